From an optimization exercise on the open Yosys and OpenROAD flow, aimed at a short achievable clock period and few clock cycles; shortcuts taken in it are not production practice. In this exercise RTL edits were held to simulation tests only and were not proved equivalent to the original. The runs stand in the order in which they began. Some may have run side by side, so a run need not build on the results above it, and the first need not be the original design. The series may have gaps, and a smaller design here may also do less where the tests do not look. Power is estimated from default activity; no workload was simulated.

--- flow/run.sh ---
#!/bin/bash
# synth_recipe.tcl (not shown) runs the flow's synth.tcl, then flattens the netlist and writes it again
# the make line also repeats each setting of config.mk as NAME=value (left out here)
make -C /OpenROAD-flow-scripts/flow DESIGN_CONFIG=/design/flow/config.mk WORK_HOME=/design/flow/orfs CLKGATE_MAP_FILE= SYNTH_SCRIPT=/design/flow/synth_recipe.tcl finish
--- flow/config.mk ---
export PLATFORM = sky130hd
export DESIGN_NAME = dstu_mac_pad
export DESIGN_NICKNAME = dstu_mac_pad
export VERILOG_FILES = /design/flow/design.v
export SDC_FILE = /design/flow/constraint.sdc
export NUM_CORES = 4
export LEC_CHECK = 0
export CAP_MARGIN = 20
export CORE_MARGIN = 2
export CORE_UTILIZATION = 40
export SLEW_MARGIN = 20
--- flow/constraint.sdc ---
create_clock -name core_clock -period 10.0 [get_ports {clk}]
set_input_delay 2.0000 -clock core_clock [delete_from_list [all_inputs] [get_ports {clk}]]
set_output_delay 2.0000 -clock core_clock [all_outputs]
set_load 0.01 [all_outputs]
--- flow/design.v ---
module dstu_mac_pad (
    input  wire        clk,
    input  wire        rst,
    input  wire [1:0]  macsel,
    input  wire        cmd_valid,
    output wire        cmd_ready,
    input  wire [31:0] cmd_word,
    input  wire [31:0] cmd_arg0,
    input  wire [31:0] cmd_arg1,
    input  wire [31:0] cmd_arg2,
    output reg         rsp_valid,
    output reg  [2:0]  rsp_err,
    output wire [31:0] rsp_ret,
    input  wire [2:0]  sr_sel,
    output reg  [31:0] sr_data,
    output wire [31:0] kb_addr,
    input  wire [7:0]  kb_data,
    output wire [31:0] ib_addr,
    input  wire [7:0]  ib_data,
    output wire        ob_we,
    output wire [31:0] ob_addr,
    output wire [7:0]  ob_data,
    output wire [1:0]  eng_cfg,
    input  wire [7:0]  eng_blklen,
    output wire        eng_abs_valid,
    output reg  [7:0]  eng_abs_byte,
    input  wire        eng_abs_ready,
    output wire        eng_reset,
    output wire        eng_final,
    input  wire        eng_dig_valid,
    input  wire [7:0]  eng_dig_byte,
    output wire        eng_dig_ready
);
    localparam [31:0] ALG_ID  = 32'h44535455;    
    localparam integer KEY_MAX = 64;
    localparam [1:0] UNINIT = 2'd0, KEYED = 2'd1, STALE = 2'd2, CFGFAULT = 2'd3;
    localparam [2:0] E_OK = 3'd0, E_CFG = 3'd1, E_STATE = 3'd2, E_LEN = 3'd3, E_ILL = 3'd4;
    localparam [7:0] OP_INIT = 8'h01, OP_UPDB = 8'h02, OP_UPDM = 8'h03, OP_FINAL = 8'h04,
                     OP_RESET = 8'h05, OP_GETSIZE = 8'h06, OP_GETNAME = 8'h07;
    localparam [3:0] S_IDLE  = 4'd0,
                     S_CHK   = 4'd1,    
                     S_IPREP = 4'd2,    
                     S_IABS  = 4'd3,    
                     S_UABS  = 4'd4,    
                     S_BABS  = 4'd5,    
                     S_FPAD  = 4'd6,    
                     S_FKEY  = 4'd7,    
                     S_FFIN  = 4'd8,    
                     S_FDIG  = 4'd9;    
    reg  [3:0]  state;
    reg         rdy;
    reg  [1:0]  fsm;
    reg  [1:0]  cfg;           
    reg  [6:0]  macsize;
    reg  [63:0] cnt;
    reg  [7:0]  cmod;          
    reg  [6:0]  klen;
    reg  [7:0]  ikey [0:KEY_MAX-1];
    reg  [31:0] ret;
    reg  [2:0]  err;
    reg  [3:0]  sticky;
    reg         is_fin;
    reg  [31:0] a_olen;        
    reg  [31:0] a_off;         
    reg  [31:0] a_len;         
    reg  [7:0]  ubyte;         
    reg  [6:0]  key_len;       
    reg  [8:0]  pos;           
    reg  [8:0]  rcnt;          
    reg  [31:0] rlen;          
    reg  [31:0] ib_i;          
    reg  [31:0] ib_a;          
    reg  [8:0]  kb_a;          
    reg         dv;            
    reg         first;         
    reg  [63:0] vsh;           
    reg  [6:0]  kleft;         
    reg  [6:0]  dleft;         
    reg  [31:0] wa;            
    reg         ob_we_q;
    reg  [31:0] ob_a_q;
    reg  [7:0]  ob_d_q;
    reg         eng_reset_q;
    reg  [7:0]  blk;           
    wire [7:0]  c_opc = cmd_word[7:0];
    wire [7:0]  c_mod = cmd_word[15:8];
    wire [15:0] c_rsv = cmd_word[31:16];
    wire c_mod0  = (c_mod == 8'd0);
    wire c_legal = (c_rsv == 16'd0) &&
                   ((c_opc == OP_INIT) ||
                    ((c_opc >= OP_UPDB) && (c_opc <= OP_GETNAME) && c_mod0));
    wire c_klbig = (cmd_arg0[31:7] != 25'd0) || (cmd_arg0[6] && (cmd_arg0[5:0] != 6'd0));
    wire        pk_len  = (rcnt >= 9'd9) && (rcnt <= 9'd12);
    wire        pk_mark = (pos == {2'b00, key_len});
    wire        pk_key  = (pos < {2'b00, key_len});
    reg  [7:0]  pk_const;
    always @(*) begin
        if (pk_len)
            pk_const = (rcnt == 9'd12) ? {key_len[4:0], 3'b000} :
                       (rcnt == 9'd11) ? {6'd0, key_len[6:5]} : 8'h00;
        else if (pk_mark)
            pk_const = 8'h80;
        else
            pk_const = 8'h00;
    end
    wire        pk_use_kb = !pk_len && !pk_mark && pk_key;
    wire        pb_len  = (rcnt >= 9'd5) && (rcnt <= 9'd12);
    wire [7:0]  pb_byte = pb_len ? vsh[7:0] : (first ? 8'h80 : 8'h00);
    assign cmd_ready     = rdy;
    assign rsp_ret       = ret;
    assign kb_addr       = {23'd0, kb_a};
    assign ib_addr       = ib_a;
    assign ob_we         = ob_we_q;
    assign ob_addr       = ob_a_q;
    assign ob_data       = ob_d_q;
    assign eng_cfg       = cfg;
    assign eng_reset     = rst | eng_reset_q;
    assign eng_final     = (state == S_FFIN);
    assign eng_dig_ready = (state == S_FDIG);
    assign eng_abs_valid = ((state == S_IABS) && dv) || ((state == S_UABS) && dv) ||
                           (state == S_BABS) || (state == S_FPAD) || (state == S_FKEY);
    always @(*) begin
        case (state)
            S_IABS:  eng_abs_byte = pk_use_kb ? kb_data : pk_const;
            S_UABS:  eng_abs_byte = ib_data;
            S_BABS:  eng_abs_byte = ubyte;
            S_FPAD:  eng_abs_byte = pb_byte;
            S_FKEY:  eng_abs_byte = ikey[0];
            default: eng_abs_byte = 8'h00;
        endcase
    end
    always @(*) begin
        case (sr_sel)
            3'd0:    sr_data = {20'd0, sticky, 1'b0, err, 1'b0, ~rdy, fsm};
            3'd1:    sr_data = ret;
            3'd2:    sr_data = {25'd0, macsize};
            3'd3:    sr_data = {24'd0, eng_blklen};
            3'd4:    sr_data = cnt[31:0];
            3'd5:    sr_data = cnt[63:32];
            3'd6:    sr_data = {25'd0, klen};
            default: sr_data = 32'd0;
        endcase
    end
    wire fire = eng_abs_valid && eng_abs_ready;
    wire [10:0] m1 = {3'd0, blk};
    wire [10:0] m2 = {2'd0, blk, 1'b0};
    wire [10:0] m3 = m1 + m2;
    wire [10:0] m4 = {1'd0, blk, 2'b00};
    wire [10:0] m5 = m4 + m1;
    wire [10:0] m6 = {m3[9:0], 1'b0};
    wire [10:0] kl = {4'd0, key_len};
    wire [10:0] plen = (kl < m1) ? m1 : (kl < m2) ? m2 : (kl < m3) ? m3 :
                       (kl < m4) ? m4 : (kl < m5) ? m5 : m6;
    wire [8:0]  e_rem   = {1'b0, blk} - {1'b0, cmod};
    wire [8:0]  extra   = (e_rem < 9'd12) ? {1'b0, blk} : e_rem;
    wire [32:0] upd_end = {1'b0, a_off} + {1'b0, a_len};
    wire [32:0] fin_end = {1'b0, a_off} + {26'd0, macsize};
    wire        len_bad = (is_fin ? fin_end : upd_end) > {1'b0, a_olen};
    wire [7:0]  cmod_inc = (cmod == blk - 8'd1) ? 8'd0 : cmod + 8'd1;
    task respond(input [2:0] code);
        begin
            err       <= code;
            rsp_valid <= 1'b1;
            rsp_err   <= code;
            case (code)
                E_CFG:   sticky[0] <= 1'b1;
                E_STATE: sticky[1] <= 1'b1;
                E_LEN:   sticky[2] <= 1'b1;
                E_ILL:   sticky[3] <= 1'b1;
                default: ;
            endcase
            state     <= S_IDLE;
            rdy       <= 1'b1;
        end
    endtask
    integer k;
    always @(posedge clk) begin
        blk <= eng_blklen;
        if (rst) begin
            state       <= S_IDLE;
            rdy         <= 1'b1;
            cfg         <= macsel;
            case (macsel)
                2'b00:   begin macsize <= 7'd32; fsm <= UNINIT;   end
                2'b01:   begin macsize <= 7'd48; fsm <= UNINIT;   end
                2'b10:   begin macsize <= 7'd64; fsm <= UNINIT;   end
                default: begin macsize <= 7'd0;  fsm <= CFGFAULT; end
            endcase
            cnt         <= 64'd0;
            cmod        <= 8'd0;
            klen        <= 7'd0;
            ret         <= 32'd0;
            err         <= E_OK;
            sticky      <= 4'd0;
            rsp_valid   <= 1'b0;
            rsp_err     <= E_OK;
            eng_reset_q <= 1'b1;
            ob_we_q     <= 1'b0;
        end else begin
            rsp_valid   <= 1'b0;
            eng_reset_q <= 1'b0;
            ob_we_q     <= 1'b0;
            case (state)
                S_IDLE: begin
                    if (cmd_valid) begin
                        is_fin <= (c_opc == OP_FINAL);
                        a_olen <= cmd_arg0;
                        a_off  <= cmd_arg1;
                        a_len  <= cmd_arg2;
                        ubyte  <= cmd_arg0[7:0];
                        key_len <= cmd_arg0[6:0];
                        ib_a   <= cmd_arg1;
                        ib_i   <= cmd_arg1;
                        wa     <= cmd_arg1;
                        rlen   <= cmd_arg2;
                        kb_a   <= 9'd0;
                        pos    <= 9'd0;
                        dv     <= 1'b0;
                        if (!c_legal)
                            respond(E_ILL);
                        else if (fsm == CFGFAULT)
                            respond(E_CFG);
                        else begin
                            case (c_opc)
                                OP_INIT:
                                    if (!c_mod0 || c_klbig)
                                        respond(E_CFG);
                                    else begin
                                        state <= S_IPREP;
                                        rdy   <= 1'b0;
                                    end
                                OP_UPDB:
                                    if (fsm != KEYED)
                                        respond(E_STATE);
                                    else begin
                                        state <= S_BABS;
                                        rdy   <= 1'b0;
                                    end
                                OP_UPDM, OP_FINAL: begin
                                    state <= S_CHK;
                                    rdy   <= 1'b0;
                                end
                                OP_RESET: begin
                                    cnt         <= 64'd0;
                                    cmod        <= 8'd0;
                                    eng_reset_q <= 1'b1;
                                    if (fsm == KEYED)
                                        fsm <= STALE;
                                    respond(E_OK);
                                end
                                OP_GETSIZE: begin
                                    ret <= {25'd0, macsize};
                                    respond(E_OK);
                                end
                                default: begin   
                                    ret <= ALG_ID;
                                    respond(E_OK);
                                end
                            endcase
                        end
                    end
                end
                S_CHK: begin
                    if (len_bad)
                        respond(E_LEN);
                    else if (fsm != KEYED)
                        respond(E_STATE);
                    else if (is_fin) begin
                        rcnt  <= extra;
                        vsh   <= {cnt[60:0], 3'b000};
                        first <= 1'b1;
                        state <= S_FPAD;
                    end else if (a_len == 32'd0)
                        respond(E_OK);
                    else begin
                        dv    <= 1'b1;
                        ib_a  <= ib_a + 32'd1;
                        state <= S_UABS;
                    end
                end
                S_IPREP: begin
                    rcnt  <= plen[8:0];
                    dv    <= 1'b1;
                    kb_a  <= kb_a + 9'd1;
                    state <= S_IABS;
                end
                S_IABS: begin
                    if (fire) begin
                        if (pos < {2'b00, key_len})
                            ikey[pos[5:0]] <= ~kb_data;
                        pos  <= pos + 9'd1;
                        rcnt <= rcnt - 9'd1;
                        kb_a <= kb_a + 9'd1;
                        if (rcnt == 9'd1) begin
                            klen <= key_len;
                            cnt  <= 64'd0;
                            cmod <= 8'd0;
                            fsm  <= KEYED;
                            respond(E_OK);
                        end
                    end else begin
                        dv   <= !dv;
                        kb_a <= dv ? pos : kb_a + 9'd1;
                    end
                end
                S_UABS: begin
                    if (fire) begin
                        cnt  <= cnt + 64'd1;
                        cmod <= cmod_inc;
                        ib_i <= ib_i + 32'd1;
                        ib_a <= ib_a + 32'd1;
                        rlen <= rlen - 32'd1;
                        if (rlen == 32'd1)
                            respond(E_OK);
                    end else begin
                        dv   <= !dv;
                        ib_a <= dv ? ib_i : ib_a + 32'd1;
                    end
                end
                S_BABS: begin
                    if (fire) begin
                        cnt  <= cnt + 64'd1;
                        cmod <= cmod_inc;
                        respond(E_OK);
                    end
                end
                S_FPAD: begin
                    if (fire) begin
                        first <= 1'b0;
                        rcnt  <= rcnt - 9'd1;
                        if (pb_len)
                            vsh <= {8'd0, vsh[63:8]};
                        if (rcnt == 9'd1) begin
                            kleft <= klen;
                            state <= (klen == 7'd0) ? S_FFIN : S_FKEY;
                        end
                    end
                end
                S_FKEY: begin
                    if (fire) begin
                        for (k = 0; k < KEY_MAX - 1; k = k + 1)
                            ikey[k] <= ikey[k + 1];
                        kleft <= kleft - 7'd1;
                        if (kleft == 7'd1)
                            state <= S_FFIN;
                    end
                end
                S_FFIN: begin
                    cnt   <= 64'd0;
                    cmod  <= 8'd0;
                    dleft <= macsize;
                    state <= S_FDIG;
                end
                S_FDIG: begin
                    if (eng_dig_valid) begin
                        ob_we_q <= 1'b1;
                        ob_a_q  <= wa;
                        ob_d_q  <= eng_dig_byte;
                        wa      <= wa + 32'd1;
                        dleft   <= dleft - 7'd1;
                        if (dleft == 7'd1) begin
                            ret <= {25'd0, macsize};
                            fsm <= STALE;
                            respond(E_OK);
                        end
                    end
                end
                default:
                    state <= S_IDLE;
            endcase
        end
    end
endmodule
==> impl_metrics.yaml, run 1 <==
yosys:
  synth_comb_area_leader: "compound AO/OA/AOI/OAI gates"
  netlist.top_cell.by_area: "edfxtp_1"
  syn_area_mm2: 0.0491
  synth_fa_ha_area_share_pct: 3.91
  yosys-top-cells-area: "edfxtp_1 54%, a21o_1 8.4%, dfxtp_1 4.3%"
  synth_warnings: 1
  async_reset_ff_share_pct: 0
  synth-seq-area-share_pct: 58.8
  syn_inst: 4274
  synthTopCellsByCount: "891 x edfxtp_1, 547 x a21o_1, 448 x nand2_1"
  synth_ff_type: "edfxtp_1"
  synth.most_common_cell: "edfxtp_1"
  synth_edf_count: 891
  synthDistinctLibCells: 80
  ys_seq_elements: 997
  synth-compound-area-share_pct: 16.2
  synth_area_per_cell_um2: 11.5
  synth_xor_area_share_pct: 4.48
  yosysTopAreaCellShare_pct: 54.5
  synth_simple_gate_area_share_pct: 11.6
  yosys-mux-area-fraction_pct: 1.40
clock_tree:
  clock_sinks: 997
  cts_tree: "done"
  cts.path.max_buffers: 3
  post_cts_resize_count: 0
  cts_setup_buffers: 0
  holdBufCountCts: 0
  root_buffer: "clkbuf_16"
  numCtsBuffers: 104
  clkTransAtPathRegs_ns: 0.06
  clock_latency_ns: 0.71
  h-tree-depth: 3
grt:
  grt_first_pass_wirelength_mm: 205
  grt_overflow: 0
  use_met3_pct: 3.28
  grt_pass1_vias: 33273
  grt_most_used_layer: "met2"
  grt_max_degree: 215
  grt_use_total_pct: 21.0
  grt_use_met2_pct: 33.1
  grtUsageMet1_pct: 29.6
  antenna_found_initial: 7
drt:
  wl_per_cell_um: 21.5
  drt_iter0_markers: 3009
  detail_route.first_pass.iterations: 5
  via_count: 34182
  drcViolationCount: 0
  antenna_left: 0
  via_per_inst: 5.47
  wl_mm: 134
setup_path:
  critPathRequiredTime_ns: 8.00
  r2r_cells: 20
  reg2reg_to: "vsh[21]"
  end_kind: "output pin"
  worst-path-max-fanout: 9
  r2r_slack_ns: 3.34
  worstPathArrival_ns: 4.73
  reg2reg_from: "is_fin"
  start_kind: "flip-flop"
  path_class: "flip-flop to output pin"
run:
  cap_viol_max_count: 0
timing:
  fin_ws_ns: 3.27
  maxSlewViolCount: 0
  hold_viol: 0
  maxSlewHeadroom_pct: 28.0
  fin_crit_ns: 6.73
  period_share_pct: 67.3
  max_clock_freq_ghz: 0.149
  setup_violations: 0
  tightest_slew_ns: 1.07
  fin_tns_setup_ns: 0
  rsz0062_at_grt: "false"
  skew_ns: 0.0630
floorplan:
  start_util_pct: 40.3
  rows: 128
  die-area_mm2: 0.126
  io_pins: 358
  coreArea_mm2: 0.122
  die_x_um: 354
  die_h_um: 354
pwr:
  ir_drop_mv: 0.156
  power.leakage_nw: 22.4
  cellPowerDensity_mw_per_mm2: 164
final_layout:
  syn2layout_area_growth_pct: 16.8
  nets: 4847
  drive_gt1_share_pct: 6.50
  fill_cells: 11147
min_path:
  hold_class: "flip-flop to flip-flop"
  min_path_cells: 0
  holdPathEnd: "ob_a_q[31]"
  hp-start: "wa[31]"
placement:
  port_buffers: 316
  post-place-ws_ns: 2.89
  dp_hpwl_mm: 93.4
  globalplace.congestion: 0.887
run_status:
  status: "finished clean"
==> state kept, by name (all words and copies together), names as in the netlist, 32 cells and up <==
name / count
ib_a: 32
ob_a_q: 32
ib_i: 32
vsh: 64
cnt: 64
a_off: 32
a_olen: 32
wa: 32
ikey: 512
a_len: 32
rlen: 32
==> cells in the final DEF, fill, tap and decap left out, drive strengths merged, types with 41 or more instances in the layout <==
cell	n
nand3	110
clkbuf	128
nor3	60
a21o	547
nor2b	56
nand2	448
o21ai	266
ha	147
buf	76
a21oi	148
conb	41
and3	50
nand4	48
clkinv	47
dfxtp	106
inv	127
edfxtp	891
clkdlybuf4s50	314
xnor2	136
xor2	115
nor2	295
==> critical path: stages (launching register included) <==
cell	delay, ns
edfxtp_1	0.77
inv_1	0.26
ha_1	0.36
nor2b_1	0.13
o21ai_0	0.13
o21ai_0	0.11
nor4_1	0.19
buf_4	0.19
nor3b_1	0.79
a22oi_1	0.20
o221ai_1	0.28
clkdlybuf4s50_1	0.59
==> where the power goes <==
part | internal (mW) | switching (mW) | leakage, nW | total, mW
clock | 2.21 | 1.69 | 1.65 | 3.89
sequential | 4.61 | 0.0794 | 9.03 | 4.69
combinational | 0.345 | 0.455 | 11.8 | 0.801
==> worst max-delay path by stage <==
stage,slack (ns),to,startpoint
5_1_grt,2.93,vsh[15],is_fin
2_1_floorplan,0.08,vsh[0],is_fin
3_3_place_gp,3.01,vsh[56],is_fin
3_5_place_dp,2.89,vsh[57],is_fin
6_report,3.27,eng_abs_byte[1],a_olen[5]
4_1_cts,2.82,vsh[21],is_fin
==> area by class of cell <==
| class | count | area [um^2] | area share, % |
|---|---|---|---|
| Timing Repair Buffer | 390 | 3740 | 6.52 |
| Clock inverter | 68 | 682 | 1.19 |
| Clock buffer | 128 | 2720 | 4.75 |
| Multi-Input combinational cell | 2910 | 18800 | 32.8 |
| Antenna cell | 4 | 10.0 | 0.0175 |
| Sequential cell | 997 | 28900 | 50.3 |
| Tap cell | 1625 | 2030 | 3.54 |
| Inverter | 123 | 462 | 0.805 |
==> kinds of logic (layout without fill, tap and decap cells) <==
family | count (synthesis) | after routing
and+or+nand+nor | 1226 | 1226
AOI/OAI and AO/OA | 1181 | 1181
DFF | 997 | 997
buffers and inverters | 407 | 709
xor gates and xnor gates | 251 | 251
adders and majority gates | 151 | 151
muxes | 60 | 60
other | 1 | 45
==> per-stage QoR <==
step | utilization [%] | cell area, um^2 | cells | power (mW) | hold slack [ns]
3_5_place_dp | 44.3 | 53900 | 6043 | 5.57 | 0.465
6_report | 47.1 | 57400 | 6245 | 9.39 | 0.481
5_1_grt | 47.1 | 57400 | 6243 | 9.70 | 0.489
3_3_place_gp | 44.3 | 53900 | 6043 | 5.56 | 0.456
4_1_cts | 47.1 | 57300 | 6239 | 9.46 | 0.480
2_1_floorplan | - | 49200 | 4314 | 5.26 | 0.433
==> metal layers <==
layer | share of wire [%] | up-vias
met5 | 0.019 | -
met4 | 3.1 | 4
met3 | 6.1 | 210
met2 | 46 | 982
met1 | 45 | 16858
li1 | - | 16128
Testbench counts, summed over its fixed seeds: cycles 105,120.
==> run 2, diff against run 1 <==
--- a/flow/config.mk
+++ b/flow/config.mk
@@ -7,2 +7,3 @@
 export LEC_CHECK = 0
+export ABC_CLOCK_PERIOD_IN_PS = 4000
 export CAP_MARGIN = 20
@@ -10,2 +11,3 @@
 export CORE_UTILIZATION = 40
+export SETUP_SLACK_MARGIN = 5
 export SLEW_MARGIN = 20
==> run 2 against run 1 <==
Net effect: still clean; global-route usage up 0.74 points; combinational power rose by 14%; final area grew 4.0%; critical path type is now flip-flop to flip-flop; highest routed layer unchanged.
==> impl_metrics.yaml, run 2 <==
final_layout:
  largest_reg_flops: 512
  top_register: "ikey"
  syn2layout_area_growth_pct: 21.5
  layout_common_cells: "891 x edfxtp_1, 547 x a21o_1, 442 x nand2_1"
  top_regs: "ikey x512, cnt x64, vsh x64"
  drive_gt1_share_pct: 12.4
  fill_cells: 10892
  utilization_pct: 49.0
  final_area_mm2: 0.0596
  layout_commonest_cell: "edfxtp_1"
  nets: 4977
clock_tree:
  root_buffer: "clkbuf_16"
  numCtsBuffers: 107
  clock_latency_ns: 0.72
  clkTransAtPathRegs_ns: 0.06
  holdBufCountCts: 0
  cts_tree: "done"
  h-tree-depth: 3
  clock_sinks: 997
  cts.path.max_buffers: 3
setup_path:
  slowest_stage: "edfxtp_1"
  start_kind: "flip-flop"
  cpPeakStageDelay_ns: 0.50
  worstPathArrival_ns: 5.68
  worst-path-max-fanout: 8
  crit_buf_inv: 6
  reg2reg_to: "vsh[60]"
  r2r_cells: 24
  r2r_slack_ns: 4.72
  reg2reg_from: "is_fin"
  path_class: "flip-flop to flip-flop"
  path_cells: "buf_6, mux2_4, ha_4, a2111oi_4, o21ai_1, a311oi_2, buf_4, a221oi_2, o311ai_2, buf_4, o21bai_1, a21oi_1, xnor2_1, ha_1, nand4_1, nor4_4, nand3_2, nor4_4, nor2_4, o21a_4, nor3_4, buf_6, buf_12, buf_16"
  critPathRequiredTime_ns: 10.39
  end_kind: "flip-flop"
  crit_family: "compound AO/OA/AOI/OAI gates"
floorplan:
  io_pins: 358
  die_h_um: 354
  start_util_pct: 40.3
  coreArea_mm2: 0.122
  die_x_um: 354
  rows: 128
  die-area_mm2: 0.126
yosys:
  synthTopCellsByCount: "891 x edfxtp_1, 547 x a21o_1, 448 x nand2_1"
  synth_area_per_cell_um2: 11.5
  synth_edf_count: 891
  yosys-top-cells-area: "edfxtp_1 54%, a21o_1 8.4%, dfxtp_1 4.3%"
  yosysTopAreaCellShare_pct: 54.5
  synth.most_common_cell: "edfxtp_1"
  netlist.top_cell.by_area: "edfxtp_1"
  synthDistinctLibCells: 80
  synth-seq-area-share_pct: 58.8
  synth_warnings: 1
  async_reset_ff_share_pct: 0
  ys_seq_elements: 997
  syn_area_mm2: 0.0491
  synth_ff_type: "edfxtp_1"
  syn_inst: 4274
timing:
  tightest_slew_ns: 1.07
  setup_violations: 0
  whs_ns: 0.457
  fin_tns_setup_ns: 0
  fin_crit_ns: 5.28
  fin_ws_ns: 4.72
  maxSlewHeadroom_pct: 28.6
  max_clock_freq_ghz: 0.189
  maxSlewViolCount: 0
  hold_viol: 0
  period_share_pct: 52.8
  rsz0062_at_grt: "true"
  skew_ns: 0.0681
grt:
  antenna_found_initial: 8
  grt_pass1_vias: 34445
  grt_max_degree: 105
  grt_first_pass_wirelength_mm: 212
  grt_overflow: 0
  grt_use_total_pct: 21.7
drt:
  detail_route.first_pass.iterations: 6
  via_per_inst: 5.53
  via_count: 35261
  wl_mm: 140
  antenna_left: 0
  drt_iter0_markers: 3386
  drcViolationCount: 0
  wl_per_cell_um: 21.9
pwr:
  ir_drop_mv: 0.157
  power.leakage_nw: 23.6
  cellPowerDensity_mw_per_mm2: 159
placement:
  port_buffers: 316
  dp_hpwl_mm: 93.9
  placed_area_mm2: 0.0540
  post-place-ws_ns: 3.60
  globalplace.congestion: 0.884
run_status:
  status: "finished clean"
run:
  cap_viol_max_count: 0
min_path:
  min_path_cells: 1
  holdPathEnd: "ikey[20][6]"
  hold_class: "flip-flop to flip-flop"
  hp-start: "ikey[21][6]"
## run 2: cell counts after synthesis
No cell type changed its count.
## run 2: power by group
| group | internal, mW | switching, mW | total [mW] | leakage, nW |
|---|---|---|---|---|
| Combinational | 0.408 | 0.503 | 0.911 | 12.9 |
| Clock | 2.16 | 1.74 | 3.90 | 1.67 |
| Sequential | 4.61 | 0.0747 | 4.69 | 9.03 |
## run 2: layout make-up
class / count / area, um^2 / area share [%]
Inverter: 123 / 469 / 0.787
Multi-Input combinational cell: 2910 / 19700 / 33.1
Clock inverter: 62 / 598 / 1.00
Timing Repair Buffer: 517 / 5130 / 8.59
Antenna cell: 1 / 2.50 / 0.00420
Sequential cell: 997 / 28900 / 48.4
Tap cell: 1625 / 2030 / 3.41
Clock buffer: 136 / 2810 / 4.71
## run 2: logic make-up after synthesis
family | share of synthesized area [%]
other cells | 0.00764
compound gates | 16.2
simple gates | 11.6
buf+inv | 3.53
flops | 58.8
xor+xnor | 4.48
mux | 1.40
fa+ha+maj | 3.91
## run 2: metal layers
metal | up-vias | track usage [%] | routed length (um)
met3 | 235 | 3.81 | 9290
met2 | 1167 | 34.3 | 63800
li1 | 16397 | - | -
met1 | 17458 | 30.2 | 61900
met4 | 4 | 7.33 | 4640
met5 | - | 0 | 23
## run 2: timing repair
| item | CTS | global route |
|---|---|---|
| cloned | 14 | 1 |
| gates resized for setup | 310 | 100 |
| setup endpoints to repair | 353 | 170 |
| pin swaps | 42 | 54 |
| setup buffers | 84 | 26 |
## run 2: stage by stage
step,std cells,total power [mW]
floorplan,4314,5.26
CTS,6341,9.54
finish,6371,9.50
global placement,6045,5.57
global route,6371,9.82
detailed placement,6045,5.57
## run 2: worst max-delay path by stage
stage / depth (start not counted) / start / to
2_1_floorplan: 20 / is_fin / vsh[0]
3_3_place_gp: 19 / is_fin / vsh[49]
3_5_place_dp: 19 / is_fin / vsh[57]
4_1_cts: 12 / pos[4] / eng_abs_byte[0]
5_1_grt: 22 / is_fin / rcnt[3]
6_report: 24 / is_fin / vsh[60]
==> run 3, diff against run 2 <==
--- a/flow/design.v
+++ b/flow/design.v
@@ -10,4 +10,4 @@
     input  wire [31:0] cmd_arg2,
-    output reg         rsp_valid,
-    output reg  [2:0]  rsp_err,
+    output wire        rsp_valid,
+    output wire [2:0]  rsp_err,
     output wire [31:0] rsp_ret,
@@ -50,3 +50,5 @@
     reg  [3:0]  state;
-    reg         rdy;
+    reg         rdy;           
+    reg         rsp_q;         
+    reg  [2:0]  rsp_err_q;
     reg  [1:0]  fsm;
@@ -79,5 +81,2 @@
     reg  [31:0] wa;            
-    reg         ob_we_q;
-    reg  [31:0] ob_a_q;
-    reg  [7:0]  ob_d_q;
     reg         eng_reset_q;
@@ -108,3 +107,17 @@
     wire [7:0]  pb_byte = pb_len ? vsh[7:0] : (first ? 8'h80 : 8'h00);
-    assign cmd_ready     = rdy;
+    wire st_iabs = (state == S_IABS);
+    wire st_uabs = (state == S_UABS);
+    wire st_babs = (state == S_BABS);
+    wire st_fpad = (state == S_FPAD);
+    wire st_fkey = (state == S_FKEY);
+    wire st_fdig = (state == S_FDIG);
+    assign eng_abs_valid = ((st_iabs || st_uabs) && dv) || st_babs || st_fpad || st_fkey;
+    wire last_abs = (st_iabs && dv && (rcnt == 9'd1)) ||
+                    (st_uabs && dv && (rlen == 32'd1)) ||
+                    st_babs;
+    wire last_dig = st_fdig && (dleft == 7'd1);
+    wire done_now = (last_abs && eng_abs_ready) || (last_dig && eng_dig_valid);
+    assign cmd_ready     = rdy | done_now;
+    assign rsp_valid     = rsp_q | done_now;
+    assign rsp_err       = rsp_err_q;
     assign rsp_ret       = ret;
@@ -112,5 +125,5 @@
     assign ib_addr       = ib_a;
-    assign ob_we         = ob_we_q;
-    assign ob_addr       = ob_a_q;
-    assign ob_data       = ob_d_q;
+    assign ob_we         = st_fdig && eng_dig_valid;
+    assign ob_addr       = wa;
+    assign ob_data       = eng_dig_byte;
     assign eng_cfg       = cfg;
@@ -118,5 +131,3 @@
     assign eng_final     = (state == S_FFIN);
-    assign eng_dig_ready = (state == S_FDIG);
-    assign eng_abs_valid = ((state == S_IABS) && dv) || ((state == S_UABS) && dv) ||
-                           (state == S_BABS) || (state == S_FPAD) || (state == S_FKEY);
+    assign eng_dig_ready = st_fdig;
     always @(*) begin
@@ -133,3 +144,3 @@
         case (sr_sel)
-            3'd0:    sr_data = {20'd0, sticky, 1'b0, err, 1'b0, ~rdy, fsm};
+            3'd0:    sr_data = {20'd0, sticky, 1'b0, err, 1'b0, ~cmd_ready, fsm};
             3'd1:    sr_data = ret;
@@ -144,2 +155,3 @@
     wire fire = eng_abs_valid && eng_abs_ready;
+    wire acc  = cmd_valid && cmd_ready;
     wire [10:0] m1 = {3'd0, blk};
@@ -157,3 +169,5 @@
     wire [32:0] fin_end = {1'b0, a_off} + {26'd0, macsize};
-    wire        len_bad = (is_fin ? fin_end : upd_end) > {1'b0, a_olen};
+    wire        upd_bad = upd_end > {1'b0, a_olen};
+    wire        fin_bad = fin_end > {1'b0, a_olen};
+    wire        len_bad = is_fin ? fin_bad : upd_bad;
     wire [7:0]  cmod_inc = (cmod == blk - 8'd1) ? 8'd0 : cmod + 8'd1;
@@ -162,4 +176,4 @@
             err       <= code;
-            rsp_valid <= 1'b1;
-            rsp_err   <= code;
+            rsp_q     <= 1'b1;
+            rsp_err_q <= code;
             case (code)
@@ -175,2 +189,8 @@
     endtask
+    task finish;
+        begin
+            state <= S_IDLE;
+            rdy   <= 1'b1;
+        end
+    endtask
     integer k;
@@ -194,71 +214,17 @@
             sticky      <= 4'd0;
-            rsp_valid   <= 1'b0;
-            rsp_err     <= E_OK;
-            eng_reset_q <= 1'b1;
-            ob_we_q     <= 1'b0;
+            rsp_q       <= 1'b0;
+            rsp_err_q   <= E_OK;
+            eng_reset_q <= 1'b0;
+            dv          <= 1'b0;
         end else begin
-            rsp_valid   <= 1'b0;
+            rsp_q       <= 1'b0;
+            rsp_err_q   <= E_OK;
             eng_reset_q <= 1'b0;
-            ob_we_q     <= 1'b0;
             case (state)
-                S_IDLE: begin
-                    if (cmd_valid) begin
-                        is_fin <= (c_opc == OP_FINAL);
-                        a_olen <= cmd_arg0;
-                        a_off  <= cmd_arg1;
-                        a_len  <= cmd_arg2;
-                        ubyte  <= cmd_arg0[7:0];
-                        key_len <= cmd_arg0[6:0];
-                        ib_a   <= cmd_arg1;
-                        ib_i   <= cmd_arg1;
-                        wa     <= cmd_arg1;
-                        rlen   <= cmd_arg2;
-                        kb_a   <= 9'd0;
-                        pos    <= 9'd0;
-                        dv     <= 1'b0;
-                        if (!c_legal)
-                            respond(E_ILL);
-                        else if (fsm == CFGFAULT)
-                            respond(E_CFG);
-                        else begin
-                            case (c_opc)
-                                OP_INIT:
-                                    if (!c_mod0 || c_klbig)
-                                        respond(E_CFG);
-                                    else begin
-                                        state <= S_IPREP;
-                                        rdy   <= 1'b0;
-                                    end
-                                OP_UPDB:
-                                    if (fsm != KEYED)
-                                        respond(E_STATE);
-                                    else begin
-                                        state <= S_BABS;
-                                        rdy   <= 1'b0;
-                                    end
-                                OP_UPDM, OP_FINAL: begin
-                                    state <= S_CHK;
-                                    rdy   <= 1'b0;
-                                end
-                                OP_RESET: begin
-                                    cnt         <= 64'd0;
-                                    cmod        <= 8'd0;
-                                    eng_reset_q <= 1'b1;
-                                    if (fsm == KEYED)
-                                        fsm <= STALE;
-                                    respond(E_OK);
-                                end
-                                OP_GETSIZE: begin
-                                    ret <= {25'd0, macsize};
-                                    respond(E_OK);
-                                end
-                                default: begin   
-                                    ret <= ALG_ID;
-                                    respond(E_OK);
-                                end
-                            endcase
-                        end
-                    end
-                end
                 S_CHK: begin
+                    rcnt  <= {1'b0, extra[7:0]};
+                    vsh   <= {cnt[60:0], 3'b000};
+                    first <= 1'b1;
+                    dv    <= 1'b1;
+                    ib_a  <= ib_a + 32'd1;
                     if (len_bad)
@@ -268,5 +234,7 @@
                     else if (is_fin) begin
-                        rcnt  <= extra;
-                        vsh   <= {cnt[60:0], 3'b000};
-                        first <= 1'b1;
+                        cnt   <= 64'd0;
+                        cmod  <= 8'd0;
+                        fsm   <= STALE;
+                        ret   <= {25'd0, macsize};
+                        err   <= E_OK;
                         state <= S_FPAD;
@@ -275,4 +243,4 @@
                     else begin
-                        dv    <= 1'b1;
-                        ib_a  <= ib_a + 32'd1;
+                        cnt   <= cnt + {32'd0, a_len};
+                        err   <= E_OK;
                         state <= S_UABS;
@@ -284,2 +252,7 @@
                     kb_a  <= kb_a + 9'd1;
+                    klen  <= key_len;
+                    cnt   <= 64'd0;
+                    cmod  <= 8'd0;
+                    fsm   <= KEYED;
+                    err   <= E_OK;
                     state <= S_IABS;
@@ -293,9 +266,4 @@
                         kb_a <= kb_a + 9'd1;
-                        if (rcnt == 9'd1) begin
-                            klen <= key_len;
-                            cnt  <= 64'd0;
-                            cmod <= 8'd0;
-                            fsm  <= KEYED;
-                            respond(E_OK);
-                        end
+                        if (rcnt == 9'd1)
+                            finish;
                     end else begin
@@ -307,3 +275,2 @@
                     if (fire) begin
-                        cnt  <= cnt + 64'd1;
                         cmod <= cmod_inc;
@@ -313,3 +280,3 @@
                         if (rlen == 32'd1)
-                            respond(E_OK);
+                            finish;
                     end else begin
@@ -321,5 +288,4 @@
                     if (fire) begin
-                        cnt  <= cnt + 64'd1;
                         cmod <= cmod_inc;
-                        respond(E_OK);
+                        finish;
                     end
@@ -348,4 +314,2 @@
                 S_FFIN: begin
-                    cnt   <= 64'd0;
-                    cmod  <= 8'd0;
                     dleft <= macsize;
@@ -355,17 +319,69 @@
                     if (eng_dig_valid) begin
-                        ob_we_q <= 1'b1;
-                        ob_a_q  <= wa;
-                        ob_d_q  <= eng_dig_byte;
-                        wa      <= wa + 32'd1;
-                        dleft   <= dleft - 7'd1;
-                        if (dleft == 7'd1) begin
+                        wa    <= wa + 32'd1;
+                        dleft <= dleft - 7'd1;
+                        if (dleft == 7'd1)
+                            finish;
+                    end
+                end
+                default: ;
+            endcase
+            if (acc) begin
+                is_fin  <= (c_opc == OP_FINAL);
+                a_olen  <= cmd_arg0;
+                a_off   <= cmd_arg1;
+                a_len   <= cmd_arg2;
+                ubyte   <= cmd_arg0[7:0];
+                key_len <= cmd_arg0[6:0];
+                ib_a    <= cmd_arg1;
+                ib_i    <= cmd_arg1;
+                wa      <= cmd_arg1;
+                rlen    <= cmd_arg2;
+                kb_a    <= 9'd0;
+                pos     <= 9'd0;
+                dv      <= 1'b0;
+                if (!c_legal)
+                    respond(E_ILL);
+                else if (fsm == CFGFAULT)
+                    respond(E_CFG);
+                else begin
+                    case (c_opc)
+                        OP_INIT:
+                            if (!c_mod0 || c_klbig)
+                                respond(E_CFG);
+                            else begin
+                                state <= S_IPREP;
+                                rdy   <= 1'b0;
+                            end
+                        OP_UPDB:
+                            if (fsm != KEYED)
+                                respond(E_STATE);
+                            else begin
+                                cnt   <= cnt + 64'd1;
+                                err   <= E_OK;
+                                state <= S_BABS;
+                                rdy   <= 1'b0;
+                            end
+                        OP_UPDM, OP_FINAL: begin
+                            state <= S_CHK;
+                            rdy   <= 1'b0;
+                        end
+                        OP_RESET: begin
+                            cnt         <= 64'd0;
+                            cmod        <= 8'd0;
+                            eng_reset_q <= 1'b1;
+                            if (fsm == KEYED)
+                                fsm <= STALE;
+                            respond(E_OK);
+                        end
+                        OP_GETSIZE: begin
                             ret <= {25'd0, macsize};
-                            fsm <= STALE;
                             respond(E_OK);
                         end
-                    end
+                        default: begin   
+                            ret <= ALG_ID;
+                            respond(E_OK);
+                        end
+                    endcase
                 end
-                default:
-                    state <= S_IDLE;
-            endcase
+            end
         end
==> run 3 against run 2 <==
Net effect: hold slack got worse by 0.0044 ns; setup slack got worse by 0.18 ns; critical endpoint is now sr_data[29]; flip-flop and latch count decreased by 10; still clean.
==> impl_metrics.yaml, run 3 <==
yosys:
  yosysTopAreaCellShare_pct: 47.6
  synthDistinctLibCells: 95
  synthTopCellsByCount: "848 x edfxtp_1, 569 x a21o_1, 568 x nand2_1"
  synth-seq-area-share_pct: 52.8
  synth.most_common_cell: "edfxtp_1"
  syn_area_mm2: 0.0535
  syn_inst: 5078
  yosys-top-cells-area: "edfxtp_1 48%, a21o_1 8.0%, dfxtp_1 5.2%"
  ys_seq_elements: 987
  synth_area_per_cell_um2: 10.5
  synth_warnings: 1
  netlist.top_cell.by_area: "edfxtp_1"
  synth_edf_count: 848
  async_reset_ff_share_pct: 0
  synth_ff_type: "edfxtp_1"
final_layout:
  layout_commonest_cell: "edfxtp_1"
  drive_gt1_share_pct: 14.4
  multi_input_area_mm2: 0.0251
  fill_cells: 12073
  layout_common_cells: "848 x edfxtp_1, 567 x a21o_1, 551 x nand2_1"
  syn2layout_area_growth_pct: 22.6
  seqCellArea_mm2: 0.0283
  largest_reg_flops: 512
  top_regs: "ikey x512, cnt x64, vsh x64"
  final_area_mm2: 0.0656
  top_register: "ikey"
  nets: 5863
pwr:
  power.leakage_nw: 25.6
  ir_drop_mv: 0.159
  cellPowerDensity_mw_per_mm2: 154
timing:
  rsz0062_at_grt: "true"
  fin_crit_ns: 5.46
  hold_viol: 0
  skew_ns: 0.0435
  max_clock_freq_ghz: 0.183
  period_share_pct: 54.6
  setup_violations: 0
  tightest_slew_ns: 1.19
  maxSlewHeadroom_pct: 20.1
  maxSlewViolCount: 0
  fin_tns_setup_ns: 0
clock_tree:
  cts.path.max_buffers: 3
  clkTransAtPathRegs_ns: 0.06
  clock_sinks: 987
  h-tree-depth: 3
  root_buffer: "clkbuf_16"
  numCtsBuffers: 109
  clock_latency_ns: 0.75
  holdBufCountCts: 0
  cts_tree: "done"
setup_path:
  worst-path-max-fanout: 6
  crit_buf_inv: 8
  reg2reg_to: "cnt[62]"
  critPathRequiredTime_ns: 8.00
  r2r_slack_ns: 4.59
  slowest_stage: "mux2_2"
  cpPeakStageDelay_ns: 0.28
  path_class: "primary input to output pin"
  worstPathArrival_ns: 3.46
  start_kind: "primary input"
  end_kind: "output pin"
  r2r_cells: 25
  path_cells: "buf_12, buf_8, buf_6, buf_12, buf_16, buf_4, buf_4, mux2_2, a22oi_1, nor2_1, clkbuf_2"
  reg2reg_from: "a_off[3]"
  crit_family: "buffers and inverters"
run_status:
  status: "finished clean"
floorplan:
  die_x_um: 370
  die_h_um: 370
  coreArea_mm2: 0.133
  die-area_mm2: 0.137
  rows: 134
  io_pins: 358
  start_util_pct: 40.2
placement:
  port_buffers: 318
  dp_hpwl_mm: 126
  globalplace.congestion: 0.940
  placed_area_mm2: 0.0584
drt:
  via_per_inst: 5.85
  antenna_left: 0
  wl_mm: 183
  drcViolationCount: 0
  detail_route.first_pass.iterations: 6
  via_count: 42956
  wl_per_cell_um: 24.9
  drt_iter0_markers: 4413
grt:
  grt_overflow: 0
  grt_max_degree: 208
  grt_first_pass_wirelength_mm: 268
  grt_pass1_vias: 41295
  grt_use_total_pct: 26.0
  antenna_found_initial: 11
min_path:
  hold_class: "flip-flop to flip-flop"
  hp-start: "sticky[0]"
  min_path_cells: 2
  holdPathEnd: "sticky[0]"
run:
  cap_viol_max_count: 0
run 3: cell count changes after synthesis, sizes merged, moves of 22 or more:
cell / before / now
nand2: 448 / 569
a21o: 547 / 569
a21oi: 148 / 290
dfxtp: 106 / 139
xnor2: 136 / 158
edfxtp: 891 / 848
nor2b: 56 / 33
o21ai: 266 / 310
ha: 147 / 214
clkbuf: 202 / 251
nor3: 60 / 109
nand3: 110 / 148
nand4: 48 / 80
run 3: layer usage:
metal | vias up | wire, um | track usage [%]
met5 | - | 57 | 0
met4 | 8 | 6620 | 8.91
met3 | 330 | 16200 | 5.50
met2 | 1879 | 82400 | 40.5
met1 | 21174 | 77500 | 35.7
li1 | 19565 | - | -
run 3: repair_timing:
| action | 4_1_cts | 5_1_grt |
|---|---|---|
| setup buffers | 127 | 52 |
| gates resized for setup | 456 | 179 |
| gates cloned | 13 | 5 |
| endpoints found under the setup margin | 293 | 170 |
| pin swaps | 128 | 129 |
run 3: worst max path at each step:
stage                     slack (ns)     startpoint  cells after the start           to
after global routing            4.42       a_off[3]                     25      cnt[62]
final                           4.54      sr_sel[0]                     11  sr_data[29]
after global placement          3.27      sr_sel[0]                      7   sr_data[2]
after floorplan                 4.97  eng_abs_ready                      8       pos[0]
after CTS                       4.66      sr_sel[0]                      9  sr_data[26]
after detailed placement        3.17      sr_sel[0]                      7   sr_data[2]
run 3: worst reg2reg max path: stages, from the launching register on:
cell and delay, ns:
edfxtp_1 0.50, ha_4 0.30, buf_6 0.11, o211ai_1 0.26, a21oi_4 0.08, o21ai_4 0.21
a21oi_4 0.09, a211o_4 0.37, a31o_4 0.24, a21o_1 0.15, a21o_1 0.18, buf_6 0.12
nand4_1 0.10, o311ai_2 0.12, ha_1 0.39, nand3_2 0.10, nor4_2 0.16, nand3_1 0.16
a21boi_2 0.18, nand2b_1 0.11, a211o_4 0.39, a211oi_4 0.32, buf_6 0.19, nand4b_1 0.12
xor2_1 0.21, o22ai_1 0.10
run 3: through the flow:
stage / std cells / setup WS, ns / hold WS, ns / total power [mW] / util (%)
after global placement: 6930 / 3.27 / 0.435 / 5.78 / 43.9
after global routing: 7336 / 4.42 / 0.460 / 10.4 / 49.3
after detailed placement: 6930 / 3.17 / 0.444 / 5.80 / 43.9
after floorplan: 5100 / 4.97 / 0.422 / 5.37 / -
after CTS: 7275 / 4.66 / 0.452 / 10.1 / 48.4
final: 7338 / 4.54 / 0.453 / 10.1 / 49.3
run 3: final cells by class:
cell class	count	area share, %
flip-flops and latches	987	43.1
multi-input cells	3654	38.3
repair buffers	586	8.80
clock buffers	127	4.34
well taps	1768	3.37
clock inverters	78	1.30
inverters	135	0.790
diodes	3	0.0114
run 3: cell families (layout without fill, tap and decap cells):
family / Yosys count / in the layout / synth area share, %
AND/OR/NAND/NOR: 1547 / 1550 / 13.7
AO/OA/AOI/OAI: 1526 / 1526 / 18.9
flip-flops: 987 / 987 / 52.8
other: 1 / 26 / 0.00701
multiplexers: 55 / 55 / 1.21
XOR/XNOR: 280 / 280 / 4.58
adder cells (fa/ha/maj): 220 / 220 / 5.23
buffers and inverters: 462 / 926 / 3.52
run 3: where the power goes:
group	internal (mW)	total, mW	switching, mW
clock	2.45	4.21	1.76
combinational	0.522	1.22	0.694
sequential	4.57	4.68	0.108
Testbench counts for the RTL of run 3, summed over its fixed seeds: cycles 104,051.
==> run 4, diff against run 3 <==
--- a/flow/design.v
+++ b/flow/design.v
@@ -63,3 +63,2 @@
     reg  [3:0]  sticky;
-    reg         is_fin;
     reg  [31:0] a_olen;        
@@ -77,2 +76,3 @@
     reg         first;         
+    reg         fchk;          
     reg  [63:0] vsh;           
@@ -113,3 +113,4 @@
     wire st_fdig = (state == S_FDIG);
-    assign eng_abs_valid = ((st_iabs || st_uabs) && dv) || st_babs || st_fpad || st_fkey;
+    assign eng_abs_valid = ((st_iabs || st_uabs) && dv) || st_babs || (st_fpad && (!fchk || fin_ok)) ||
+                           st_fkey;
     wire last_abs = (st_iabs && dv && (rcnt == 9'd1)) ||
@@ -142,15 +143,14 @@
     end
+    wire [7:0] sr_hot = 8'd1 << sr_sel;
     always @(*) begin
-        case (sr_sel)
-            3'd0:    sr_data = {20'd0, sticky, 1'b0, err, 1'b0, ~cmd_ready, fsm};
-            3'd1:    sr_data = ret;
-            3'd2:    sr_data = {25'd0, macsize};
-            3'd3:    sr_data = {24'd0, eng_blklen};
-            3'd4:    sr_data = cnt[31:0];
-            3'd5:    sr_data = cnt[63:32];
-            3'd6:    sr_data = {25'd0, klen};
-            default: sr_data = 32'd0;
-        endcase
+        sr_data = ({32{sr_hot[0]}} & {20'd0, sticky, 1'b0, err, 1'b0, ~cmd_ready, fsm}) |
+                  ({32{sr_hot[1]}} & ret) |
+                  ({32{sr_hot[2]}} & {25'd0, macsize}) |
+                  ({32{sr_hot[3]}} & {24'd0, eng_blklen}) |
+                  ({32{sr_hot[4]}} & cnt[31:0]) |
+                  ({32{sr_hot[5]}} & cnt[63:32]) |
+                  ({32{sr_hot[6]}} & {25'd0, klen});
     end
     wire fire = eng_abs_valid && eng_abs_ready;
+    wire [7:0]  cmod_inc = (cmod == blk - 8'd1) ? 8'd0 : cmod + 8'd1;
     wire acc  = cmd_valid && cmd_ready;
@@ -165,3 +165,4 @@
                        (kl < m4) ? m4 : (kl < m5) ? m5 : m6;
-    wire [8:0]  e_rem   = {1'b0, blk} - {1'b0, cmod};
+    wire [7:0]  cmod_nx = ((st_uabs || st_babs) && fire) ? cmod_inc : cmod;
+    wire [8:0]  e_rem   = {1'b0, blk} - {1'b0, cmod_nx};
     wire [8:0]  extra   = (e_rem < 9'd12) ? {1'b0, blk} : e_rem;
@@ -171,4 +172,3 @@
     wire        fin_bad = fin_end > {1'b0, a_olen};
-    wire        len_bad = is_fin ? fin_bad : upd_bad;
-    wire [7:0]  cmod_inc = (cmod == blk - 8'd1) ? 8'd0 : cmod + 8'd1;
+    wire        fin_ok  = !fin_bad && (fsm == KEYED);
     task respond(input [2:0] code);
@@ -224,8 +224,5 @@
                 S_CHK: begin
-                    rcnt  <= {1'b0, extra[7:0]};
-                    vsh   <= {cnt[60:0], 3'b000};
-                    first <= 1'b1;
                     dv    <= 1'b1;
                     ib_a  <= ib_a + 32'd1;
-                    if (len_bad)
+                    if (upd_bad)
                         respond(E_LEN);
@@ -233,10 +230,3 @@
                         respond(E_STATE);
-                    else if (is_fin) begin
-                        cnt   <= 64'd0;
-                        cmod  <= 8'd0;
-                        fsm   <= STALE;
-                        ret   <= {25'd0, macsize};
-                        err   <= E_OK;
-                        state <= S_FPAD;
-                    end else if (a_len == 32'd0)
+                    else if (a_len == 32'd0)
                         respond(E_OK);
@@ -293,2 +283,16 @@
                 S_FPAD: begin
+                    if (fchk) begin
+                        if (fin_bad)
+                            respond(E_LEN);
+                        else if (fsm != KEYED)
+                            respond(E_STATE);
+                        else begin
+                            fchk <= 1'b0;
+                            cnt  <= 64'd0;
+                            cmod <= 8'd0;
+                            fsm  <= STALE;
+                            ret  <= {25'd0, macsize};
+                            err  <= E_OK;
+                        end
+                    end
                     if (fire) begin
@@ -328,3 +332,6 @@
             if (acc) begin
-                is_fin  <= (c_opc == OP_FINAL);
+                rcnt    <= {1'b0, extra[7:0]};
+                vsh     <= {cnt[60:0], 3'b000};
+                first   <= 1'b1;
+                fchk    <= 1'b1;
                 a_olen  <= cmd_arg0;
@@ -363,5 +370,9 @@
                             end
-                        OP_UPDM, OP_FINAL: begin
+                        OP_UPDM: begin
                             state <= S_CHK;
                             rdy   <= 1'b0;
+                        end
+                        OP_FINAL: begin
+                            state <= S_FPAD;
+                            rdy   <= 1'b0;
                         end
==> run 4 against run 3 <==
Net effect: total power about the same; global-route usage up 0.32 points; hold slack better by 0.013 ns; synthesized area up 0.65%; setup slack worse by 1.2 ns; largest power group unchanged; sequential share of layout area down 0.87 points.
==> impl_metrics.yaml, run 4 <==
run:
  cap_viol_max_count: 0
final_layout:
  top_register: "ikey"
  layout_common_cells: "848 x edfxtp_1, 561 x a21o_1, 505 x nand2_1"
  layout_commonest_cell: "edfxtp_1"
  final_area_mm2: 0.0669
  top_regs: "ikey x512, cnt x64, vsh x64"
  syn2layout_area_growth_pct: 24.3
  utilization_pct: 50.1
  nets: 5950
  largest_reg_flops: 512
  drive_gt1_share_pct: 15.8
timing:
  hold_viol: 0
  whs_ns: 0.466
  fin_crit_ns: 6.66
  tightest_slew_ns: 1.16
  skew_ns: 0.0754
  rsz0062_at_grt: "true"
  fin_tns_setup_ns: 0
  maxSlewHeadroom_pct: 22.2
  setup_violations: 0
  max_clock_freq_ghz: 0.150
  maxSlewViolCount: 0
  period_share_pct: 66.6
  fin_ws_ns: 3.34
clock_tree:
  numCtsBuffers: 109
  holdBufCountCts: 0
  cts.path.max_buffers: 3
  clkTransAtPathRegs_ns: 0.06
  root_buffer: "clkbuf_16"
  clock_sinks: 987
  cts_tree: "done"
  clock_latency_ns: 0.77
  h-tree-depth: 3
drt:
  via_per_inst: 5.97
  drcViolationCount: 0
  antenna_left: 0
  via_count: 44333
  drt_iter0_markers: 5494
  detail_route.first_pass.iterations: 5
  wl_per_cell_um: 25.3
  wl_mm: 188
setup_path:
  crit_top_cell: "buf_4"
  slowest_stage: "edfxtp_1"
  end_kind: "flip-flop"
  cpPeakStageDelay_ns: 0.44
  reg2reg_to: "rcnt[2]"
  start_kind: "flip-flop"
  worstPathArrival_ns: 7.16
  r2r_cells: 34
  r2r_slack_ns: 3.34
  reg2reg_from: "macsize[4]"
  path_class: "flip-flop to flip-flop"
  worst-path-max-fanout: 7
  critPathRequiredTime_ns: 10.50
yosys:
  yosysTopAreaCellShare_pct: 47.3
  async_reset_ff_share_pct: 0
  synth_warnings: 1
  syn_inst: 5111
  synthTopCellsByCount: "848 x edfxtp_1, 562 x a21o_1, 516 x nand2_1"
  syn_area_mm2: 0.0538
  synth.most_common_cell: "edfxtp_1"
  synth_ff_type: "edfxtp_1"
  synth-seq-area-share_pct: 52.5
  synthDistinctLibCells: 94
  yosys-top-cells-area: "edfxtp_1 47%, a21o_1 7.8%, dfxtp_1 5.2%"
  ys_seq_elements: 987
  synth_edf_count: 848
  synth_area_per_cell_um2: 10.5
  netlist.top_cell.by_area: "edfxtp_1"
pwr:
  clockPowerShare_pct: 41.9
  pwr-share-seq_pct: 46.0
  combPwrFrac_pct: 12.0
  ir_drop_mv: 0.147
  p_int_mw: 7.54
  cellPowerDensity_mw_per_mm2: 151
  switching_share_pct: 25.3
  power.switching_mw: 2.56
  power.leakage_nw: 25.9
floorplan:
  die_x_um: 371
  die-area_mm2: 0.138
  coreArea_mm2: 0.133
  die_h_um: 371
  start_util_pct: 40.3
  io_pins: 358
  rows: 134
placement:
  post-place-ws_ns: 2.29
  placed_area_mm2: 0.0589
  port_buffers: 318
  globalplace.congestion: 0.957
  dp_hpwl_mm: 126
min_path:
  hold_class: "flip-flop to flip-flop"
  holdPathEnd: "sticky[2]"
  hp-start: "sticky[2]"
  min_path_cells: 2
grt:
  grt_pass1_vias: 42118
  antenna_found_initial: 12
  grt_use_total_pct: 26.3
  grt_max_degree: 238
  grt_first_pass_wirelength_mm: 273
  grt_overflow: 0
run_status:
  status: "finished clean"
## run 4: changes by cell type after synthesis, moves of 14 or more
cell / change
buf_1: -14
nand2_1: -52
a211oi_1: +15
a21oi_1: +21
buf_2: +15
o21ai_0: -15
nor3_1: -15
a31oi_1: +28
nor2_1: +47
## run 4: how the worst max path moves through the flow
stage / slack (ns) / end / cells after the start / startpoint
floorplan: 3.74 / rcnt[2] / 30 / macsize[4]
global placement: 2.37 / rcnt[2] / 30 / macsize[4]
detailed placement: 2.29 / rcnt[2] / 30 / macsize[4]
CTS: 3.41 / rcnt[2] / 32 / macsize[4]
global route: 3.01 / rcnt[2] / 31 / macsize[4]
finish: 3.34 / rcnt[2] / 34 / macsize[4]
## run 4: critical path, delay by kind of cell, from the launching register on
kind	cells	cell delay, ns
AOI/OAI and AO/OA	11	1.52
DFF	1	0.44
xor gates and xnor gates	1	0.15
and+or+nand+nor	12	2.12
muxes	2	0.59
buffers and inverters	4	0.52
adders and majority gates	4	1.04
## run 4: area by class of cell
| type | instances | area [um^2] |
|---|---|---|
| Multi-Input combinational cell | 3674 | 25500 |
| Fill cell | 12029 | 66500 |
| Inverter | 138 | 573 |
| Antenna cell | 8 | 20.0 |
| Clock buffer | 129 | 2830 |
| Sequential cell | 987 | 28300 |
| Clock inverter | 78 | 913 |
| Timing Repair Buffer | 649 | 6620 |
| Tap cell | 1768 | 2210 |
## run 4: what timing repair did
item                                    in CTS  in global routing
endpoints found under the setup margin     538                424
setup buffers                              131                 81
hold endpoints to repair                     0                  0
gates resized for setup                    559                201
gates cloned                                15                  3
pin swaps                                  148                143
## run 4: kinds of logic (layout without fill, tap and decap cells)
group | count (synthesis) | count (layout) | share of synthesized area (%)
adder cells (fa/ha/maj) | 221 | 221 | 5.22
buffers and inverters | 473 | 994 | 3.62
multiplexers | 56 | 56 | 1.22
AO/OA/AOI/OAI | 1583 | 1584 | 19.6
AND/OR/NAND/NOR | 1521 | 1521 | 13.5
flip-flops | 987 | 987 | 52.5
other | 1 | 31 | 0.00697
XOR/XNOR | 269 | 269 | 4.38
## run 4: stage by stage
stage                     total power, mW  cells
after floorplan                      5.31   5133
after global placement               5.69   6984
after detailed placement             5.70   6985
after CTS                            10.0   7338
after global routing                 10.4   7428
final                                10.1   7431
## run 4: metal layers
layer | vias to the layer above | global-route usage, % | wire, um
met5 | - | 0 | 68
met4 | 10 | 11.8 | 8890
met3 | 476 | 6.59 | 19400
met2 | 2237 | 39.8 | 83200
met1 | 21683 | 35.4 | 76600
li1 | 19927 | - | -
## run 4: power groups by stage
stage          registers [mW]  clock network [mW]  logic [mW]
6_report                 4.65                4.24        1.21
3_5_place_dp             4.73                   0       0.965
4_1_cts                  4.64                4.28        1.12
2_1_floorplan            4.70                   0       0.612
3_3_place_gp             4.73                   0       0.956
5_1_grt                  4.65                4.44        1.30
Testbench counts for the RTL of run 4, summed over its fixed seeds: cycles 103,859.
==> run 5, diff against run 4 <==
--- a/flow/design.v
+++ b/flow/design.v
@@ -67,2 +67,3 @@
     reg  [7:0]  ubyte;         
+    reg  [63:0] csum;          
     reg  [6:0]  key_len;       
@@ -233,3 +234,3 @@
                     else begin
-                        cnt   <= cnt + {32'd0, a_len};
+                        cnt   <= csum;
                         err   <= E_OK;
@@ -339,2 +340,3 @@
                 a_len   <= cmd_arg2;
+                csum    <= cnt + {32'd0, cmd_arg2};
                 ubyte   <= cmd_arg0[7:0];
==> run 5 against run 4 <==
Net effect: setup slack lost 0.16 ns; global-route usage shrank 1.3 points; flip-flop and latch count grew 64; sequential share of layout area grew 0.39 points; register-to-register slack lost 0.16 ns; routed wire length shrank 3.0%; clock-buffer cell count grew 11; critical path depth shrank 1; hold slack lost 0.038 ns; critical endpoint unchanged; largest power group unchanged; highest routed layer unchanged.
==> impl_metrics.yaml, run 5 <==
run_status:
  status: "finished clean"
placement:
  port_buffers: 318
  globalplace.congestion: 0.937
  dp_hpwl_mm: 118
clock_tree:
  holdBufCountCts: 0
  clkTransAtPathRegs_ns: 0.07
  numCtsBuffers: 113
  h-tree-depth: 3
  root_buffer: "clkbuf_16"
  cts.path.max_buffers: 3
  clock_latency_ns: 0.76
  clock_sinks: 1051
  cts_tree: "done"
grt:
  grt_use_total_pct: 25.0
  antenna_found_initial: 10
  grt_overflow: 0
  grt_max_degree: 205
  grt_first_pass_wirelength_mm: 268
  grt_pass1_vias: 41675
setup_path:
  path_class: "flip-flop to flip-flop"
  r2r_cells: 33
  cpPeakStageDelay_ns: 0.42
  start_kind: "flip-flop"
  crit_top_cell: "ha_1"
  worstPathArrival_ns: 7.27
  critPathRequiredTime_ns: 10.45
  end_kind: "flip-flop"
  slowest_stage: "edfxtp_1"
  worst-path-max-fanout: 6
yosys:
  synthTopCellsByCount: "912 x edfxtp_1, 572 x a21o_1, 546 x nand2_1"
  synth_edf_count: 912
  ys_seq_elements: 1051
  syn_area_mm2: 0.0548
  yosys-top-cells-area: "edfxtp_1 50%, a21o_1 7.8%, dfxtp_1 5.1%"
  async_reset_ff_share_pct: 0
  yosysTopAreaCellShare_pct: 50.0
  synthDistinctLibCells: 89
  synth_warnings: 1
  synth.most_common_cell: "edfxtp_1"
  netlist.top_cell.by_area: "edfxtp_1"
  synth_area_per_cell_um2: 10.9
  syn_inst: 5041
  synth_ff_type: "edfxtp_1"
  synth-seq-area-share_pct: 55.0
timing:
  tightest_slew_ns: 1.30
  skew_ns: 0.0511
  maxSlewHeadroom_pct: 13.2
  rsz0062_at_grt: "true"
  period_share_pct: 68.2
  maxSlewViolCount: 0
  fin_crit_ns: 6.82
  whs_ns: 0.428
  setup_violations: 0
  max_clock_freq_ghz: 0.147
  fin_tns_setup_ns: 0
  hold_viol: 0
floorplan:
  start_util_pct: 40.4
  die-area_mm2: 0.140
  coreArea_mm2: 0.136
  die_h_um: 374
  io_pins: 358
  die_x_um: 374
  rows: 135
run:
  cap_viol_max_count: 0
drt:
  wl_per_cell_um: 24.3
  antenna_left: 0
  wl_mm: 183
  drt_iter0_markers: 4990
  detail_route.first_pass.iterations: 7
  via_count: 43653
  drcViolationCount: 0
  via_per_inst: 5.81
pwr:
  cellPowerDensity_mw_per_mm2: 147
  finalPower_mw: 10.4
  ir_drop_mv: 0.183
  power.leakage_nw: 28.1
min_path:
  hold_class: "flip-flop to flip-flop"
  min_path_cells: 2
final_layout:
  drive_gt1_share_pct: 20.0
  syn2layout_area_growth_pct: 29.2
  layout_common_cells: "912 x edfxtp_1, 570 x a21o_1, 531 x nand2_1"
  nets: 6020
  top_register: "ikey"
  fill_cells: 11673
  layout_commonest_cell: "edfxtp_1"
  largest_reg_flops: 512
run 5: cell count changes in the layout (fill, tap and decap cells not counted), sizes merged, moves of 20 or more:
cell	change
buf	+114
edfxtp	+64
a21oi	-32
nand2	+32
nor4	-26
nor2b	+24
xor2	+22
nand3	+20
run 5: logic make-up after synthesis:
| group | share of synthesized area, % |
|---|---|
| buffers and inverters | 3.37 |
| AOI/OAI and AO/OA | 17.5 |
| and+or+nand+nor | 13.1 |
| xor gates and xnor gates | 4.65 |
| muxes | 1.21 |
| DFF | 55.0 |
| other | 0.00684 |
| adders and majority gates | 5.13 |
run 5: final cells by class:
type / count / area (um^2) / area share, %
flip-flops and latches: 1051 / 30200 / 42.6
clock buffers: 140 / 3030 / 4.28
repair buffers: 771 / 8580 / 12.1
diodes: 3 / 7.51 / 0.0106
clock inverters: 69 / 791 / 1.12
well taps: 1781 / 2230 / 3.15
multi-input cells: 3571 / 25500 / 36.0
inverters: 121 / 477 / 0.673
run 5: path summary, 6_finish.rpt:
kind,from,to,slack [ns]
worst max-delay path,macsize[5],rcnt[2],3.18
worst min-delay path,csum[51],cnt[51],0.43
worst max register to register,macsize[5],rcnt[2],3.18
worst min register to register,csum[51],cnt[51],0.43
run 5: critical path, delay by kind of cell (launching register included):
family                     cells  cell delay [ns]
muxes                          1             0.31
adders and majority gates      3             0.92
AOI/OAI and AO/OA             13             1.97
and+or+nand+nor               13             2.35
DFF                            1             0.42
buffers and inverters          2             0.32
xor gates and xnor gates       1             0.18
run 5: per-stage QoR:
step	instance area, um^2	std cells	utilization [%]	worst slack (ns)
floorplan	55000	5063	-	3.37
global placement	59600	6900	43.9	2.34
detailed placement	59700	6903	43.9	2.25
CTS	68300	7414	50.3	3.24
global route	70800	7505	52.1	2.89
finish	70800	7507	52.1	3.18
run 5: where the power goes:
group / switching [mW] / internal, mW / total [mW]
Combinational: 0.608 / 0.491 / 1.10
Sequential: 0.0797 / 4.85 / 4.93
Clock: 1.86 / 2.52 / 4.38
Total: 2.55 / 7.86 / 10.4
run 5: what timing repair did:
action,in CTS,in global routing
gates cloned,36,6
setup buffers,266,82
endpoints found under the setup margin,924,921
pin swaps,198,162
gates resized for setup,697,421
run 5: layer usage:
layer,wire length [um],track usage [%],vias to the layer above
met1,77300,34.5,21634
met2,82600,38.9,1848
met5,68,0,-
met4,6840,8.93,10
li1,-,-,19761
met3,15900,5.17,400
Testbench counts for the RTL of run 5, summed over its fixed seeds: cycles 103,859.
==> run 6, diff against run 5 <==
--- a/flow/design.v
+++ b/flow/design.v
@@ -51,2 +51,4 @@
     reg         rdy;           
+    reg         la;            
+    reg         ld;            
     reg         rsp_q;         
@@ -55,3 +57,2 @@
     reg  [1:0]  cfg;           
-    reg  [6:0]  macsize;
     reg  [63:0] cnt;
@@ -60,10 +61,14 @@
     reg  [7:0]  ikey [0:KEY_MAX-1];
-    reg  [31:0] ret;
+    reg         ret_ms;        
+    reg         ret_id;        
     reg  [2:0]  err;
     reg  [3:0]  sticky;
-    reg  [31:0] a_olen;        
-    reg  [31:0] a_off;         
-    reg  [31:0] a_len;         
+    wire [6:0]  macsize = {cfg == 2'd2, !cfg[1], cfg == 2'd1, 4'd0};
+    wire [31:0] ret = ({32{ret_ms}} & {25'd0, macsize}) | ({32{ret_id}} & ALG_ID);
+    reg         len0;          
+    reg         len1;          
     reg  [7:0]  ubyte;         
     reg  [63:0] csum;          
+    reg  [32:0] room;          
+    reg  [31:0] ulen;          
     reg  [6:0]  key_len;       
@@ -92,2 +97,4 @@
     wire c_klbig = (cmd_arg0[31:7] != 25'd0) || (cmd_arg0[6] && (cmd_arg0[5:0] != 6'd0));
+    wire        upd_bad = room[32] || ({1'b0, ulen} > room);
+    wire        fin_bad = room[32] || ((room[31:7] == 25'd0) && (room[6:0] < macsize));
     wire        pk_len  = (rcnt >= 9'd9) && (rcnt <= 9'd12);
@@ -114,9 +121,5 @@
     wire st_fdig = (state == S_FDIG);
-    assign eng_abs_valid = ((st_iabs || st_uabs) && dv) || st_babs || (st_fpad && (!fchk || fin_ok)) ||
+    assign eng_abs_valid = ((st_iabs || st_uabs) && dv) || st_babs || (st_fpad && (!fchk || (!fin_bad && fsm == KEYED))) ||
                            st_fkey;
-    wire last_abs = (st_iabs && dv && (rcnt == 9'd1)) ||
-                    (st_uabs && dv && (rlen == 32'd1)) ||
-                    st_babs;
-    wire last_dig = st_fdig && (dleft == 7'd1);
-    wire done_now = (last_abs && eng_abs_ready) || (last_dig && eng_dig_valid);
+    wire done_now = (la && eng_abs_ready) || (ld && eng_dig_valid);
     assign cmd_ready     = rdy | done_now;
@@ -155,4 +158,4 @@
     wire fire = eng_abs_valid && eng_abs_ready;
-    wire [7:0]  cmod_inc = (cmod == blk - 8'd1) ? 8'd0 : cmod + 8'd1;
     wire acc  = cmd_valid && cmd_ready;
+    wire [7:0]  cmod_inc = (cmod == blk - 8'd1) ? 8'd0 : cmod + 8'd1;
     wire [10:0] m1 = {3'd0, blk};
@@ -169,7 +172,2 @@
     wire [8:0]  extra   = (e_rem < 9'd12) ? {1'b0, blk} : e_rem;
-    wire [32:0] upd_end = {1'b0, a_off} + {1'b0, a_len};
-    wire [32:0] fin_end = {1'b0, a_off} + {26'd0, macsize};
-    wire        upd_bad = upd_end > {1'b0, a_olen};
-    wire        fin_bad = fin_end > {1'b0, a_olen};
-    wire        fin_ok  = !fin_bad && (fsm == KEYED);
     task respond(input [2:0] code);
@@ -188,2 +186,4 @@
             rdy       <= 1'b1;
+            la        <= 1'b0;
+            ld        <= 1'b0;
         end
@@ -194,2 +194,4 @@
             rdy   <= 1'b1;
+            la    <= 1'b0;
+            ld    <= 1'b0;
         end
@@ -202,9 +204,6 @@
             rdy         <= 1'b1;
+            la          <= 1'b0;
+            ld          <= 1'b0;
             cfg         <= macsel;
-            case (macsel)
-                2'b00:   begin macsize <= 7'd32; fsm <= UNINIT;   end
-                2'b01:   begin macsize <= 7'd48; fsm <= UNINIT;   end
-                2'b10:   begin macsize <= 7'd64; fsm <= UNINIT;   end
-                default: begin macsize <= 7'd0;  fsm <= CFGFAULT; end
-            endcase
+            fsm         <= (macsel == 2'd3) ? CFGFAULT : UNINIT;
             cnt         <= 64'd0;
@@ -212,3 +211,4 @@
             klen        <= 7'd0;
-            ret         <= 32'd0;
+            ret_ms      <= 1'b0;
+            ret_id      <= 1'b0;
             err         <= E_OK;
@@ -231,3 +231,3 @@
                         respond(E_STATE);
-                    else if (a_len == 32'd0)
+                    else if (len0)
                         respond(E_OK);
@@ -236,2 +236,3 @@
                         err   <= E_OK;
+                        la    <= len1;
                         state <= S_UABS;
@@ -257,2 +258,3 @@
                         kb_a <= kb_a + 9'd1;
+                        la   <= (rcnt == 9'd2);
                         if (rcnt == 9'd1)
@@ -262,2 +264,3 @@
                         kb_a <= dv ? pos : kb_a + 9'd1;
+                        la   <= !dv && (rcnt == 9'd1);
                     end
@@ -270,2 +273,3 @@
                         rlen <= rlen - 32'd1;
+                        la   <= (rlen == 32'd2);
                         if (rlen == 32'd1)
@@ -275,2 +279,3 @@
                         ib_a <= dv ? ib_i : ib_a + 32'd1;
+                        la   <= !dv && (rlen == 32'd1);
                     end
@@ -290,8 +295,9 @@
                         else begin
-                            fchk <= 1'b0;
-                            cnt  <= 64'd0;
-                            cmod <= 8'd0;
-                            fsm  <= STALE;
-                            ret  <= {25'd0, macsize};
-                            err  <= E_OK;
+                            fchk   <= 1'b0;
+                            cnt    <= 64'd0;
+                            cmod   <= 8'd0;
+                            fsm    <= STALE;
+                            ret_ms <= 1'b1;
+                            ret_id <= 1'b0;
+                            err    <= E_OK;
                         end
@@ -320,2 +326,3 @@
                     dleft <= macsize;
+                    ld    <= 1'b0;
                     state <= S_FDIG;
@@ -326,2 +333,3 @@
                         dleft <= dleft - 7'd1;
+                        ld    <= (dleft == 7'd2);
                         if (dleft == 7'd1)
@@ -337,5 +345,6 @@
                 fchk    <= 1'b1;
-                a_olen  <= cmd_arg0;
-                a_off   <= cmd_arg1;
-                a_len   <= cmd_arg2;
+                len0    <= (cmd_arg2 == 32'd0);
+                len1    <= (cmd_arg2 == 32'd1);
+                ulen    <= cmd_arg2;
+                room    <= {1'b0, cmd_arg0} - {1'b0, cmd_arg1};
                 csum    <= cnt + {32'd0, cmd_arg2};
@@ -350,2 +359,4 @@
                 dv      <= 1'b0;
+                la      <= 1'b0;
+                ld      <= 1'b0;
                 if (!c_legal)
@@ -369,2 +380,3 @@
                                 err   <= E_OK;
+                                la    <= 1'b1;
                                 state <= S_BABS;
@@ -389,3 +401,4 @@
                         OP_GETSIZE: begin
-                            ret <= {25'd0, macsize};
+                            ret_ms <= 1'b1;
+                            ret_id <= 1'b0;
                             respond(E_OK);
@@ -393,3 +406,4 @@
                         default: begin   
-                            ret <= ALG_ID;
+                            ret_ms <= 1'b0;
+                            ret_id <= 1'b1;
                             respond(E_OK);
==> run 6 against run 5 <==
Net effect: still clean on timing, DRC and antenna; utilization down 4.1 points; total power down 4.9%; routed wire length down 12%.
==> impl_metrics.yaml, run 6 <==
drt:
  antenna_left: 0
  drcViolationCount: 0
  drt_iter0_markers: 4799
  via_per_inst: 5.76
  via_count: 40305
  wl_per_cell_um: 23.0
  detail_route.first_pass.iterations: 6
  wl_mm: 161
placement:
  dp_hpwl_mm: 108
  port_buffers: 300
  globalplace.congestion: 0.931
  post-place-ws_ns: 2.84
timing:
  skew_ns: 0.0483
  tightest_slew_ns: 1.06
  fin_ws_ns: 4.80
  maxSlewHeadroom_pct: 29.1
  fin_tns_setup_ns: 0
  maxSlewViolCount: 0
  rsz0062_at_grt: "true"
  fin_crit_ns: 5.20
  hold_viol: 0
  setup_violations: 0
  period_share_pct: 52.0
  max_clock_freq_ghz: 0.192
clock_tree:
  root_buffer: "clkbuf_16"
  clkTransAtPathRegs_ns: 0.06
  h-tree-depth: 3
  holdBufCountCts: 0
  cts_tree: "done"
  clock_sinks: 999
  numCtsBuffers: 106
  cts.path.max_buffers: 3
  clock_latency_ns: 0.74
yosys:
  synth-seq-area-share_pct: 54.5
  ys_seq_elements: 999
  synth_area_per_cell_um2: 10.9
  async_reset_ff_share_pct: 0
  syn_area_mm2: 0.0530
  synth_ff_type: "edfxtp_1"
  synth_warnings: 1
  yosysTopAreaCellShare_pct: 50.3
  synth_edf_count: 888
  synthDistinctLibCells: 109
  netlist.top_cell.by_area: "edfxtp_1"
  synth.most_common_cell: "edfxtp_1"
  synthTopCellsByCount: "888 x edfxtp_1, 571 x a21o_1, 460 x nand2_1"
  yosys-top-cells-area: "edfxtp_1 50%, a21o_1 8.1%, ha_1 4.3%"
  syn_inst: 4881
floorplan:
  rows: 133
  start_util_pct: 40.3
  die_x_um: 368
  io_pins: 358
  coreArea_mm2: 0.131
  die_h_um: 368
  die-area_mm2: 0.136
final_layout:
  top_register: "ikey"
  largest_reg_flops: 512
  nets: 5502
  syn2layout_area_growth_pct: 19.1
  layout_commonest_cell: "edfxtp_1"
  layout_common_cells: "888 x edfxtp_1, 569 x a21o_1, 450 x nand2_1"
  drive_gt1_share_pct: 11.9
run_status:
  status: "finished clean"
grt:
  grt_pass1_vias: 38874
  grt_max_degree: 170
  antenna_found_initial: 13
  grt_overflow: 0
  grt_first_pass_wirelength_mm: 242
  grt_use_total_pct: 23.0
setup_path:
  start_kind: "primary input"
  slowest_stage: "mux2_4"
  worstPathArrival_ns: 3.20
  end_kind: "output pin"
  critPathRequiredTime_ns: 8.00
  path_class: "primary input to output pin"
  path_cells: "buf_16, buf_12, buf_6, mux2_4, a22oi_2, nor2_1, buf_2"
  cpPeakStageDelay_ns: 0.29
  worst-path-max-fanout: 6
pwr:
  power.switching_mw: 2.43
  finalPower_mw: 9.90
  switching_share_pct: 24.5
  clockPowerShare_pct: 41.7
  p_int_mw: 7.47
  power.leakage_nw: 24.7
  pwr-share-seq_pct: 48.0
  ir_drop_mv: 0.144
  combPwrFrac_pct: 10.2
  cellPowerDensity_mw_per_mm2: 157
run:
  cap_viol_max_count: 0
min_path:
  hold_class: "flip-flop to flip-flop"
-- run 6: path summary, 6_finish.rpt --
| kind | start | to | slack [ns] | cells past startpoint |
|---|---|---|---|---|
| hold / removal | csum[6] | cnt[6] | 0.45 | 2 |
| hold reg to reg | csum[6] | cnt[6] | 0.45 | 2 |
| setup reg to reg | cfg[1] | rcnt[6] | 5.06 | 25 |
| setup / recovery | sr_sel[0] | sr_data[8] | 4.80 | 7 |
-- run 6: area by class of cell --
| cell class | count | area, um^2 |
|---|---|---|
| fill | 11998 | 68300 |
| sequential | 999 | 28900 |
| multi-input combinational | 3392 | 23000 |
| timing repair buffer | 473 | 4700 |
| clock buffer | 133 | 2840 |
| tap | 1755 | 2200 |
| clock inverter | 66 | 778 |
| inverter | 172 | 708 |
| antenna | 6 | 15.0 |
-- run 6: kinds of logic (layout without fill, tap and decap cells) --
kind of cell	count (synthesis)	count (layout)	synth area share [%]
compound gates	1455	1455	18.6
xor+xnor	264	264	4.36
fa+ha+maj	189	189	4.52
buf+inv	532	844	4.33
flops	999	999	54.5
mux	44	44	0.951
other cells	1	47	0.00707
simple gates	1397	1399	12.7
-- run 6: per-layer routing --
metal  vias to the layer above  GRT usage [%]  routed length (um)  share of wire (%)
li1                      18523              -                   -                  -
met1                     19785           31.8               69300                 43
met2                      1659           35.8               72700                 45
met3                       328           4.87               13800                8.5
met4                        10           7.75                5230                3.2
met5                         -              0                  61              0.038
-- run 6: repair_timing --
action	4_1_cts	5_1_grt
gates cloned	10	3
setup endpoints to repair	859	133
endpoints found under the hold margin	0	0
setup buffers	57	36
pin swaps	54	61
gates resized for setup	345	141
-- run 6: critical path: cells and delay by family --
| family | cells | cell delay, ns |
|---|---|---|
| multiplexers | 1 | 0.29 |
| buffers and inverters | 4 | 0.56 |
| AND/OR/NAND/NOR | 1 | 0.10 |
| AO/OA/AOI/OAI | 1 | 0.24 |
-- run 6: power groups by stage --
stage          registers [mW]  logic, mW  clock network, mW
2_1_floorplan            4.80      0.595                  0
3_3_place_gp             4.84      0.900                  0
3_5_place_dp             4.84      0.912                  0
4_1_cts                  4.75      0.972               4.19
5_1_grt                  4.76       1.10               4.35
6_report                 4.75       1.01               4.13
-- run 6: through the flow --
| stage | instance area [um^2] | std cells | hold WS (ns) | util [%] |
|---|---|---|---|---|
| 6_report | 63200 | 6996 | 0.448 | 48.1 |
| 4_1_cts | 62200 | 6949 | 0.432 | 47.3 |
| 2_1_floorplan | 53400 | 4921 | 0.427 | - |
| 3_3_place_gp | 57500 | 6682 | 0.441 | 43.8 |
| 3_5_place_dp | 57500 | 6683 | 0.448 | 43.8 |
| 5_1_grt | 63200 | 6994 | 0.490 | 48.1 |
Testbench counts for the RTL of run 6, summed over its fixed seeds: cycles 103,859.
==> run 7, diff against run 6 <==
--- a/flow/design.v
+++ b/flow/design.v
@@ -147,3 +147,4 @@
     end
-    wire [7:0] sr_hot = 8'd1 << sr_sel;
+    wire [7:0] sr_hot;
+    dstu_mac_pad_srdec u_srdec (.sel(sr_sel), .hot(sr_hot));
     always @(*) begin
@@ -416 +417,7 @@
 endmodule
+module dstu_mac_pad_srdec (
+    input  wire [2:0] sel,
+    output wire [7:0] hot
+);
+    assign hot = 8'd1 << sel;
+endmodule
--- a/flow/config.mk
+++ b/flow/config.mk
@@ -13 +13,3 @@
 export SLEW_MARGIN = 20
+export SYNTH_HIERARCHICAL = 1
+export SYNTH_MINIMUM_KEEP_SIZE = 0
==> run 7 against run 6 <==
Net effect: still clean on timing, DRC and antenna; cell count is 1.5% lower; utilization down 0.13 points; critical path depth grew 1; clock skew down 0.0072 ns; flip-flop and latch count did not move; non-clock buffer count up 10; via count is 2.0% lower; final area decreased by 1.8%; largest cell class unchanged; highest routed layer unchanged.
==> impl_metrics.yaml, run 7 <==
floorplan:
  coreArea_mm2: 0.129
  die-area_mm2: 0.133
  die_h_um: 365
  die_x_um: 365
  rows: 132
  io_pins: 358
  start_util_pct: 40.3
clock_tree:
  numCtsBuffers: 106
  cts_tree: "done"
  h-tree-depth: 3
  root_buffer: "clkbuf_16"
  cts.path.max_buffers: 3
  clock_latency_ns: 0.74
  clock_sinks: 999
  clkTransAtPathRegs_ns: 0.06
timing:
  tightest_slew_ns: 1.20
  max_clock_freq_ghz: 0.176
  rsz0062_at_grt: "true"
  fin_crit_ns: 5.67
  hold_viol: 0
  skew_ns: 0.0411
  maxSlewViolCount: 0
  maxSlewHeadroom_pct: 19.7
  period_share_pct: 56.7
  fin_tns_setup_ns: 0
  setup_violations: 0
grt:
  grt_use_met2_pct: 36.2
  grtUsageMet1_pct: 32.8
  grt_use_total_pct: 23.5
  grt_first_pass_wirelength_mm: 238
  grt_most_used_layer: "met2"
  grt_pass1_vias: 37754
  use_met3_pct: 4.63
  grt_max_degree: 260
  antenna_found_initial: 11
  grt_overflow: 0
drt:
  drcViolationCount: 0
  drt_iter0_markers: 4386
  via_count: 39481
  wl_mm: 160
  antenna_left: 0
  detail_route.first_pass.iterations: 7
  wl_per_cell_um: 23.3
  via_per_inst: 5.73
pwr:
  combPwrFrac_pct: 9.3
  pwr-share-seq_pct: 48.5
  finalPower_mw: 9.73
  ir_drop_mv: 0.150
  power.leakage_nw: 24.8
  p_int_mw: 7.38
  power.switching_mw: 2.35
  switching_share_pct: 24.1
  clockPowerShare_pct: 42.2
  cellPowerDensity_mw_per_mm2: 157
setup_path:
  cpPeakStageDelay_ns: 0.59
  crit_buf_inv: 5
  worst-path-max-fanout: 5
  path_cells: "buf_12, buf_6, buf_6, buf_6, and3b_4, a222oi_1, nand3_1, buf_2"
  crit_family: "buffers and inverters"
  critPathRequiredTime_ns: 8.00
  slowest_stage: "a222oi_1"
  path_class: "primary input to output pin"
  crit_top_cell: "buf_6"
  end_kind: "output pin"
  start_kind: "primary input"
  worstPathArrival_ns: 3.67
placement:
  globalplace.congestion: 0.914
  place_inst: 6562
  placed_area_mm2: 0.0566
  dp_hpwl_mm: 108
  port_buffers: 300
final_layout:
  largest_reg_flops: 512
  utilization_pct: 47.9
  drive_gt1_share_pct: 11.3
  nets: 5407
  layout_common_cells: "888 x edfxtp_1, 569 x a21o_1, 485 x nand2_1"
  syn2layout_area_growth_pct: 19.0
  final_cells: 6888
  top_register: "ikey"
  final_area_mm2: 0.0621
  layout_commonest_cell: "edfxtp_1"
min_path:
  hold_class: "flip-flop to flip-flop"
yosys:
  synth_area_per_cell_um2: 10.9
  syn_area_mm2: 0.0522
  synth_warnings: 7
  syn_inst: 4775
run:
  cap_viol_max_count: 0
run_status:
  status: "finished clean"
==> run 7: power groups by stage <==
stage | combinational (mW) | sequential [mW] | clock (mW)
after floorplan | 0.528 | 4.78 | 0
after global placement | 0.823 | 4.81 | 0
after detailed placement | 0.830 | 4.81 | 0
after CTS | 0.879 | 4.71 | 4.18
after global routing | 0.990 | 4.72 | 4.33
final | 0.903 | 4.72 | 4.11
==> run 7: repair_timing <==
| action | CTS | global route |
|---|---|---|
| setup buffers | 73 | 42 |
| resized for setup | 380 | 123 |
| pin swaps | 75 | 54 |
| endpoints found under the setup margin | 795 | 129 |
| hold buffers | 0 | 0 |
| cloned | 4 | 1 |
==> run 7: worst reg2reg max path, stage by stage, from the launching register on <==
cell       delay, ns
dfxtp_1         0.69
nand4bb_1       0.60
nor2_1          0.25
a31oi_1         0.12
nand3_2         0.27
buf_4           0.16
buf_4           0.09
buf_4           0.12
nand2_1         0.24
nor4_2          0.65
nand2_1         0.33
o21ai_0         0.95
==> run 7: final timing paths <==
check | slack [ns] | from | depth (start not counted) | endpoint
setup reg to reg | 5.14 | state[2] | 11 | ikey[0][6]
hold / removal | 0.43 | csum[43] | 1 | cnt[43]
setup / recovery | 4.33 | sr_sel[2] | 8 | sr_data[6]
hold reg to reg | 0.43 | csum[43] | 1 | cnt[43]
==> run 7: per-stage QoR <==
stage	setup WS, ns	hold slack [ns]
6_report	4.33	0.432
2_1_floorplan	4.11	0.416
3_5_place_dp	3.13	0.431
5_1_grt	4.36	0.456
3_3_place_gp	3.16	0.422
4_1_cts	4.52	0.437
==> run 7: area by class of cell <==
cell class	count	area (um^2)
flip-flops and latches	999	28900
multi-input cells	3311	22100
fillers	11890	67400
clock buffers	126	2780
inverters	148	593
repair buffers	483	4650
clock inverters	73	850
well taps	1742	2180
diodes	6	15.0
==> run 7: metal layers <==
layer	vias up	wire, um	share of wire [%]
li1	18246	-	-
met3	285	12400	7.7
met4	6	5510	3.4
met1	19440	70100	44
met5	-	46	0.029
met2	1504	72100	45
Testbench counts for the RTL of run 7, summed over its fixed seeds: cycles 103,859.

## what the ideal ports hide
How much do the figures lean on ideal ports? The routed layouts below were timed once more, with nothing changed but the port constraints. Step 1, drivers: a clkbuf_16 drives clk and a buf_2 each remaining input, both assumed. Step 2 adds t to the input delays and takes it off the output delays; t is the mean of the earliest and latest rising clock arrival at the registers after step 1. Input paths then give back, and output paths get back, about the clock's delay inside the block. Slacks: no drivers / after step 1 / after step 2; pairs: no drivers / after step 1.
run | t (ns) | setup WS [ns] | worst slew at a driven data input, ns
run 1 | 0.758 | 3.271 / 3.195 / 3.337 | 0.17
run 2 | 0.769 | 4.719 / 4.719 / 4.332 | 0.17
run 3 | 0.810 | 4.543 / 4.496 / 4.087 | 0.29
run 4 | 0.813 | 3.345 / 3.336 / 3.345 | 0.18
run 5 | 0.811 | 3.184 / 3.109 / 3.184 | 0.35
run 6 | 0.792 | 4.801 / 4.719 / 4.219 | 0.21
run 7 | 0.789 | 4.330 / 4.283 / 4.283 | 0.16
After both steps every run listed still meets setup and hold. For run 6, which loses most, drivers alone change the setup slack by -0.082 ns; drivers and shift together by -0.582 ns.
